This is an optimization exercise on Yosys and OpenROAD, whose aim is small area, a short achievable clock period and few clock cycles, not a production implementation.
Only simulation tests tie the RTL to the original design; equivalence was not proved.
Runs are listed by start time; runs that overlapped did not see each other's results, and the first one shown may already differ from the original design.
Not every run is shown, and edits may drop behaviour that the tests do not exercise.

[design/flow/run.sh]
#!/bin/bash
# synth_recipe.tcl (not shown) runs the flow's synth.tcl, then flattens the netlist and writes it again
# the make line also repeats each setting of config.mk as NAME=value (left out here)
make -C /OpenROAD-flow-scripts/flow DESIGN_CONFIG=/design/flow/config.mk WORK_HOME=/design/flow/orfs CLKGATE_MAP_FILE= SYNTH_SCRIPT=/design/flow/synth_recipe.tcl finish
[design/flow/config.mk]
export PLATFORM = sky130hd
export DESIGN_NAME = lamos_tone_detector
export DESIGN_NICKNAME = lamos_tone_detector
export VERILOG_FILES = /design/flow/design.v
export SDC_FILE = /design/flow/constraint.sdc
export NUM_CORES = 4
export LEC_CHECK = 0
export CAP_MARGIN = 20
export CORE_MARGIN = 2
export CORE_UTILIZATION = 40
export PLACE_DENSITY = 0.6
export SLEW_MARGIN = 20
[design/flow/constraint.sdc]
create_clock -name core_clock -period 12.0 [get_ports {clk}]
set_input_delay 2.4000 -clock core_clock [delete_from_list [all_inputs] [get_ports {clk}]]
set_output_delay 2.4000 -clock core_clock [all_outputs]
set_load 0.01 [all_outputs]
[design/flow/design.v]
module lamos_tone_detector (
    input  wire        clk,
    input  wire        rst,
    input  wire        cmd_valid,
    output wire        cmd_ready,
    input  wire        cmd_op,        
    input  wire [15:0] cmd_sample,
    input  wire [4:0]  cmd_bin0,
    input  wire [4:0]  cmd_bin1,
    input  wire [7:0]  cmd_theta,     
    output reg         res_valid,
    output reg  [1:0]  res_det,
    output reg  [20:0] res_mag0,
    output reg  [20:0] res_mag1
);
    localparam [2:0] S_IDLE = 3'd0,
                     S_ACC  = 3'd1,
                     S_SQ   = 3'd2,
                     S_SQRT = 3'd3,
                     S_SUM  = 3'd4,
                     S_FIN1 = 3'd5,
                     S_FIN2 = 3'd6,
                     S_FIN3 = 3'd7;
    reg [2:0] state;
    reg signed [15:0] ring [0:31];
    reg [4:0]  wp;
    reg [4:0]  bin0, bin1;
    reg [7:0]  theta;
    reg [4:0]  k;
    reg [4:0]  n;
    reg signed [33:0] acc_re, acc_im;
    reg [41:0] pwr;
    reg [22:0] rem;     
    reg [20:0] root;
    reg [4:0]  sq_i;
    reg [25:0] s1;
    reg [47:0] s2;
    reg [20:0] a0, a1;
    reg [52:0] var_n;               
    reg signed [27:0] l0, l1;       
    reg [69:0] tv;                  
    reg [59:0] ll0, ll1;            
    assign cmd_ready = (state == S_IDLE);
    function signed [13:0] cos_tab;
        input [4:0] m;
        begin
            case (m)
                5'd0:  cos_tab =  14'sd4096;
                5'd1:  cos_tab =  14'sd4017;
                5'd2:  cos_tab =  14'sd3784;
                5'd3:  cos_tab =  14'sd3406;
                5'd4:  cos_tab =  14'sd2896;
                5'd5:  cos_tab =  14'sd2276;
                5'd6:  cos_tab =  14'sd1567;
                5'd7:  cos_tab =  14'sd799;
                5'd8:  cos_tab =  14'sd0;
                5'd9:  cos_tab = -14'sd799;
                5'd10: cos_tab = -14'sd1567;
                5'd11: cos_tab = -14'sd2276;
                5'd12: cos_tab = -14'sd2896;
                5'd13: cos_tab = -14'sd3406;
                5'd14: cos_tab = -14'sd3784;
                5'd15: cos_tab = -14'sd4017;
                5'd16: cos_tab = -14'sd4096;
                5'd17: cos_tab = -14'sd4017;
                5'd18: cos_tab = -14'sd3784;
                5'd19: cos_tab = -14'sd3406;
                5'd20: cos_tab = -14'sd2896;
                5'd21: cos_tab = -14'sd2276;
                5'd22: cos_tab = -14'sd1567;
                5'd23: cos_tab = -14'sd799;
                5'd24: cos_tab =  14'sd0;
                5'd25: cos_tab =  14'sd799;
                5'd26: cos_tab =  14'sd1567;
                5'd27: cos_tab =  14'sd2276;
                5'd28: cos_tab =  14'sd2896;
                5'd29: cos_tab =  14'sd3406;
                5'd30: cos_tab =  14'sd3784;
                default: cos_tab = 14'sd4017;
            endcase
        end
    endfunction
    wire [9:0]  kn      = k * n;
    wire [4:0]  ph      = kn[4:0];
    wire signed [13:0] tw_c = cos_tab(ph);
    wire signed [13:0] tw_s = cos_tab(ph - 5'd8);    
    wire signed [15:0] x    = ring[n];
    wire signed [29:0] prod_re = x * tw_c;
    wire signed [29:0] prod_im = x * tw_s;
    wire signed [21:0] re_s = acc_re >>> 12;
    wire signed [21:0] im_s = acc_im >>> 12;
    wire [43:0] re_sq = re_s * re_s;
    wire [43:0] im_sq = im_s * im_s;
    wire [24:0] rem_sh  = {rem, pwr[41:40]};
    wire [24:0] trial   = {2'b00, root, 2'b01};
    wire        take    = (rem_sh >= trial);
    wire [41:0] a_sq = root * root;
    wire [55:0] l0_sq = l0 * l0;
    wire [55:0] l1_sq = l1 * l1;
    integer i;
    always @(posedge clk) begin
        if (rst) begin
            state     <= S_IDLE;
            wp        <= 5'd0;
            res_valid <= 1'b0;
            for (i = 0; i < 32; i = i + 1)
                ring[i] <= 16'sd0;
        end else begin
            res_valid <= 1'b0;
            case (state)
                S_IDLE: begin
                    if (cmd_valid) begin
                        if (!cmd_op) begin
                            ring[wp] <= cmd_sample;
                            wp       <= wp + 5'd1;
                        end else begin
                            bin0   <= cmd_bin0;
                            bin1   <= cmd_bin1;
                            theta  <= cmd_theta;
                            k      <= 5'd0;
                            n      <= 5'd0;
                            acc_re <= 34'sd0;
                            acc_im <= 34'sd0;
                            s1     <= 26'd0;
                            s2     <= 48'd0;
                            state  <= S_ACC;
                        end
                    end
                end
                S_ACC: begin
                    acc_re <= acc_re + prod_re;
                    acc_im <= acc_im + prod_im;
                    n      <= n + 5'd1;
                    if (n == 5'd31)
                        state <= S_SQ;
                end
                S_SQ: begin
                    pwr   <= re_sq[41:0] + im_sq[41:0];
                    rem   <= 23'd0;
                    root  <= 21'd0;
                    sq_i  <= 5'd0;
                    state <= S_SQRT;
                end
                S_SQRT: begin
                    if (take) begin
                        rem  <= rem_sh[22:0] - trial[22:0];
                        root <= {root[19:0], 1'b1};
                    end else begin
                        rem  <= rem_sh[22:0];
                        root <= {root[19:0], 1'b0};
                    end
                    pwr  <= {pwr[39:0], 2'b00};
                    sq_i <= sq_i + 5'd1;
                    if (sq_i == 5'd20)
                        state <= S_SUM;
                end
                S_SUM: begin
                    s1 <= s1 + root;
                    s2 <= s2 + a_sq;
                    if (k == bin0) a0 <= root;
                    if (k == bin1) a1 <= root;
                    acc_re <= 34'sd0;
                    acc_im <= 34'sd0;
                    n      <= 5'd0;
                    k      <= k + 5'd1;
                    if (k == 5'd31)
                        state <= S_FIN1;
                    else
                        state <= S_ACC;
                end
                S_FIN1: begin
                    var_n <= {s2, 5'd0} - s1 * s1;
                    l0    <= $signed({2'b00, a0, 5'd0}) - $signed({2'b00, s1});
                    l1    <= $signed({2'b00, a1, 5'd0}) - $signed({2'b00, s1});
                    state <= S_FIN2;
                end
                S_FIN2: begin
                    tv    <= (theta * theta) * var_n;
                    ll0   <= {l0_sq[51:0], 8'd0};
                    ll1   <= {l1_sq[51:0], 8'd0};
                    state <= S_FIN3;
                end
                S_FIN3: begin
                    res_valid  <= 1'b1;
                    res_det[0] <= (l0 > 0) && ({10'd0, ll0} > tv);
                    res_det[1] <= (l1 > 0) && ({10'd0, ll1} > tv);
                    res_mag0   <= a0;
                    res_mag1   <= a1;
                    state      <= S_IDLE;
                end
                default: state <= S_IDLE;
            endcase
        end
    end
endmodule
==> reports/results.tsv, run 1 <==
metric	value	unit
status	timing/DRC/antenna clean	
endpoint_kind	register	
drt-total-wl	565000	um
grt_setup_unrepaired	false	
crit_arrival	12.01	ns
period_minus_slack	11.33	ns
vias_per_cell	5.02	
synth_cell_types	89	
cts_root_buf	clkbuf_16	
finalCritPeriodShare	0.944	
synth-edff-count	1125	
numCtsBuffers	145	
ys_seq_area_frac	0.163	
port_buffers	83	
synthXorXnorAreaFrac	0.0239	
met1_usage	0.303	
yosys.area.top_type	fa_1	
dpl.hpwl	453000	um
start_util	0.402	
clk_latency	0.93	ns
cpPeakStageDelay	0.57	ns
avgRoutedWirePerCell	20.7	um
hold_slack	0.463	ns
crit_type	reg -> reg	
io_pins	84	
hp-class	reg -> reg	
synth_comb_area_leader	adder cells	
synth.area.top_cells	fa_1, edfxtp_1, inv_1	
row_count	265	
mostFrequentLayoutCells	inv_1, fa_1, nand2_1	
required	12.68	ns
grt_util_met3	0.0338	
slew_headroom	0.246	
core	521000	um2
num_vias	137000	
first_pass_iters	6	
yosysWarnings	1	
drtIter0Drc	9026	
ant_nets	0	
synth-compound-area-share	0.0431	
globalRouteMet2Util	0.356	
die_y	727	um
fin_skew	0.0806	ns
drt_drc_violations_left	0	
grt_pass1_wl	891000	um
final_common_cell	inv_1	
max_freq	88.3	MHz
grt_overflow	0	
setup_viol_count_final	0	
grt_max_degree	150	
clock_sinks	1139	
cpMostUsedCell	fa_1	
routabilityCongestion	0.900	
final_nets	26400	
cp_max_fo	5	
area_delta_synth_final	6.90	%
synth_fa_ha_area_frac	0.532	
critPathSlowestCell	fa_1	
synthSimpleGateAreaFrac	0.111	
async_flop_share	0	
h-tree-depth	4	
startpoint_type	register	
synth_mux_area_frac	0.0196	
synthCells	20300	
synth_seq_cells	1139	
grt_pass1_vias	151000	
maxSlewViolCount	0	
tightest_slew	1.13	ns
dieArea	528000	um2
synth_area_per_cell	10.3	um2
clk_pin_slew	0.07	ns
synthFlopType	edfxtp_1	
layout-drive-gt1-share	0.0447	
busiest_layer	met2	
syn_area	209000	um2
clock_path_buffers	4	
setup_tns	0	ns
die_x	727	um
hold_viol_final	0	
placed_cells	27000	
cts_tree	built	
synth_top_cell_area_share	0.440	
fin_cells	27300	
maxCapViolations	0	
track_usage	0.219	
antenna_found_initial	17	
[area by class of cell]
| cell class | count | area [um2] |
|---|---|---|
| Inverter | 5216 | 19600 |
| Multi-Input combinational cell | 13200 | 153000 |
| Timing Repair Buffer | 441 | 3640 |
| Clock buffer | 179 | 3830 |
| Sequential cell | 1139 | 34100 |
| Tap cell | 6942 | 8690 |
| Antenna cell | 9 | 22.5 |
| Fill cell | 50100 | 297000 |
| Clock inverter | 82 | 739 |
[logic make-up (layout without fill, tap and decap cells)]
logic type / Yosys count / count (layout)
XOR/XNOR: 570 / 570
AND/OR/NAND/NOR: 4922 / 4923
flip-flops: 1139 / 1139
AO/OA/AOI/OAI: 1407 / 1407
multiplexers: 205 / 205
adder cells (fa/ha/maj): 6137 / 6137
buffers and inverters: 5957 / 5918
other: 0 / 9
[what timing repair did]
item,4_1_cts,5_1_grt
setup endpoints to repair,0,14
resized for setup,0,16
setup buffers,0,1
hold buffers,0,0
[final timing paths]
kind,start,endpoint,slack (ns),cells past startpoint
max,theta[4],tv[66],0.67,37
min,a1[20],res_mag1[20],0.46,0
max reg2reg,theta[4],tv[66],0.67,37
min reg2reg,a1[20],res_mag1[20],0.46,0
[metal layers]
layer / share of wire / up-vias
met5: 0.000048 / -
met4: 0.038 / 4
met3: 0.067 / 810
met2: 0.47 / 3941
met1: 0.43 / 71300
li1: - / 60800
[cells in the mapped netlist (67+ instances only)]
cell / n
a21o_1: 278
nand4_1: 69
nor2_1: 963
clkbuf_1: 693
ha_1: 1543
xnor2_1: 397
nor2b_1: 130
or2_2: 67
nor3_1: 83
xor2_1: 173
o21ai_0: 240
edfxtp_1: 1125
and3_1: 82
nand3_1: 91
a21oi_1: 455
nand2_1: 2001
inv_1: 5185
nand2b_1: 152
fa_1: 4594
and2_1: 1180
mux4_2: 162
[worst max-delay path: cells and delay by family (launching register included)]
kind	cells	cell delay, ns
AOI/OAI and AO/OA	16	3.62
adders and majority gates	12	5.23
buffers and inverters	1	0.05
DFF	1	0.46
and+or+nand+nor	8	1.78
[per-stage QoR]
| step | utilization | setup WS (ns) | instance area [um2] |
|---|---|---|---|
| final | 0.429 | 0.673 | 223000 |
| after global routing | 0.429 | 0.0160 | 223000 |
| after CTS | 0.429 | 0.237 | 223000 |
| after detailed placement | 0.420 | 0.332 | 219000 |
| after global placement | 0.420 | 0.354 | 219000 |
| after floorplan | - | 1.23 | 209000 |
[sequential cells by signal, indices dropped and copies added (netlist names), 23 cells and up, named ones only]
name	flops
acc_re	34
ring	512
acc_im	34
l0	26
ll1	51
pwr	42
s2	48
var_n	52
tv	68
s1	26
rem	23
ll0	47
Testbench counts, summed over its fixed seeds: cycles 226,824.
Power of run 1 is not shown: default switching activity piles up to over one toggle a cycle in this logic, so the estimate is an artifact.
==> run 2: too many edits to list; what changed since run 1 <==
design/flow/design.v: 195 -> 8983 lines; modules unchanged: 0
  lamos_tone_detector: edited, 195 -> 8983 lines, shown in part
==> module lamos_tone_detector as of run 2, first 71 of 8983 lines <==
module lamos_tone_detector (
    input  wire        clk,
    input  wire        rst,
    input  wire        cmd_valid,
    output wire        cmd_ready,
    input  wire        cmd_op,        
    input  wire [15:0] cmd_sample,
    input  wire [4:0]  cmd_bin0,
    input  wire [4:0]  cmd_bin1,
    input  wire [7:0]  cmd_theta,     
    output reg         res_valid,
    output reg  [1:0]  res_det,
    output reg  [20:0] res_mag0,
    output reg  [20:0] res_mag1
);
    integer i;
    reg        run;           
    reg  [3:0] c;             
    reg        busy;          
    reg  [4:0] wp;
    reg  [4:0] eb0, eb1;      
    reg  [7:0] eth;           
    reg [15:0] th_hold;       
    assign cmd_ready = ~cmd_op | ~busy;
    wire do_push = cmd_valid & ~cmd_op & ~rst;
    wire do_det  = cmd_valid & cmd_op & ~busy & ~rst;
    reg [15:0] r0;
    reg [15:0] r1;
    reg [15:0] r2;
    reg [15:0] r3;
    reg [15:0] r4;
    reg [15:0] r5;
    reg [15:0] r6;
    reg [15:0] r7;
    reg [15:0] r8;
    reg [15:0] r9;
    reg [15:0] r10;
    reg [15:0] r11;
    reg [15:0] r12;
    reg [15:0] r13;
    reg [15:0] r14;
    reg [15:0] r15;
    reg [15:0] r16;
    reg [15:0] r17;
    reg [15:0] r18;
    reg [15:0] r19;
    reg [15:0] r20;
    reg [15:0] r21;
    reg [15:0] r22;
    reg [15:0] r23;
    reg [15:0] r24;
    reg [15:0] r25;
    reg [15:0] r26;
    reg [15:0] r27;
    reg [15:0] r28;
    reg [15:0] r29;
    reg [15:0] r30;
    reg [15:0] r31;
    always @(posedge clk) begin
        if (rst) begin
            r0 <= 16'd0;
            r1 <= 16'd0;
            r2 <= 16'd0;
            r3 <= 16'd0;
            r4 <= 16'd0;
            r5 <= 16'd0;
            r6 <= 16'd0;
            r7 <= 16'd0;
            r8 <= 16'd0;
            r9 <= 16'd0;
            r10 <= 16'd0;
--- a/design/flow/config.mk
+++ b/design/flow/config.mk
@@ -8,5 +8,5 @@
 export CAP_MARGIN = 20
 export CORE_MARGIN = 2
-export CORE_UTILIZATION = 40
-export PLACE_DENSITY = 0.6
+export CORE_UTILIZATION = 50
+export PLACE_DENSITY = 0.65
 export SLEW_MARGIN = 20
==> run 2 against run 1 <==
  * Register-to-register slack better by 4.9 ns
  * Still clean
  * Fmax up 75%
  * Non-clock buffer count down 186
  * Final area up 17%
  * Largest cell class unchanged
  * Die area down 8.5%
  * Global-route usage up 8.2 points
  * Setup slack better by 4.9 ns
  * Sequential share of layout area up 17 points
  * Utilization up 12 points
  * Hold slack worse by 0.17 ns
==> reports/results.tsv, run 2 <==
metric	value	unit
numCtsBuffers	418	
final_nets	28900	
synth_common_cells	inv_1, dfxtp_1, nand2_1	
period_minus_slack	6.46	ns
hold_viol_final	0	
fillerInstances	42600	
synthFlopType	dfxtp_1	
final_common_cell	inv_1	
layout-drive-gt1-share	0.0553	
die_x	695	um
cts_root_buf	clkbuf_16	
tightest_slew	1.32	ns
max_freq	155	MHz
drtIter0Drc	14400	
cts_tree	built	
h-tree-depth	5	
slew_headroom	0.118	
core	475000	um2
dpl.hpwl	589000	um
cp_max_fo	121	
setup_tns	0	ns
synth.area.top_cells	dfxtp_1, fa_1, ha_1	
hold_depth	0	
finalCritPeriodShare	0.538	
grt_pass1_vias	171000	
grt_setup_unrepaired	false	
routabilityCongestion	1.04	
synth_cell_types	100	
die_y	695	um
area_delta_synth_final	9.30	%
clk_latency	1.06	ns
r2r_end	q_pa[40]	
startpoint_type	register	
required	13.00	ns
yosysWarnings	4	
io_pins	84	
reg2regPathDepth	19	
yosys.area.top_type	dfxtp_1	
clock_sinks	3896	
cts_setup_buffers	0	
yosysMostFrequentCell	inv_1	
maxSlewViolCount	0	
maxCapViolations	0	
top_regs	R x67, acc x67, fs x56	
reg2reg_from	q_g	
first_pass_iters	12	
worstHoldEndpoint	sqb_s8_p[0]	
antenna_found_initial	39	
crit_type	reg -> reg	
clk_pin_slew	0.07	ns
syn_area	239000	um2
status	timing/DRC/antenna clean	
clock_path_buffers	4	
synth-edff-count	501	
ys_seq_area_frac	0.347	
track_usage	0.301	
grt_overflow	0	
drt-total-wl	741000	um
synth_seq_cells	3896	
async_flop_share	0	
rrSetupSlack	5.54	ns
port_buffers	83	
endpoint_kind	register	
start_util	0.503	
crit_arrival	7.45	ns
grt_max_degree	198	
dieArea	484000	um2
synthCells	25200	
num_vias	174000	
avgRoutedWirePerCell	23.3	um
setup_viol_count_final	0	
mostFrequentLayoutCells	inv_1, dfxtp_1, nand2_1	
row_count	253	
hp-class	reg -> reg	
ant_nets	0	
vias_per_cell	5.47	
cts_hold_buffers	0	
fin_skew	0.0912	ns
cts_resized	0	
synth_area_per_cell	9.50	um2
synth_top_cell_area_share	0.284	
min_from	sqb_s7_p[0]	
drt_drc_violations_left	0	
grt_pass1_wl	1090000	um
run 2: cell count changes after synthesis, moves of 428 or more:
cell,before,now
nand2_1,2001,2601
dfxtp_1,14,3395
xnor2_1,397,1111
and2_1,1180,752
fa_1,4594,1941
edfxtp_1,1125,501
inv_1,5185,3612
a21oi_1,455,1841
o21ai_0,240,964
run 2: final cells by class:
| cell class | instances | area [um2] | area share |
|---|---|---|---|
| diodes | 53 | 133 | 0.000508 |
| flip-flops and latches | 3896 | 83000 | 0.318 |
| inverters | 3616 | 13600 | 0.0520 |
| well taps | 6375 | 7980 | 0.0305 |
| repair buffers | 255 | 2100 | 0.00806 |
| clock buffers | 561 | 11900 | 0.0456 |
| multi-input cells | 16800 | 140000 | 0.535 |
| clock inverters | 216 | 2770 | 0.0106 |
run 2: stage by stage:
step	cells	hold slack [ns]	setup slack, ns	instance area [um2]	util
6_report	31800	0.296	5.54	261000	0.549
5_1_grt	31800	0.257	5.12	261000	0.549
4_1_cts	31700	0.261	5.52	261000	0.549
3_5_place_dp	31000	0.312	5.49	246000	0.518
3_3_place_gp	31000	0.310	5.68	246000	0.518
2_1_floorplan	25200	0.310	5.00	239000	-
run 2: worst max-delay path by stage:
stage | start | slack, ns | depth (start not counted) | end
after floorplan | rst | 5.00 | 4 | fa0[0]
after global placement | q_g | 5.68 | 19 | q_pa[37]
after detailed placement | q_g | 5.49 | 19 | q_pa[40]
after CTS | q_g | 5.52 | 19 | q_pa[40]
after global routing | q_g | 5.12 | 19 | q_pa[40]
final | q_g | 5.54 | 19 | q_pa[40]
run 2: logic make-up (layout without fill, tap and decap cells):
logic type,count (synthesis),count (layout),share of synthesized area
buffers and inverters,4436,4648,0.0699
AOI/OAI and AO/OA,4818,4818,0.124
adders and majority gates,3890,3890,0.265
other,0,53,0
muxes,392,392,0.0180
xor gates and xnor gates,1502,1502,0.0553
and+or+nand+nor,6220,6220,0.121
DFF,3896,3896,0.347
run 2: worst max-delay path: stages, from the launching register on:
cell and delay [ns]:
dfxtp_4 0.58, buf_4 0.79, nand2_1 0.16, fa_1 0.53, inv_1 0.05, fa_1 0.45, ha_1 0.36, and4_1 0.26
nand3_1 0.08, o211ai_1 0.10, a41oi_1 0.40, o21ai_1 0.27, a41oi_1 0.41, a31oi_1 0.25, a2111oi_0 0.57, o21bai_1 0.23
a41oi_1 0.38, o21ai_0 0.16, a21oi_1 0.20, xor2_1 0.14
run 2: per-layer routing:
layer,track usage,wire [um],vias to the layer above
met1,0.392,308000,85200
met2,0.484,336000,5555
met3,0.0407,47400,1360
met5,0,114,-
met4,0.169,49200,16
li1,-,-,81800
Testbench counts for the RTL of run 2, summed over its fixed seeds: cycles 2,408.
Power of run 2 is left out for the same reason.
==> run 3: too many edits to list; what changed since run 2 <==
design/flow/design.v: 8983 -> 9087 lines; modules unchanged: 0
  lamos_tone_detector: edited, 8983 -> 9087 lines, shown in part
==> module lamos_tone_detector, changes in run 3, first 52 of 2473 lines <==
@@ -17,12 +17,24 @@
     reg        run;           
     reg  [3:0] c;             
-    reg        busy;          
+    reg        rdy;           
+    reg        pend;          
+    reg  [4:0] pb0, pb1;      
+    reg  [7:0] pth;           
+    reg        pq_v;          
+    reg [15:0] pq_d;
+    reg        rst_r;
     reg  [4:0] wp;
     reg  [4:0] eb0, eb1;      
     reg  [7:0] eth;           
     reg [15:0] th_hold;       
-    assign cmd_ready = ~cmd_op | ~busy;
-    wire do_push = cmd_valid & ~cmd_op & ~rst;
-    wire do_det  = cmd_valid & cmd_op & ~busy & ~rst;
+    assign cmd_ready = rdy;
+    wire acc_push = cmd_valid & ~cmd_op & rdy & ~rst;
+    wire acc_det  = cmd_valid & cmd_op & rdy & ~rst;
+    wire efree = ~run | (c == 4'd15);      
+    reg  start;           
+    reg  fold;            
+    wire pend_n = (pend & ~efree) | acc_det;
+    wire run_n = start | (run & (c != 4'd15));
+    wire efree_n = ~run_n | (~start & (c == 4'd14));
     reg [15:0] r0;
     reg [15:0] r1;
@@ -58,5 +70,5 @@
     reg [15:0] r31;
     always @(posedge clk) begin
-        if (rst) begin
+        if (rst_r) begin
             r0 <= 16'd0;
             r1 <= 16'd0;
@@ -91,60 +103,64 @@
             r30 <= 16'd0;
             r31 <= 16'd0;
-        end else if (do_push) begin
+        end else if (pq_v) begin
             case (wp)
-                5'd0: r0 <= cmd_sample;
-                5'd1: r1 <= cmd_sample;
-                5'd2: r2 <= cmd_sample;
-                5'd3: r3 <= cmd_sample;
-                5'd4: r4 <= cmd_sample;
-                5'd5: r5 <= cmd_sample;
-                5'd6: r6 <= cmd_sample;
-                5'd7: r7 <= cmd_sample;
-                5'd8: r8 <= cmd_sample;
-                5'd9: r9 <= cmd_sample;
==> run 3 against run 2 <==
  * Still clean
  * Global-route usage increased by 0.29 points
  * Die area increased by 4.4%
  * Final area increased by 4.9%
  * Sequential cell count increased by 471
  * Sequential share of layout area increased by 1.8 points
  * Clock-buffer cell count increased by 59
  * Synthesized area increased by 4.4%
  * Critical path depth increased by 1
  * Wire length increased by 5.2%
  * Register-to-register slack improved by 0.65 ns
  * Synthesized cell count increased by 1.5%
  * Highest routed layer unchanged
==> reports/results.tsv, run 3 <==
metric	value	unit
tightest_slew	1.23	ns
dpl.hpwl	624000	um
drtIter0Drc	14300	
synth_area_per_cell	9.77	um2
synth_seq_cells	4367	
die_y	710	um
required	12.85	ns
yosysWarnings	4	
final_nets	29400	
largest_reg_flops	68	
yosysMostFrequentCell	dfxtp_1	
track_usage	0.304	
slew_headroom	0.174	
fillerInstances	44100	
pre_cts_ws	6.18	ns
row_count	259	
core	497000	um2
ys_seq_area_frac	0.368	
start_util	0.502	
cts_resized	0	
grt_max_degree	200	
clock_path_buffers	4	
startpoint_type	register	
h-tree-depth	5	
dieArea	505000	um2
synth-edff-count	452	
final_common_cell	dfxtp_1	
synth_top_cell_area_share	0.314	
fin_skew	0.118	ns
fin_cells	32500	
area_delta_synth_final	9.80	%
hp-class	reg -> reg	
routabilityCongestion	1.02	
avgRoutedWirePerCell	24.0	um
die_x	710	um
ant_nets	0	
crit_arrival	6.65	ns
maxCapViolations	0	
cts_hold_buffers	0	
clk_latency	1.07	ns
synthCells	25500	
maxSlewViolCount	0	
timing.final.ws_setup	6.19	ns
clk_pin_slew	0.06	ns
num_vias	177000	
max_freq	172	MHz
layout-drive-gt1-share	0.0628	
clock_sinks	4367	
finalCritPeriodShare	0.484	
cts_tree	built	
synthFlopType	dfxtp_1	
synth.area.top_cells	dfxtp_1, fa_1, ha_1	
period_minus_slack	5.81	ns
drt-total-wl	779000	um
top_regs	fs x68, R x67, acc x67	
io_pins	84	
port_buffers	83	
grt_pass1_wl	1140000	um
antenna_found_initial	58	
async_flop_share	0	
first_pass_iters	9	
grt_setup_unrepaired	false	
cts_setup_buffers	0	
placed_cells	31600	
grt_overflow	0	
mostFrequentLayoutCells	dfxtp_1, inv_1, nand2_1	
cp_max_fo	5	
syn_area	250000	um2
vias_per_cell	5.45	
grt_pass1_vias	177000	
reg2regPathDepth	20	
hold_viol_final	0	
setup_tns	0	ns
setup_viol_count_final	0	
crit_type	reg -> reg	
drt_drc_violations_left	0	
numCtsBuffers	460	
synth_cell_types	106	
largest_register	fs	
synth_common_cells	dfxtp_1, inv_1, nand2_1	
endpoint_kind	register	
cts_root_buf	clkbuf_16	
status	timing/DRC/antenna clean	
hold_depth	0	
yosys.area.top_type	dfxtp_1	
==> run 3: final cells by class <==
class,instances,area [um2],area share
multi-input combinational,16600,141000,0.514
inverter,3684,13800,0.0505
clock buffer,620,13200,0.0481
tap,6655,8330,0.0304
sequential,4367,92000,0.336
clock inverter,236,3290,0.0120
antenna,57,143,0.000521
timing repair buffer,273,2360,0.00861
==> run 3: logic make-up after synthesis <==
kind of cell               after synthesis  synth area share
and+or+nand+nor                       5765             0.108
AOI/OAI and AO/OA                     4858             0.122
buffers and inverters                 4545            0.0686
DFF                                   4367             0.368
adders and majority gates             3905             0.254
xor gates and xnor gates              1551            0.0547
muxes                                  552            0.0242
==> run 3: per-layer routing <==
layer	global-route usage	vias to the layer above	wire, um
met1	0.386	87000	318000
met4	0.164	20	50200
met3	0.0440	1504	49200
li1	-	83100	-
met2	0.502	5635	362000
met5	0	-	121
==> run 3: worst paths after layout <==
check | start | end | slack [ns]
setup / recovery | s25[2] | q_d7[17] | 6.19
hold / removal | cs[14][0] | cs[15][0] | 0.25
setup reg to reg | s25[2] | q_d7[17] | 6.19
hold reg to reg | cs[14][0] | cs[15][0] | 0.25
==> run 3: through the flow <==
step	cell area [um2]	hold WS (ns)	utilization
after global routing	274000	0.259	0.551
after global placement	257000	0.310	0.517
after CTS	274000	0.243	0.550
after detailed placement	257000	0.312	0.517
after floorplan	250000	0.310	-
final	274000	0.252	0.551
==> run 3: critical path: stages, from the launching register on <==
cell       delay [ns]
dfxtp_1          0.33
inv_1            0.06
ha_1             0.35
nor2b_1          0.15
o21ai_0          0.30
a21oi_1          0.14
o21ai_0          0.37
a21oi_1          0.15
o21ai_0          0.58
a21boi_0         0.25
o21a_1           0.23
or2_2            0.28
xor2_1           0.40
inv_1            0.09
ha_1             0.28
a2111oi_1        0.71
o41ai_1          0.24
a21oi_1          0.20
o21bai_1         0.10
nor2b_1          0.15
o41ai_1          0.24
Testbench counts for the RTL of run 3, summed over its fixed seeds: cycles 2,448.
Power of run 3 is left out for the same reason.
==> run 4, diff against run 3 <==
--- a/design/flow/design.v
+++ b/design/flow/design.v
@@ -7296,467 +7296,285 @@
         end
     end
-    wire [2:0] sqa_0_sh = {q_pa[41:40]};
-    wire [2:0] sqa_0_df = sqa_0_sh - 2'b01;
-    wire sqa_0_t = ~sqa_0_df[2];
-    wire [1:0] sqa_0_rem = sqa_0_t ? sqa_0_df[1:0] : sqa_0_sh[1:0];
-    wire [0:0] sqa_0_root = sqa_0_t;
+    wire [0:0] sqa_0_q = |q_pa[41:40];
+    wire [1:0] sqa_0_r = q_pa[41:40] - {1'b0, sqa_0_q};
     wire [39:0] sqa_0_p = q_pa[39:0];
-    wire [3:0] sqa_1_sh = {sqa_0_rem, sqa_0_p[39:38]};
-    wire [3:0] sqa_1_df = sqa_1_sh - {sqa_0_root, 2'b01};
-    wire sqa_1_t = ~sqa_1_df[3];
-    wire [2:0] sqa_1_rem = sqa_1_t ? sqa_1_df[2:0] : sqa_1_sh[2:0];
-    wire [1:0] sqa_1_root = {sqa_0_root, sqa_1_t};
-    wire [37:0] sqa_1_p = sqa_0_p[37:0];
-    wire [4:0] sqa_2_sh = {sqa_1_rem, sqa_1_p[37:36]};
-    wire [4:0] sqa_2_df = sqa_2_sh - {sqa_1_root, 2'b01};
-    wire sqa_2_t = ~sqa_2_df[4];
-    wire [3:0] sqa_2_rem = sqa_2_t ? sqa_2_df[3:0] : sqa_2_sh[3:0];
-    wire [2:0] sqa_2_root = {sqa_1_root, sqa_2_t};
-    wire [35:0] sqa_2_p = sqa_1_p[35:0];
-    wire [5:0] sqa_3_sh = {sqa_2_rem, sqa_2_p[35:34]};
-    wire [5:0] sqa_3_df = sqa_3_sh - {sqa_2_root, 2'b01};
-    wire sqa_3_t = ~sqa_3_df[5];
-    wire [4:0] sqa_3_rem = sqa_3_t ? sqa_3_df[4:0] : sqa_3_sh[4:0];
-    wire [3:0] sqa_3_root = {sqa_2_root, sqa_3_t};
-    wire [33:0] sqa_3_p = sqa_2_p[33:0];
-    reg [3:0] sqa_s0_root; reg [4:0] sqa_s0_rem;
-    reg [33:0] sqa_s0_p;
-    always @(posedge clk) begin
-        sqa_s0_root <= sqa_3_root; sqa_s0_rem <= sqa_3_rem;
-        sqa_s0_p <= sqa_3_p;
-    end
-    wire [6:0] sqa_4_sh = {sqa_s0_rem, sqa_s0_p[33:32]};
-    wire [6:0] sqa_4_df = sqa_4_sh - {sqa_s0_root, 2'b01};
-    wire sqa_4_t = ~sqa_4_df[6];
-    wire [5:0] sqa_4_rem = sqa_4_t ? sqa_4_df[5:0] : sqa_4_sh[5:0];
-    wire [4:0] sqa_4_root = {sqa_s0_root, sqa_4_t};
-    wire [31:0] sqa_4_p = sqa_s0_p[31:0];
-    wire [7:0] sqa_5_sh = {sqa_4_rem, sqa_4_p[31:30]};
-    wire [7:0] sqa_5_df = sqa_5_sh - {sqa_4_root, 2'b01};
-    wire sqa_5_t = ~sqa_5_df[7];
-    wire [6:0] sqa_5_rem = sqa_5_t ? sqa_5_df[6:0] : sqa_5_sh[6:0];
-    wire [5:0] sqa_5_root = {sqa_4_root, sqa_5_t};
-    wire [29:0] sqa_5_p = sqa_4_p[29:0];
-    reg [5:0] sqa_s1_root; reg [6:0] sqa_s1_rem;
-    reg [29:0] sqa_s1_p;
-    always @(posedge clk) begin
-        sqa_s1_root <= sqa_5_root; sqa_s1_rem <= sqa_5_rem;
-        sqa_s1_p <= sqa_5_p;
-    end
-    wire [8:0] sqa_6_sh = {sqa_s1_rem, sqa_s1_p[29:28]};
-    wire [8:0] sqa_6_df = sqa_6_sh - {sqa_s1_root, 2'b01};
-    wire sqa_6_t = ~sqa_6_df[8];
-    wire [7:0] sqa_6_rem = sqa_6_t ? sqa_6_df[7:0] : sqa_6_sh[7:0];
-    wire [6:0] sqa_6_root = {sqa_s1_root, sqa_6_t};
-    wire [27:0] sqa_6_p = sqa_s1_p[27:0];
-    reg [6:0] sqa_s2_root; reg [7:0] sqa_s2_rem;
-    reg [27:0] sqa_s2_p;
-    always @(posedge clk) begin
-        sqa_s2_root <= sqa_6_root; sqa_s2_rem <= sqa_6_rem;
-        sqa_s2_p <= sqa_6_p;
-    end
-    wire [9:0] sqa_7_sh = {sqa_s2_rem, sqa_s2_p[27:26]};
-    wire [9:0] sqa_7_df = sqa_7_sh - {sqa_s2_root, 2'b01};
-    wire sqa_7_t = ~sqa_7_df[9];
-    wire [8:0] sqa_7_rem = sqa_7_t ? sqa_7_df[8:0] : sqa_7_sh[8:0];
-    wire [7:0] sqa_7_root = {sqa_s2_root, sqa_7_t};
-    wire [25:0] sqa_7_p = sqa_s2_p[25:0];
-    reg [7:0] sqa_s3_root; reg [8:0] sqa_s3_rem;
-    reg [25:0] sqa_s3_p;
-    always @(posedge clk) begin
-        sqa_s3_root <= sqa_7_root; sqa_s3_rem <= sqa_7_rem;
-        sqa_s3_p <= sqa_7_p;
-    end
-    wire [10:0] sqa_8_sh = {sqa_s3_rem, sqa_s3_p[25:24]};
-    wire [10:0] sqa_8_df = sqa_8_sh - {sqa_s3_root, 2'b01};
-    wire sqa_8_t = ~sqa_8_df[10];
-    wire [9:0] sqa_8_rem = sqa_8_t ? sqa_8_df[9:0] : sqa_8_sh[9:0];
-    wire [8:0] sqa_8_root = {sqa_s3_root, sqa_8_t};
-    wire [23:0] sqa_8_p = sqa_s3_p[23:0];
-    reg [8:0] sqa_s4_root; reg [9:0] sqa_s4_rem;
-    reg [23:0] sqa_s4_p;
-    always @(posedge clk) begin
-        sqa_s4_root <= sqa_8_root; sqa_s4_rem <= sqa_8_rem;
-        sqa_s4_p <= sqa_8_p;
-    end
-    wire [11:0] sqa_9_sh = {sqa_s4_rem, sqa_s4_p[23:22]};
-    wire [11:0] sqa_9_df = sqa_9_sh - {sqa_s4_root, 2'b01};
-    wire sqa_9_t = ~sqa_9_df[11];
-    wire [10:0] sqa_9_rem = sqa_9_t ? sqa_9_df[10:0] : sqa_9_sh[10:0];
-    wire [9:0] sqa_9_root = {sqa_s4_root, sqa_9_t};
-    wire [21:0] sqa_9_p = sqa_s4_p[21:0];
-    reg [9:0] sqa_s5_root; reg [10:0] sqa_s5_rem;
-    reg [21:0] sqa_s5_p;
-    always @(posedge clk) begin
-        sqa_s5_root <= sqa_9_root; sqa_s5_rem <= sqa_9_rem;
-        sqa_s5_p <= sqa_9_p;
-    end
-    wire [12:0] sqa_10_sh = {sqa_s5_rem, sqa_s5_p[21:20]};
-    wire [12:0] sqa_10_df = sqa_10_sh - {sqa_s5_root, 2'b01};
-    wire sqa_10_t = ~sqa_10_df[12];
-    wire [11:0] sqa_10_rem = sqa_10_t ? sqa_10_df[11:0] : sqa_10_sh[11:0];
-    wire [10:0] sqa_10_root = {sqa_s5_root, sqa_10_t};
-    wire [19:0] sqa_10_p = sqa_s5_p[19:0];
-    reg [10:0] sqa_s6_root; reg [11:0] sqa_s6_rem;
-    reg [19:0] sqa_s6_p;
-    always @(posedge clk) begin
-        sqa_s6_root <= sqa_10_root; sqa_s6_rem <= sqa_10_rem;
-        sqa_s6_p <= sqa_10_p;
-    end
-    wire [13:0] sqa_11_sh = {sqa_s6_rem, sqa_s6_p[19:18]};
-    wire [13:0] sqa_11_df = sqa_11_sh - {sqa_s6_root, 2'b01};
-    wire sqa_11_t = ~sqa_11_df[13];
-    wire [12:0] sqa_11_rem = sqa_11_t ? sqa_11_df[12:0] : sqa_11_sh[12:0];
-    wire [11:0] sqa_11_root = {sqa_s6_root, sqa_11_t};
-    wire [17:0] sqa_11_p = sqa_s6_p[17:0];
-    reg [11:0] sqa_s7_root; reg [12:0] sqa_s7_rem;
-    reg [17:0] sqa_s7_p;
-    always @(posedge clk) begin
-        sqa_s7_root <= sqa_11_root; sqa_s7_rem <= sqa_11_rem;
-        sqa_s7_p <= sqa_11_p;
-    end
-    wire [14:0] sqa_12_sh = {sqa_s7_rem, sqa_s7_p[17:16]};
-    wire [14:0] sqa_12_df = sqa_12_sh - {sqa_s7_root, 2'b01};
-    wire sqa_12_t = ~sqa_12_df[14];
-    wire [13:0] sqa_12_rem = sqa_12_t ? sqa_12_df[13:0] : sqa_12_sh[13:0];
-    wire [12:0] sqa_12_root = {sqa_s7_root, sqa_12_t};
-    wire [15:0] sqa_12_p = sqa_s7_p[15:0];
-    reg [12:0] sqa_s8_root; reg [13:0] sqa_s8_rem;
-    reg [15:0] sqa_s8_p;
-    always @(posedge clk) begin
-        sqa_s8_root <= sqa_12_root; sqa_s8_rem <= sqa_12_rem;
-        sqa_s8_p <= sqa_12_p;
-    end
-    wire [15:0] sqa_13_sh = {sqa_s8_rem, sqa_s8_p[15:14]};
-    wire [15:0] sqa_13_df = sqa_13_sh - {sqa_s8_root, 2'b01};
-    wire sqa_13_t = ~sqa_13_df[15];
-    wire [14:0] sqa_13_rem = sqa_13_t ? sqa_13_df[14:0] : sqa_13_sh[14:0];
-    wire [13:0] sqa_13_root = {sqa_s8_root, sqa_13_t};
-    wire [13:0] sqa_13_p = sqa_s8_p[13:0];
-    reg [13:0] sqa_s9_root; reg [14:0] sqa_s9_rem;
-    reg [13:0] sqa_s9_p;
-    always @(posedge clk) begin
-        sqa_s9_root <= sqa_13_root; sqa_s9_rem <= sqa_13_rem;
-        sqa_s9_p <= sqa_13_p;
-    end
-    wire [16:0] sqa_14_sh = {sqa_s9_rem, sqa_s9_p[13:12]};
-    wire [16:0] sqa_14_df = sqa_14_sh - {sqa_s9_root, 2'b01};
-    wire sqa_14_t = ~sqa_14_df[16];
-    wire [15:0] sqa_14_rem = sqa_14_t ? sqa_14_df[15:0] : sqa_14_sh[15:0];
-    wire [14:0] sqa_14_root = {sqa_s9_root, sqa_14_t};
-    wire [11:0] sqa_14_p = sqa_s9_p[11:0];
-    reg [14:0] sqa_s10_root; reg [15:0] sqa_s10_rem;
-    reg [11:0] sqa_s10_p;
-    always @(posedge clk) begin
-        sqa_s10_root <= sqa_14_root; sqa_s10_rem <= sqa_14_rem;
-        sqa_s10_p <= sqa_14_p;
-    end
-    wire [17:0] sqa_15_sh = {sqa_s10_rem, sqa_s10_p[11:10]};
-    wire [17:0] sqa_15_df = sqa_15_sh - {sqa_s10_root, 2'b01};
-    wire sqa_15_t = ~sqa_15_df[17];
-    wire [16:0] sqa_15_rem = sqa_15_t ? sqa_15_df[16:0] : sqa_15_sh[16:0];
-    wire [15:0] sqa_15_root = {sqa_s10_root, sqa_15_t};
-    wire [9:0] sqa_15_p = sqa_s10_p[9:0];
-    reg [15:0] sqa_s11_root; reg [16:0] sqa_s11_rem;
-    reg [9:0] sqa_s11_p;
-    always @(posedge clk) begin
-        sqa_s11_root <= sqa_15_root; sqa_s11_rem <= sqa_15_rem;
-        sqa_s11_p <= sqa_15_p;
-    end
-    wire [18:0] sqa_16_sh = {sqa_s11_rem, sqa_s11_p[9:8]};
-    wire [18:0] sqa_16_df = sqa_16_sh - {sqa_s11_root, 2'b01};
-    wire sqa_16_t = ~sqa_16_df[18];
-    wire [17:0] sqa_16_rem = sqa_16_t ? sqa_16_df[17:0] : sqa_16_sh[17:0];
-    wire [16:0] sqa_16_root = {sqa_s11_root, sqa_16_t};
-    wire [7:0] sqa_16_p = sqa_s11_p[7:0];
-    reg [16:0] sqa_s12_root; reg [17:0] sqa_s12_rem;
-    reg [7:0] sqa_s12_p;
-    always @(posedge clk) begin
-        sqa_s12_root <= sqa_16_root; sqa_s12_rem <= sqa_16_rem;
-        sqa_s12_p <= sqa_16_p;
-    end
-    wire [19:0] sqa_17_sh = {sqa_s12_rem, sqa_s12_p[7:6]};
-    wire [19:0] sqa_17_df = sqa_17_sh - {sqa_s12_root, 2'b01};
-    wire sqa_17_t = ~sqa_17_df[19];
-    wire [18:0] sqa_17_rem = sqa_17_t ? sqa_17_df[18:0] : sqa_17_sh[18:0];
-    wire [17:0] sqa_17_root = {sqa_s12_root, sqa_17_t};
-    wire [5:0] sqa_17_p = sqa_s12_p[5:0];
-    reg [17:0] sqa_s13_root; reg [18:0] sqa_s13_rem;
-    reg [5:0] sqa_s13_p;
-    always @(posedge clk) begin
-        sqa_s13_root <= sqa_17_root; sqa_s13_rem <= sqa_17_rem;
-        sqa_s13_p <= sqa_17_p;
-    end
-    wire [20:0] sqa_18_sh = {sqa_s13_rem, sqa_s13_p[5:4]};
-    wire [20:0] sqa_18_df = sqa_18_sh - {sqa_s13_root, 2'b01};
-    wire sqa_18_t = ~sqa_18_df[20];
-    wire [19:0] sqa_18_rem = sqa_18_t ? sqa_18_df[19:0] : sqa_18_sh[19:0];
-    wire [18:0] sqa_18_root = {sqa_s13_root, sqa_18_t};
-    wire [3:0] sqa_18_p = sqa_s13_p[3:0];
-    reg [18:0] sqa_s14_root; reg [19:0] sqa_s14_rem;
-    reg [3:0] sqa_s14_p;
-    always @(posedge clk) begin
-        sqa_s14_root <= sqa_18_root; sqa_s14_rem <= sqa_18_rem;
-        sqa_s14_p <= sqa_18_p;
-    end
-    wire [21:0] sqa_19_sh = {sqa_s14_rem, sqa_s14_p[3:2]};
-    wire [21:0] sqa_19_df = sqa_19_sh - {sqa_s14_root, 2'b01};
-    wire sqa_19_t = ~sqa_19_df[21];
-    wire [20:0] sqa_19_rem = sqa_19_t ? sqa_19_df[20:0] : sqa_19_sh[20:0];
-    wire [19:0] sqa_19_root = {sqa_s14_root, sqa_19_t};
-    wire [1:0] sqa_19_p = sqa_s14_p[1:0];
-    reg [19:0] sqa_s15_root; reg [20:0] sqa_s15_rem;
-    reg [1:0] sqa_s15_p;
-    always @(posedge clk) begin
-        sqa_s15_root <= sqa_19_root; sqa_s15_rem <= sqa_19_rem;
-        sqa_s15_p <= sqa_19_p;
-    end
-    wire [22:0] sqa_20_sh = {sqa_s15_rem, sqa_s15_p[1:0]};
-    wire [22:0] sqa_20_df = sqa_20_sh - {sqa_s15_root, 2'b01};
-    wire sqa_20_t = ~sqa_20_df[22];
-    wire [21:0] sqa_20_rem = sqa_20_t ? sqa_20_df[21:0] : sqa_20_sh[21:0];
-    wire [20:0] sqa_20_root = {sqa_s15_root, sqa_20_t};
-    reg [20:0] sqa_s16_root; reg [21:0] sqa_s16_rem;
-    always @(posedge clk) begin
-        sqa_s16_root <= sqa_20_root; sqa_s16_rem <= sqa_20_rem;
-    end
-    wire [20:0] mag_a = sqa_s16_root;
-    wire [21:0] rem_a = sqa_s16_rem;
-    wire [2:0] sqb_0_sh = {q_pb[41:40]};
-    wire [2:0] sqb_0_df = sqb_0_sh - 2'b01;
-    wire sqb_0_t = ~sqb_0_df[2];
-    wire [1:0] sqb_0_rem = sqb_0_t ? sqb_0_df[1:0] : sqb_0_sh[1:0];
-    wire [0:0] sqb_0_root = sqb_0_t;
+    wire [5:0] sqa_1_x = {sqa_0_r, sqa_0_p[39:36]};
+    wire [6:0] sqa_1_d1 = {1'b0, sqa_1_x} - {3'b0, sqa_0_q, 3'b001};
+    wire [6:0] sqa_1_d2 = {1'b0, sqa_1_x} - {2'b0, sqa_0_q, 4'b0100};
+    wire [6:0] sqa_1_d3 = {1'b0, sqa_1_x} - {2'b0, sqa_0_q, 4'b0000} - {3'b0, sqa_0_q, 3'b000} - 7'd9;
+    wire sqa_1_g1 = ~sqa_1_d1[6], sqa_1_g2 = ~sqa_1_d2[6], sqa_1_g3 = ~sqa_1_d3[6];
+    wire [3:0] sqa_1_r = sqa_1_g3 ? sqa_1_d3[3:0] : sqa_1_g2 ? sqa_1_d2[3:0] : sqa_1_g1 ? sqa_1_d1[3:0] : sqa_1_x[3:0];
+    wire [2:0] sqa_1_q = {sqa_0_q, sqa_1_g2 | sqa_1_g3, sqa_1_g3 | (sqa_1_g1 & ~sqa_1_g2)};
+    wire [35:0] sqa_1_p = sqa_0_p[35:0];
+    wire [7:0] sqa_2_x = {sqa_1_r, sqa_1_p[35:32]};
+    wire [8:0] sqa_2_d1 = {1'b0, sqa_2_x} - {3'b0, sqa_1_q, 3'b001};
+    wire [8:0] sqa_2_d2 = {1'b0, sqa_2_x} - {2'b0, sqa_1_q, 4'b0100};
+    wire [8:0] sqa_2_d3 = {1'b0, sqa_2_x} - {2'b0, sqa_1_q, 4'b0000} - {3'b0, sqa_1_q, 3'b000} - 9'd9;
+    wire sqa_2_g1 = ~sqa_2_d1[8], sqa_2_g2 = ~sqa_2_d2[8], sqa_2_g3 = ~sqa_2_d3[8];
+    wire [5:0] sqa_2_r = sqa_2_g3 ? sqa_2_d3[5:0] : sqa_2_g2 ? sqa_2_d2[5:0] : sqa_2_g1 ? sqa_2_d1[5:0] : sqa_2_x[5:0];
+    wire [4:0] sqa_2_q = {sqa_1_q, sqa_2_g2 | sqa_2_g3, sqa_2_g3 | (sqa_2_g1 & ~sqa_2_g2)};
+    wire [31:0] sqa_2_p = sqa_1_p[31:0];
+    reg [4:0] sqa_s0_q; reg [5:0] sqa_s0_r;
+    reg [31:0] sqa_s0_p;
+    always @(posedge clk) begin
+        sqa_s0_q <= sqa_2_q; sqa_s0_r <= sqa_2_r;
+        sqa_s0_p <= sqa_2_p;
+    end
+    wire [9:0] sqa_3_x = {sqa_s0_r, sqa_s0_p[31:28]};
+    wire [10:0] sqa_3_d1 = {1'b0, sqa_3_x} - {3'b0, sqa_s0_q, 3'b001};
+    wire [10:0] sqa_3_d2 = {1'b0, sqa_3_x} - {2'b0, sqa_s0_q, 4'b0100};
+    wire [10:0] sqa_3_d3 = {1'b0, sqa_3_x} - {2'b0, sqa_s0_q, 4'b0000} - {3'b0, sqa_s0_q, 3'b000} - 11'd9;
+    wire sqa_3_g1 = ~sqa_3_d1[10], sqa_3_g2 = ~sqa_3_d2[10], sqa_3_g3 = ~sqa_3_d3[10];
+    wire [7:0] sqa_3_r = sqa_3_g3 ? sqa_3_d3[7:0] : sqa_3_g2 ? sqa_3_d2[7:0] : sqa_3_g1 ? sqa_3_d1[7:0] : sqa_3_x[7:0];
+    wire [6:0] sqa_3_q = {sqa_s0_q, sqa_3_g2 | sqa_3_g3, sqa_3_g3 | (sqa_3_g1 & ~sqa_3_g2)};
+    wire [27:0] sqa_3_p = sqa_s0_p[27:0];
+    reg [6:0] sqa_s1_q; reg [7:0] sqa_s1_r;
+    reg [27:0] sqa_s1_p;
+    always @(posedge clk) begin
+        sqa_s1_q <= sqa_3_q; sqa_s1_r <= sqa_3_r;
+        sqa_s1_p <= sqa_3_p;
+    end
+    wire [11:0] sqa_4_x = {sqa_s1_r, sqa_s1_p[27:24]};
+    wire [12:0] sqa_4_d1 = {1'b0, sqa_4_x} - {3'b0, sqa_s1_q, 3'b001};
+    wire [12:0] sqa_4_d2 = {1'b0, sqa_4_x} - {2'b0, sqa_s1_q, 4'b0100};
+    wire [12:0] sqa_4_d3 = {1'b0, sqa_4_x} - {2'b0, sqa_s1_q, 4'b0000} - {3'b0, sqa_s1_q, 3'b000} - 13'd9;
+    wire sqa_4_g1 = ~sqa_4_d1[12], sqa_4_g2 = ~sqa_4_d2[12], sqa_4_g3 = ~sqa_4_d3[12];
+    wire [9:0] sqa_4_r = sqa_4_g3 ? sqa_4_d3[9:0] : sqa_4_g2 ? sqa_4_d2[9:0] : sqa_4_g1 ? sqa_4_d1[9:0] : sqa_4_x[9:0];
+    wire [8:0] sqa_4_q = {sqa_s1_q, sqa_4_g2 | sqa_4_g3, sqa_4_g3 | (sqa_4_g1 & ~sqa_4_g2)};
+    wire [23:0] sqa_4_p = sqa_s1_p[23:0];
+    reg [8:0] sqa_s2_q; reg [9:0] sqa_s2_r;
+    reg [23:0] sqa_s2_p;
+    always @(posedge clk) begin
+        sqa_s2_q <= sqa_4_q; sqa_s2_r <= sqa_4_r;
+        sqa_s2_p <= sqa_4_p;
+    end
+    wire [13:0] sqa_5_x = {sqa_s2_r, sqa_s2_p[23:20]};
+    wire [14:0] sqa_5_d1 = {1'b0, sqa_5_x} - {3'b0, sqa_s2_q, 3'b001};
+    wire [14:0] sqa_5_d2 = {1'b0, sqa_5_x} - {2'b0, sqa_s2_q, 4'b0100};
+    wire [14:0] sqa_5_d3 = {1'b0, sqa_5_x} - {2'b0, sqa_s2_q, 4'b0000} - {3'b0, sqa_s2_q, 3'b000} - 15'd9;
+    wire sqa_5_g1 = ~sqa_5_d1[14], sqa_5_g2 = ~sqa_5_d2[14], sqa_5_g3 = ~sqa_5_d3[14];
+    wire [11:0] sqa_5_r = sqa_5_g3 ? sqa_5_d3[11:0] : sqa_5_g2 ? sqa_5_d2[11:0] : sqa_5_g1 ? sqa_5_d1[11:0] : sqa_5_x[11:0];
+    wire [10:0] sqa_5_q = {sqa_s2_q, sqa_5_g2 | sqa_5_g3, sqa_5_g3 | (sqa_5_g1 & ~sqa_5_g2)};
+    wire [19:0] sqa_5_p = sqa_s2_p[19:0];
+    reg [10:0] sqa_s3_q; reg [11:0] sqa_s3_r;
+    reg [19:0] sqa_s3_p;
+    always @(posedge clk) begin
+        sqa_s3_q <= sqa_5_q; sqa_s3_r <= sqa_5_r;
+        sqa_s3_p <= sqa_5_p;
+    end
+    wire [15:0] sqa_6_x = {sqa_s3_r, sqa_s3_p[19:16]};
+    wire [16:0] sqa_6_d1 = {1'b0, sqa_6_x} - {3'b0, sqa_s3_q, 3'b001};
+    wire [16:0] sqa_6_d2 = {1'b0, sqa_6_x} - {2'b0, sqa_s3_q, 4'b0100};
+    wire [16:0] sqa_6_d3 = {1'b0, sqa_6_x} - {2'b0, sqa_s3_q, 4'b0000} - {3'b0, sqa_s3_q, 3'b000} - 17'd9;
+    wire sqa_6_g1 = ~sqa_6_d1[16], sqa_6_g2 = ~sqa_6_d2[16], sqa_6_g3 = ~sqa_6_d3[16];
+    wire [13:0] sqa_6_r = sqa_6_g3 ? sqa_6_d3[13:0] : sqa_6_g2 ? sqa_6_d2[13:0] : sqa_6_g1 ? sqa_6_d1[13:0] : sqa_6_x[13:0];
+    wire [12:0] sqa_6_q = {sqa_s3_q, sqa_6_g2 | sqa_6_g3, sqa_6_g3 | (sqa_6_g1 & ~sqa_6_g2)};
+    wire [15:0] sqa_6_p = sqa_s3_p[15:0];
+    reg [12:0] sqa_s4_q; reg [13:0] sqa_s4_r;
+    reg [15:0] sqa_s4_p;
+    always @(posedge clk) begin
+        sqa_s4_q <= sqa_6_q; sqa_s4_r <= sqa_6_r;
+        sqa_s4_p <= sqa_6_p;
+    end
+    wire [17:0] sqa_7_x = {sqa_s4_r, sqa_s4_p[15:12]};
+    wire [18:0] sqa_7_d1 = {1'b0, sqa_7_x} - {3'b0, sqa_s4_q, 3'b001};
+    wire [18:0] sqa_7_d2 = {1'b0, sqa_7_x} - {2'b0, sqa_s4_q, 4'b0100};
+    wire [18:0] sqa_7_d3 = {1'b0, sqa_7_x} - {2'b0, sqa_s4_q, 4'b0000} - {3'b0, sqa_s4_q, 3'b000} - 19'd9;
+    wire sqa_7_g1 = ~sqa_7_d1[18], sqa_7_g2 = ~sqa_7_d2[18], sqa_7_g3 = ~sqa_7_d3[18];
+    wire [15:0] sqa_7_r = sqa_7_g3 ? sqa_7_d3[15:0] : sqa_7_g2 ? sqa_7_d2[15:0] : sqa_7_g1 ? sqa_7_d1[15:0] : sqa_7_x[15:0];
+    wire [14:0] sqa_7_q = {sqa_s4_q, sqa_7_g2 | sqa_7_g3, sqa_7_g3 | (sqa_7_g1 & ~sqa_7_g2)};
+    wire [11:0] sqa_7_p = sqa_s4_p[11:0];
+    reg [14:0] sqa_s5_q; reg [15:0] sqa_s5_r;
+    reg [11:0] sqa_s5_p;
+    always @(posedge clk) begin
+        sqa_s5_q <= sqa_7_q; sqa_s5_r <= sqa_7_r;
+        sqa_s5_p <= sqa_7_p;
+    end
+    wire [19:0] sqa_8_x = {sqa_s5_r, sqa_s5_p[11:8]};
+    wire [20:0] sqa_8_d1 = {1'b0, sqa_8_x} - {3'b0, sqa_s5_q, 3'b001};
+    wire [20:0] sqa_8_d2 = {1'b0, sqa_8_x} - {2'b0, sqa_s5_q, 4'b0100};
+    wire [20:0] sqa_8_d3 = {1'b0, sqa_8_x} - {2'b0, sqa_s5_q, 4'b0000} - {3'b0, sqa_s5_q, 3'b000} - 21'd9;
+    wire sqa_8_g1 = ~sqa_8_d1[20], sqa_8_g2 = ~sqa_8_d2[20], sqa_8_g3 = ~sqa_8_d3[20];
+    wire [17:0] sqa_8_r = sqa_8_g3 ? sqa_8_d3[17:0] : sqa_8_g2 ? sqa_8_d2[17:0] : sqa_8_g1 ? sqa_8_d1[17:0] : sqa_8_x[17:0];
+    wire [16:0] sqa_8_q = {sqa_s5_q, sqa_8_g2 | sqa_8_g3, sqa_8_g3 | (sqa_8_g1 & ~sqa_8_g2)};
+    wire [7:0] sqa_8_p = sqa_s5_p[7:0];
+    reg [16:0] sqa_s6_q; reg [17:0] sqa_s6_r;
+    reg [7:0] sqa_s6_p;
+    always @(posedge clk) begin
+        sqa_s6_q <= sqa_8_q; sqa_s6_r <= sqa_8_r;
+        sqa_s6_p <= sqa_8_p;
+    end
+    wire [21:0] sqa_9_x = {sqa_s6_r, sqa_s6_p[7:4]};
+    wire [22:0] sqa_9_d1 = {1'b0, sqa_9_x} - {3'b0, sqa_s6_q, 3'b001};
+    wire [22:0] sqa_9_d2 = {1'b0, sqa_9_x} - {2'b0, sqa_s6_q, 4'b0100};
+    wire [22:0] sqa_9_d3 = {1'b0, sqa_9_x} - {2'b0, sqa_s6_q, 4'b0000} - {3'b0, sqa_s6_q, 3'b000} - 23'd9;
+    wire sqa_9_g1 = ~sqa_9_d1[22], sqa_9_g2 = ~sqa_9_d2[22], sqa_9_g3 = ~sqa_9_d3[22];
+    wire [19:0] sqa_9_r = sqa_9_g3 ? sqa_9_d3[19:0] : sqa_9_g2 ? sqa_9_d2[19:0] : sqa_9_g1 ? sqa_9_d1[19:0] : sqa_9_x[19:0];
+    wire [18:0] sqa_9_q = {sqa_s6_q, sqa_9_g2 | sqa_9_g3, sqa_9_g3 | (sqa_9_g1 & ~sqa_9_g2)};
+    wire [3:0] sqa_9_p = sqa_s6_p[3:0];
+    reg [18:0] sqa_s7_q; reg [19:0] sqa_s7_r;
+    reg [3:0] sqa_s7_p;
+    always @(posedge clk) begin
+        sqa_s7_q <= sqa_9_q; sqa_s7_r <= sqa_9_r;
+        sqa_s7_p <= sqa_9_p;
+    end
+    wire [23:0] sqa_10_x = {sqa_s7_r, sqa_s7_p[3:0]};
+    wire [24:0] sqa_10_d1 = {1'b0, sqa_10_x} - {3'b0, sqa_s7_q, 3'b001};
+    wire [24:0] sqa_10_d2 = {1'b0, sqa_10_x} - {2'b0, sqa_s7_q, 4'b0100};
+    wire [24:0] sqa_10_d3 = {1'b0, sqa_10_x} - {2'b0, sqa_s7_q, 4'b0000} - {3'b0, sqa_s7_q, 3'b000} - 25'd9;
+    wire sqa_10_g1 = ~sqa_10_d1[24], sqa_10_g2 = ~sqa_10_d2[24], sqa_10_g3 = ~sqa_10_d3[24];
+    wire [21:0] sqa_10_r = sqa_10_g3 ? sqa_10_d3[21:0] : sqa_10_g2 ? sqa_10_d2[21:0] : sqa_10_g1 ? sqa_10_d1[21:0] : sqa_10_x[21:0];
+    wire [20:0] sqa_10_q = {sqa_s7_q, sqa_10_g2 | sqa_10_g3, sqa_10_g3 | (sqa_10_g1 & ~sqa_10_g2)};
+    reg [20:0] sqa_s8_q; reg [21:0] sqa_s8_r;
+    always @(posedge clk) begin
+        sqa_s8_q <= sqa_10_q; sqa_s8_r <= sqa_10_r;
+    end
+    wire [20:0] mag_a = sqa_s8_q;
+    wire [21:0] rem_a = sqa_s8_r;
+    wire [0:0] sqb_0_q = |q_pb[41:40];
+    wire [1:0] sqb_0_r = q_pb[41:40] - {1'b0, sqb_0_q};
     wire [39:0] sqb_0_p = q_pb[39:0];
-    wire [3:0] sqb_1_sh = {sqb_0_rem, sqb_0_p[39:38]};
-    wire [3:0] sqb_1_df = sqb_1_sh - {sqb_0_root, 2'b01};
-    wire sqb_1_t = ~sqb_1_df[3];
-    wire [2:0] sqb_1_rem = sqb_1_t ? sqb_1_df[2:0] : sqb_1_sh[2:0];
-    wire [1:0] sqb_1_root = {sqb_0_root, sqb_1_t};
-    wire [37:0] sqb_1_p = sqb_0_p[37:0];
-    wire [4:0] sqb_2_sh = {sqb_1_rem, sqb_1_p[37:36]};
-    wire [4:0] sqb_2_df = sqb_2_sh - {sqb_1_root, 2'b01};
-    wire sqb_2_t = ~sqb_2_df[4];
-    wire [3:0] sqb_2_rem = sqb_2_t ? sqb_2_df[3:0] : sqb_2_sh[3:0];
-    wire [2:0] sqb_2_root = {sqb_1_root, sqb_2_t};
-    wire [35:0] sqb_2_p = sqb_1_p[35:0];
-    wire [5:0] sqb_3_sh = {sqb_2_rem, sqb_2_p[35:34]};
-    wire [5:0] sqb_3_df = sqb_3_sh - {sqb_2_root, 2'b01};
-    wire sqb_3_t = ~sqb_3_df[5];
-    wire [4:0] sqb_3_rem = sqb_3_t ? sqb_3_df[4:0] : sqb_3_sh[4:0];
-    wire [3:0] sqb_3_root = {sqb_2_root, sqb_3_t};
-    wire [33:0] sqb_3_p = sqb_2_p[33:0];
-    reg [3:0] sqb_s0_root; reg [4:0] sqb_s0_rem;
-    reg [33:0] sqb_s0_p;
-    always @(posedge clk) begin
-        sqb_s0_root <= sqb_3_root; sqb_s0_rem <= sqb_3_rem;
-        sqb_s0_p <= sqb_3_p;
-    end
-    wire [6:0] sqb_4_sh = {sqb_s0_rem, sqb_s0_p[33:32]};
-    wire [6:0] sqb_4_df = sqb_4_sh - {sqb_s0_root, 2'b01};
-    wire sqb_4_t = ~sqb_4_df[6];
-    wire [5:0] sqb_4_rem = sqb_4_t ? sqb_4_df[5:0] : sqb_4_sh[5:0];
-    wire [4:0] sqb_4_root = {sqb_s0_root, sqb_4_t};
-    wire [31:0] sqb_4_p = sqb_s0_p[31:0];
-    wire [7:0] sqb_5_sh = {sqb_4_rem, sqb_4_p[31:30]};
-    wire [7:0] sqb_5_df = sqb_5_sh - {sqb_4_root, 2'b01};
-    wire sqb_5_t = ~sqb_5_df[7];
-    wire [6:0] sqb_5_rem = sqb_5_t ? sqb_5_df[6:0] : sqb_5_sh[6:0];
-    wire [5:0] sqb_5_root = {sqb_4_root, sqb_5_t};
-    wire [29:0] sqb_5_p = sqb_4_p[29:0];
-    reg [5:0] sqb_s1_root; reg [6:0] sqb_s1_rem;
-    reg [29:0] sqb_s1_p;
-    always @(posedge clk) begin
-        sqb_s1_root <= sqb_5_root; sqb_s1_rem <= sqb_5_rem;
-        sqb_s1_p <= sqb_5_p;
-    end
-    wire [8:0] sqb_6_sh = {sqb_s1_rem, sqb_s1_p[29:28]};
-    wire [8:0] sqb_6_df = sqb_6_sh - {sqb_s1_root, 2'b01};
-    wire sqb_6_t = ~sqb_6_df[8];
-    wire [7:0] sqb_6_rem = sqb_6_t ? sqb_6_df[7:0] : sqb_6_sh[7:0];
-    wire [6:0] sqb_6_root = {sqb_s1_root, sqb_6_t};
-    wire [27:0] sqb_6_p = sqb_s1_p[27:0];
-    reg [6:0] sqb_s2_root; reg [7:0] sqb_s2_rem;
-    reg [27:0] sqb_s2_p;
-    always @(posedge clk) begin
-        sqb_s2_root <= sqb_6_root; sqb_s2_rem <= sqb_6_rem;
-        sqb_s2_p <= sqb_6_p;
-    end
-    wire [9:0] sqb_7_sh = {sqb_s2_rem, sqb_s2_p[27:26]};
-    wire [9:0] sqb_7_df = sqb_7_sh - {sqb_s2_root, 2'b01};
-    wire sqb_7_t = ~sqb_7_df[9];
-    wire [8:0] sqb_7_rem = sqb_7_t ? sqb_7_df[8:0] : sqb_7_sh[8:0];
-    wire [7:0] sqb_7_root = {sqb_s2_root, sqb_7_t};
-    wire [25:0] sqb_7_p = sqb_s2_p[25:0];
-    reg [7:0] sqb_s3_root; reg [8:0] sqb_s3_rem;
-    reg [25:0] sqb_s3_p;
-    always @(posedge clk) begin
-        sqb_s3_root <= sqb_7_root; sqb_s3_rem <= sqb_7_rem;
-        sqb_s3_p <= sqb_7_p;
-    end
-    wire [10:0] sqb_8_sh = {sqb_s3_rem, sqb_s3_p[25:24]};
-    wire [10:0] sqb_8_df = sqb_8_sh - {sqb_s3_root, 2'b01};
-    wire sqb_8_t = ~sqb_8_df[10];
-    wire [9:0] sqb_8_rem = sqb_8_t ? sqb_8_df[9:0] : sqb_8_sh[9:0];
-    wire [8:0] sqb_8_root = {sqb_s3_root, sqb_8_t};
-    wire [23:0] sqb_8_p = sqb_s3_p[23:0];
-    reg [8:0] sqb_s4_root; reg [9:0] sqb_s4_rem;
-    reg [23:0] sqb_s4_p;
-    always @(posedge clk) begin
-        sqb_s4_root <= sqb_8_root; sqb_s4_rem <= sqb_8_rem;
-        sqb_s4_p <= sqb_8_p;
-    end
-    wire [11:0] sqb_9_sh = {sqb_s4_rem, sqb_s4_p[23:22]};
-    wire [11:0] sqb_9_df = sqb_9_sh - {sqb_s4_root, 2'b01};
-    wire sqb_9_t = ~sqb_9_df[11];
-    wire [10:0] sqb_9_rem = sqb_9_t ? sqb_9_df[10:0] : sqb_9_sh[10:0];
-    wire [9:0] sqb_9_root = {sqb_s4_root, sqb_9_t};
-    wire [21:0] sqb_9_p = sqb_s4_p[21:0];
-    reg [9:0] sqb_s5_root; reg [10:0] sqb_s5_rem;
-    reg [21:0] sqb_s5_p;
-    always @(posedge clk) begin
-        sqb_s5_root <= sqb_9_root; sqb_s5_rem <= sqb_9_rem;
-        sqb_s5_p <= sqb_9_p;
-    end
-    wire [12:0] sqb_10_sh = {sqb_s5_rem, sqb_s5_p[21:20]};
-    wire [12:0] sqb_10_df = sqb_10_sh - {sqb_s5_root, 2'b01};
-    wire sqb_10_t = ~sqb_10_df[12];
-    wire [11:0] sqb_10_rem = sqb_10_t ? sqb_10_df[11:0] : sqb_10_sh[11:0];
-    wire [10:0] sqb_10_root = {sqb_s5_root, sqb_10_t};
-    wire [19:0] sqb_10_p = sqb_s5_p[19:0];
-    reg [10:0] sqb_s6_root; reg [11:0] sqb_s6_rem;
-    reg [19:0] sqb_s6_p;
-    always @(posedge clk) begin
-        sqb_s6_root <= sqb_10_root; sqb_s6_rem <= sqb_10_rem;
-        sqb_s6_p <= sqb_10_p;
-    end
-    wire [13:0] sqb_11_sh = {sqb_s6_rem, sqb_s6_p[19:18]};
-    wire [13:0] sqb_11_df = sqb_11_sh - {sqb_s6_root, 2'b01};
-    wire sqb_11_t = ~sqb_11_df[13];
-    wire [12:0] sqb_11_rem = sqb_11_t ? sqb_11_df[12:0] : sqb_11_sh[12:0];
-    wire [11:0] sqb_11_root = {sqb_s6_root, sqb_11_t};
-    wire [17:0] sqb_11_p = sqb_s6_p[17:0];
-    reg [11:0] sqb_s7_root; reg [12:0] sqb_s7_rem;
-    reg [17:0] sqb_s7_p;
-    always @(posedge clk) begin
-        sqb_s7_root <= sqb_11_root; sqb_s7_rem <= sqb_11_rem;
-        sqb_s7_p <= sqb_11_p;
-    end
-    wire [14:0] sqb_12_sh = {sqb_s7_rem, sqb_s7_p[17:16]};
-    wire [14:0] sqb_12_df = sqb_12_sh - {sqb_s7_root, 2'b01};
-    wire sqb_12_t = ~sqb_12_df[14];
-    wire [13:0] sqb_12_rem = sqb_12_t ? sqb_12_df[13:0] : sqb_12_sh[13:0];
-    wire [12:0] sqb_12_root = {sqb_s7_root, sqb_12_t};
-    wire [15:0] sqb_12_p = sqb_s7_p[15:0];
-    reg [12:0] sqb_s8_root; reg [13:0] sqb_s8_rem;
-    reg [15:0] sqb_s8_p;
-    always @(posedge clk) begin
-        sqb_s8_root <= sqb_12_root; sqb_s8_rem <= sqb_12_rem;
-        sqb_s8_p <= sqb_12_p;
-    end
-    wire [15:0] sqb_13_sh = {sqb_s8_rem, sqb_s8_p[15:14]};
-    wire [15:0] sqb_13_df = sqb_13_sh - {sqb_s8_root, 2'b01};
-    wire sqb_13_t = ~sqb_13_df[15];
-    wire [14:0] sqb_13_rem = sqb_13_t ? sqb_13_df[14:0] : sqb_13_sh[14:0];
-    wire [13:0] sqb_13_root = {sqb_s8_root, sqb_13_t};
-    wire [13:0] sqb_13_p = sqb_s8_p[13:0];
-    reg [13:0] sqb_s9_root; reg [14:0] sqb_s9_rem;
-    reg [13:0] sqb_s9_p;
-    always @(posedge clk) begin
-        sqb_s9_root <= sqb_13_root; sqb_s9_rem <= sqb_13_rem;
-        sqb_s9_p <= sqb_13_p;
-    end
-    wire [16:0] sqb_14_sh = {sqb_s9_rem, sqb_s9_p[13:12]};
-    wire [16:0] sqb_14_df = sqb_14_sh - {sqb_s9_root, 2'b01};
-    wire sqb_14_t = ~sqb_14_df[16];
-    wire [15:0] sqb_14_rem = sqb_14_t ? sqb_14_df[15:0] : sqb_14_sh[15:0];
-    wire [14:0] sqb_14_root = {sqb_s9_root, sqb_14_t};
-    wire [11:0] sqb_14_p = sqb_s9_p[11:0];
-    reg [14:0] sqb_s10_root; reg [15:0] sqb_s10_rem;
-    reg [11:0] sqb_s10_p;
-    always @(posedge clk) begin
-        sqb_s10_root <= sqb_14_root; sqb_s10_rem <= sqb_14_rem;
-        sqb_s10_p <= sqb_14_p;
-    end
-    wire [17:0] sqb_15_sh = {sqb_s10_rem, sqb_s10_p[11:10]};
-    wire [17:0] sqb_15_df = sqb_15_sh - {sqb_s10_root, 2'b01};
-    wire sqb_15_t = ~sqb_15_df[17];
-    wire [16:0] sqb_15_rem = sqb_15_t ? sqb_15_df[16:0] : sqb_15_sh[16:0];
-    wire [15:0] sqb_15_root = {sqb_s10_root, sqb_15_t};
-    wire [9:0] sqb_15_p = sqb_s10_p[9:0];
-    reg [15:0] sqb_s11_root; reg [16:0] sqb_s11_rem;
-    reg [9:0] sqb_s11_p;
-    always @(posedge clk) begin
-        sqb_s11_root <= sqb_15_root; sqb_s11_rem <= sqb_15_rem;
-        sqb_s11_p <= sqb_15_p;
-    end
-    wire [18:0] sqb_16_sh = {sqb_s11_rem, sqb_s11_p[9:8]};
-    wire [18:0] sqb_16_df = sqb_16_sh - {sqb_s11_root, 2'b01};
-    wire sqb_16_t = ~sqb_16_df[18];
-    wire [17:0] sqb_16_rem = sqb_16_t ? sqb_16_df[17:0] : sqb_16_sh[17:0];
-    wire [16:0] sqb_16_root = {sqb_s11_root, sqb_16_t};
-    wire [7:0] sqb_16_p = sqb_s11_p[7:0];
-    reg [16:0] sqb_s12_root; reg [17:0] sqb_s12_rem;
-    reg [7:0] sqb_s12_p;
-    always @(posedge clk) begin
-        sqb_s12_root <= sqb_16_root; sqb_s12_rem <= sqb_16_rem;
-        sqb_s12_p <= sqb_16_p;
-    end
-    wire [19:0] sqb_17_sh = {sqb_s12_rem, sqb_s12_p[7:6]};
-    wire [19:0] sqb_17_df = sqb_17_sh - {sqb_s12_root, 2'b01};
-    wire sqb_17_t = ~sqb_17_df[19];
-    wire [18:0] sqb_17_rem = sqb_17_t ? sqb_17_df[18:0] : sqb_17_sh[18:0];
-    wire [17:0] sqb_17_root = {sqb_s12_root, sqb_17_t};
-    wire [5:0] sqb_17_p = sqb_s12_p[5:0];
-    reg [17:0] sqb_s13_root; reg [18:0] sqb_s13_rem;
-    reg [5:0] sqb_s13_p;
-    always @(posedge clk) begin
-        sqb_s13_root <= sqb_17_root; sqb_s13_rem <= sqb_17_rem;
-        sqb_s13_p <= sqb_17_p;
-    end
-    wire [20:0] sqb_18_sh = {sqb_s13_rem, sqb_s13_p[5:4]};
-    wire [20:0] sqb_18_df = sqb_18_sh - {sqb_s13_root, 2'b01};
-    wire sqb_18_t = ~sqb_18_df[20];
-    wire [19:0] sqb_18_rem = sqb_18_t ? sqb_18_df[19:0] : sqb_18_sh[19:0];
-    wire [18:0] sqb_18_root = {sqb_s13_root, sqb_18_t};
-    wire [3:0] sqb_18_p = sqb_s13_p[3:0];
-    reg [18:0] sqb_s14_root; reg [19:0] sqb_s14_rem;
-    reg [3:0] sqb_s14_p;
-    always @(posedge clk) begin
-        sqb_s14_root <= sqb_18_root; sqb_s14_rem <= sqb_18_rem;
-        sqb_s14_p <= sqb_18_p;
-    end
-    wire [21:0] sqb_19_sh = {sqb_s14_rem, sqb_s14_p[3:2]};
-    wire [21:0] sqb_19_df = sqb_19_sh - {sqb_s14_root, 2'b01};
-    wire sqb_19_t = ~sqb_19_df[21];
-    wire [20:0] sqb_19_rem = sqb_19_t ? sqb_19_df[20:0] : sqb_19_sh[20:0];
-    wire [19:0] sqb_19_root = {sqb_s14_root, sqb_19_t};
-    wire [1:0] sqb_19_p = sqb_s14_p[1:0];
-    reg [19:0] sqb_s15_root; reg [20:0] sqb_s15_rem;
-    reg [1:0] sqb_s15_p;
-    always @(posedge clk) begin
-        sqb_s15_root <= sqb_19_root; sqb_s15_rem <= sqb_19_rem;
-        sqb_s15_p <= sqb_19_p;
-    end
-    wire [22:0] sqb_20_sh = {sqb_s15_rem, sqb_s15_p[1:0]};
-    wire [22:0] sqb_20_df = sqb_20_sh - {sqb_s15_root, 2'b01};
-    wire sqb_20_t = ~sqb_20_df[22];
-    wire [21:0] sqb_20_rem = sqb_20_t ? sqb_20_df[21:0] : sqb_20_sh[21:0];
-    wire [20:0] sqb_20_root = {sqb_s15_root, sqb_20_t};
-    reg [20:0] sqb_s16_root; reg [21:0] sqb_s16_rem;
-    always @(posedge clk) begin
-        sqb_s16_root <= sqb_20_root; sqb_s16_rem <= sqb_20_rem;
-    end
-    wire [20:0] mag_b = sqb_s16_root;
-    wire [21:0] rem_b = sqb_s16_rem;
-    reg vs [0:16]; reg [3:0] cs [0:16]; reg [3:0] fs [0:16];
+    wire [5:0] sqb_1_x = {sqb_0_r, sqb_0_p[39:36]};
+    wire [6:0] sqb_1_d1 = {1'b0, sqb_1_x} - {3'b0, sqb_0_q, 3'b001};
+    wire [6:0] sqb_1_d2 = {1'b0, sqb_1_x} - {2'b0, sqb_0_q, 4'b0100};
+    wire [6:0] sqb_1_d3 = {1'b0, sqb_1_x} - {2'b0, sqb_0_q, 4'b0000} - {3'b0, sqb_0_q, 3'b000} - 7'd9;
+    wire sqb_1_g1 = ~sqb_1_d1[6], sqb_1_g2 = ~sqb_1_d2[6], sqb_1_g3 = ~sqb_1_d3[6];
+    wire [3:0] sqb_1_r = sqb_1_g3 ? sqb_1_d3[3:0] : sqb_1_g2 ? sqb_1_d2[3:0] : sqb_1_g1 ? sqb_1_d1[3:0] : sqb_1_x[3:0];
+    wire [2:0] sqb_1_q = {sqb_0_q, sqb_1_g2 | sqb_1_g3, sqb_1_g3 | (sqb_1_g1 & ~sqb_1_g2)};
+    wire [35:0] sqb_1_p = sqb_0_p[35:0];
+    wire [7:0] sqb_2_x = {sqb_1_r, sqb_1_p[35:32]};
+    wire [8:0] sqb_2_d1 = {1'b0, sqb_2_x} - {3'b0, sqb_1_q, 3'b001};
+    wire [8:0] sqb_2_d2 = {1'b0, sqb_2_x} - {2'b0, sqb_1_q, 4'b0100};
+    wire [8:0] sqb_2_d3 = {1'b0, sqb_2_x} - {2'b0, sqb_1_q, 4'b0000} - {3'b0, sqb_1_q, 3'b000} - 9'd9;
+    wire sqb_2_g1 = ~sqb_2_d1[8], sqb_2_g2 = ~sqb_2_d2[8], sqb_2_g3 = ~sqb_2_d3[8];
+    wire [5:0] sqb_2_r = sqb_2_g3 ? sqb_2_d3[5:0] : sqb_2_g2 ? sqb_2_d2[5:0] : sqb_2_g1 ? sqb_2_d1[5:0] : sqb_2_x[5:0];
+    wire [4:0] sqb_2_q = {sqb_1_q, sqb_2_g2 | sqb_2_g3, sqb_2_g3 | (sqb_2_g1 & ~sqb_2_g2)};
+    wire [31:0] sqb_2_p = sqb_1_p[31:0];
+    reg [4:0] sqb_s0_q; reg [5:0] sqb_s0_r;
+    reg [31:0] sqb_s0_p;
+    always @(posedge clk) begin
+        sqb_s0_q <= sqb_2_q; sqb_s0_r <= sqb_2_r;
+        sqb_s0_p <= sqb_2_p;
+    end
+    wire [9:0] sqb_3_x = {sqb_s0_r, sqb_s0_p[31:28]};
+    wire [10:0] sqb_3_d1 = {1'b0, sqb_3_x} - {3'b0, sqb_s0_q, 3'b001};
+    wire [10:0] sqb_3_d2 = {1'b0, sqb_3_x} - {2'b0, sqb_s0_q, 4'b0100};
+    wire [10:0] sqb_3_d3 = {1'b0, sqb_3_x} - {2'b0, sqb_s0_q, 4'b0000} - {3'b0, sqb_s0_q, 3'b000} - 11'd9;
+    wire sqb_3_g1 = ~sqb_3_d1[10], sqb_3_g2 = ~sqb_3_d2[10], sqb_3_g3 = ~sqb_3_d3[10];
+    wire [7:0] sqb_3_r = sqb_3_g3 ? sqb_3_d3[7:0] : sqb_3_g2 ? sqb_3_d2[7:0] : sqb_3_g1 ? sqb_3_d1[7:0] : sqb_3_x[7:0];
+    wire [6:0] sqb_3_q = {sqb_s0_q, sqb_3_g2 | sqb_3_g3, sqb_3_g3 | (sqb_3_g1 & ~sqb_3_g2)};
+    wire [27:0] sqb_3_p = sqb_s0_p[27:0];
+    reg [6:0] sqb_s1_q; reg [7:0] sqb_s1_r;
+    reg [27:0] sqb_s1_p;
+    always @(posedge clk) begin
+        sqb_s1_q <= sqb_3_q; sqb_s1_r <= sqb_3_r;
+        sqb_s1_p <= sqb_3_p;
+    end
+    wire [11:0] sqb_4_x = {sqb_s1_r, sqb_s1_p[27:24]};
+    wire [12:0] sqb_4_d1 = {1'b0, sqb_4_x} - {3'b0, sqb_s1_q, 3'b001};
+    wire [12:0] sqb_4_d2 = {1'b0, sqb_4_x} - {2'b0, sqb_s1_q, 4'b0100};
+    wire [12:0] sqb_4_d3 = {1'b0, sqb_4_x} - {2'b0, sqb_s1_q, 4'b0000} - {3'b0, sqb_s1_q, 3'b000} - 13'd9;
+    wire sqb_4_g1 = ~sqb_4_d1[12], sqb_4_g2 = ~sqb_4_d2[12], sqb_4_g3 = ~sqb_4_d3[12];
+    wire [9:0] sqb_4_r = sqb_4_g3 ? sqb_4_d3[9:0] : sqb_4_g2 ? sqb_4_d2[9:0] : sqb_4_g1 ? sqb_4_d1[9:0] : sqb_4_x[9:0];
+    wire [8:0] sqb_4_q = {sqb_s1_q, sqb_4_g2 | sqb_4_g3, sqb_4_g3 | (sqb_4_g1 & ~sqb_4_g2)};
+    wire [23:0] sqb_4_p = sqb_s1_p[23:0];
+    reg [8:0] sqb_s2_q; reg [9:0] sqb_s2_r;
+    reg [23:0] sqb_s2_p;
+    always @(posedge clk) begin
+        sqb_s2_q <= sqb_4_q; sqb_s2_r <= sqb_4_r;
+        sqb_s2_p <= sqb_4_p;
+    end
+    wire [13:0] sqb_5_x = {sqb_s2_r, sqb_s2_p[23:20]};
+    wire [14:0] sqb_5_d1 = {1'b0, sqb_5_x} - {3'b0, sqb_s2_q, 3'b001};
+    wire [14:0] sqb_5_d2 = {1'b0, sqb_5_x} - {2'b0, sqb_s2_q, 4'b0100};
+    wire [14:0] sqb_5_d3 = {1'b0, sqb_5_x} - {2'b0, sqb_s2_q, 4'b0000} - {3'b0, sqb_s2_q, 3'b000} - 15'd9;
+    wire sqb_5_g1 = ~sqb_5_d1[14], sqb_5_g2 = ~sqb_5_d2[14], sqb_5_g3 = ~sqb_5_d3[14];
+    wire [11:0] sqb_5_r = sqb_5_g3 ? sqb_5_d3[11:0] : sqb_5_g2 ? sqb_5_d2[11:0] : sqb_5_g1 ? sqb_5_d1[11:0] : sqb_5_x[11:0];
+    wire [10:0] sqb_5_q = {sqb_s2_q, sqb_5_g2 | sqb_5_g3, sqb_5_g3 | (sqb_5_g1 & ~sqb_5_g2)};
+    wire [19:0] sqb_5_p = sqb_s2_p[19:0];
+    reg [10:0] sqb_s3_q; reg [11:0] sqb_s3_r;
+    reg [19:0] sqb_s3_p;
+    always @(posedge clk) begin
+        sqb_s3_q <= sqb_5_q; sqb_s3_r <= sqb_5_r;
+        sqb_s3_p <= sqb_5_p;
+    end
+    wire [15:0] sqb_6_x = {sqb_s3_r, sqb_s3_p[19:16]};
+    wire [16:0] sqb_6_d1 = {1'b0, sqb_6_x} - {3'b0, sqb_s3_q, 3'b001};
+    wire [16:0] sqb_6_d2 = {1'b0, sqb_6_x} - {2'b0, sqb_s3_q, 4'b0100};
+    wire [16:0] sqb_6_d3 = {1'b0, sqb_6_x} - {2'b0, sqb_s3_q, 4'b0000} - {3'b0, sqb_s3_q, 3'b000} - 17'd9;
+    wire sqb_6_g1 = ~sqb_6_d1[16], sqb_6_g2 = ~sqb_6_d2[16], sqb_6_g3 = ~sqb_6_d3[16];
+    wire [13:0] sqb_6_r = sqb_6_g3 ? sqb_6_d3[13:0] : sqb_6_g2 ? sqb_6_d2[13:0] : sqb_6_g1 ? sqb_6_d1[13:0] : sqb_6_x[13:0];
+    wire [12:0] sqb_6_q = {sqb_s3_q, sqb_6_g2 | sqb_6_g3, sqb_6_g3 | (sqb_6_g1 & ~sqb_6_g2)};
+    wire [15:0] sqb_6_p = sqb_s3_p[15:0];
+    reg [12:0] sqb_s4_q; reg [13:0] sqb_s4_r;
+    reg [15:0] sqb_s4_p;
+    always @(posedge clk) begin
+        sqb_s4_q <= sqb_6_q; sqb_s4_r <= sqb_6_r;
+        sqb_s4_p <= sqb_6_p;
+    end
+    wire [17:0] sqb_7_x = {sqb_s4_r, sqb_s4_p[15:12]};
+    wire [18:0] sqb_7_d1 = {1'b0, sqb_7_x} - {3'b0, sqb_s4_q, 3'b001};
+    wire [18:0] sqb_7_d2 = {1'b0, sqb_7_x} - {2'b0, sqb_s4_q, 4'b0100};
+    wire [18:0] sqb_7_d3 = {1'b0, sqb_7_x} - {2'b0, sqb_s4_q, 4'b0000} - {3'b0, sqb_s4_q, 3'b000} - 19'd9;
+    wire sqb_7_g1 = ~sqb_7_d1[18], sqb_7_g2 = ~sqb_7_d2[18], sqb_7_g3 = ~sqb_7_d3[18];
+    wire [15:0] sqb_7_r = sqb_7_g3 ? sqb_7_d3[15:0] : sqb_7_g2 ? sqb_7_d2[15:0] : sqb_7_g1 ? sqb_7_d1[15:0] : sqb_7_x[15:0];
+    wire [14:0] sqb_7_q = {sqb_s4_q, sqb_7_g2 | sqb_7_g3, sqb_7_g3 | (sqb_7_g1 & ~sqb_7_g2)};
+    wire [11:0] sqb_7_p = sqb_s4_p[11:0];
+    reg [14:0] sqb_s5_q; reg [15:0] sqb_s5_r;
+    reg [11:0] sqb_s5_p;
+    always @(posedge clk) begin
+        sqb_s5_q <= sqb_7_q; sqb_s5_r <= sqb_7_r;
+        sqb_s5_p <= sqb_7_p;
+    end
+    wire [19:0] sqb_8_x = {sqb_s5_r, sqb_s5_p[11:8]};
+    wire [20:0] sqb_8_d1 = {1'b0, sqb_8_x} - {3'b0, sqb_s5_q, 3'b001};
+    wire [20:0] sqb_8_d2 = {1'b0, sqb_8_x} - {2'b0, sqb_s5_q, 4'b0100};
+    wire [20:0] sqb_8_d3 = {1'b0, sqb_8_x} - {2'b0, sqb_s5_q, 4'b0000} - {3'b0, sqb_s5_q, 3'b000} - 21'd9;
+    wire sqb_8_g1 = ~sqb_8_d1[20], sqb_8_g2 = ~sqb_8_d2[20], sqb_8_g3 = ~sqb_8_d3[20];
+    wire [17:0] sqb_8_r = sqb_8_g3 ? sqb_8_d3[17:0] : sqb_8_g2 ? sqb_8_d2[17:0] : sqb_8_g1 ? sqb_8_d1[17:0] : sqb_8_x[17:0];
+    wire [16:0] sqb_8_q = {sqb_s5_q, sqb_8_g2 | sqb_8_g3, sqb_8_g3 | (sqb_8_g1 & ~sqb_8_g2)};
+    wire [7:0] sqb_8_p = sqb_s5_p[7:0];
+    reg [16:0] sqb_s6_q; reg [17:0] sqb_s6_r;
+    reg [7:0] sqb_s6_p;
+    always @(posedge clk) begin
+        sqb_s6_q <= sqb_8_q; sqb_s6_r <= sqb_8_r;
+        sqb_s6_p <= sqb_8_p;
+    end
+    wire [21:0] sqb_9_x = {sqb_s6_r, sqb_s6_p[7:4]};
+    wire [22:0] sqb_9_d1 = {1'b0, sqb_9_x} - {3'b0, sqb_s6_q, 3'b001};
+    wire [22:0] sqb_9_d2 = {1'b0, sqb_9_x} - {2'b0, sqb_s6_q, 4'b0100};
+    wire [22:0] sqb_9_d3 = {1'b0, sqb_9_x} - {2'b0, sqb_s6_q, 4'b0000} - {3'b0, sqb_s6_q, 3'b000} - 23'd9;
+    wire sqb_9_g1 = ~sqb_9_d1[22], sqb_9_g2 = ~sqb_9_d2[22], sqb_9_g3 = ~sqb_9_d3[22];
+    wire [19:0] sqb_9_r = sqb_9_g3 ? sqb_9_d3[19:0] : sqb_9_g2 ? sqb_9_d2[19:0] : sqb_9_g1 ? sqb_9_d1[19:0] : sqb_9_x[19:0];
+    wire [18:0] sqb_9_q = {sqb_s6_q, sqb_9_g2 | sqb_9_g3, sqb_9_g3 | (sqb_9_g1 & ~sqb_9_g2)};
+    wire [3:0] sqb_9_p = sqb_s6_p[3:0];
+    reg [18:0] sqb_s7_q; reg [19:0] sqb_s7_r;
+    reg [3:0] sqb_s7_p;
+    always @(posedge clk) begin
+        sqb_s7_q <= sqb_9_q; sqb_s7_r <= sqb_9_r;
+        sqb_s7_p <= sqb_9_p;
+    end
+    wire [23:0] sqb_10_x = {sqb_s7_r, sqb_s7_p[3:0]};
+    wire [24:0] sqb_10_d1 = {1'b0, sqb_10_x} - {3'b0, sqb_s7_q, 3'b001};
+    wire [24:0] sqb_10_d2 = {1'b0, sqb_10_x} - {2'b0, sqb_s7_q, 4'b0100};
+    wire [24:0] sqb_10_d3 = {1'b0, sqb_10_x} - {2'b0, sqb_s7_q, 4'b0000} - {3'b0, sqb_s7_q, 3'b000} - 25'd9;
+    wire sqb_10_g1 = ~sqb_10_d1[24], sqb_10_g2 = ~sqb_10_d2[24], sqb_10_g3 = ~sqb_10_d3[24];
+    wire [21:0] sqb_10_r = sqb_10_g3 ? sqb_10_d3[21:0] : sqb_10_g2 ? sqb_10_d2[21:0] : sqb_10_g1 ? sqb_10_d1[21:0] : sqb_10_x[21:0];
+    wire [20:0] sqb_10_q = {sqb_s7_q, sqb_10_g2 | sqb_10_g3, sqb_10_g3 | (sqb_10_g1 & ~sqb_10_g2)};
+    reg [20:0] sqb_s8_q; reg [21:0] sqb_s8_r;
+    always @(posedge clk) begin
+        sqb_s8_q <= sqb_10_q; sqb_s8_r <= sqb_10_r;
+    end
+    wire [20:0] mag_b = sqb_s8_q;
+    wire [21:0] rem_b = sqb_s8_r;
+    reg vs [0:8]; reg [3:0] cs [0:8]; reg [3:0] fs [0:8];
     always @(posedge clk) begin
         vs[0] <= v4 & ~rst; cs[0] <= c4; fs[0] <= f4;
-        fin_go <= vs[15] & ~rst & (cs[15] == 4'd15);
-        for (i = 1; i < 17; i = i + 1) begin
+        fin_go <= vs[7] & ~rst & (cs[7] == 4'd15);
+        for (i = 1; i < 9; i = i + 1) begin
             vs[i] <= vs[i-1] & ~rst; cs[i] <= cs[i-1]; fs[i] <= fs[i-1];
         end
     end
-    wire vq = vs[16]; wire [3:0] cq = cs[16]; wire [3:0] fq = fs[16];
+    wire vq = vs[8]; wire [3:0] cq = cs[8]; wire [3:0] fq = fs[8];
     reg [25:0] as1; reg [27:0] sr; reg [20:0] a0, a1;
     wire [25:0] s1_new = ((cq == 4'd0) ? 26'd0 : as1) + mag_a + mag_b;
==> run 4 against run 3 <==
  * Fmax is 2.4% lower
  * Global-route usage is 2.1 points higher
  * Clock skew is 0.017 ns lower
  * Die area is 1.3% higher
  * Setup slack worse by 0.14 ns
  * Hold slack better by 0.066 ns
  * Synthesized cell count is 6.9% higher
  * Still clean
  * Highest routed layer unchanged
  * Critical path depth is 2 higher
  * Final area is 0.21% higher
  * Register-to-register slack worse by 0.14 ns
  * Non-clock buffer count is 19 higher
  * Sequential share of layout area is 5.6 points lower
==> reports/results.tsv, run 4 <==
metric	value	unit
startpoint_type	register	
clock_sinks	3607	
yosysMostFrequentCell	inv_1	
syn_area	253000	um2
maxSlewViolCount	0	
cts_hold_buffers	0	
slew_headroom	0.0902	
hold_depth	0	
layout-drive-gt1-share	0.0433	
cts_setup_buffers	0	
final_nets	31800	
drtIter0Drc	15700	
synth_cell_types	102	
drt_drc_violations_left	0	
routabilityCongestion	1.05	
dpl.hpwl	692000	um
row_count	261	
io_pins	84	
clk_latency	1.09	ns
synth_area_per_cell	9.26	um2
async_flop_share	0	
max_freq	168	MHz
crit_type	reg -> reg	
first_pass_iters	12	
final_common_cell	inv_1	
track_usage	0.325	
top_regs	R x67, acc x67	
avgRoutedWirePerCell	24.8	um
crit_arrival	6.91	ns
ys_seq_area_frac	0.304	
dieArea	511000	um2
finalCritPeriodShare	0.496	
cts_resized	0	
num_vias	190000	
synthFlopType	dfxtp_1	
die_x	715	um
start_util	0.501	
endpoint_kind	register	
hp-class	reg -> reg	
cts_root_buf	clkbuf_16	
grt_max_degree	173	
ant_nets	0	
reg2regPathDepth	22	
final_area	275000	um2
setup_tns	0	ns
status	timing/DRC/antenna clean	
synth_seq_cells	3607	
grt_pass1_vias	188000	
hold_viol_final	0	
required	12.96	ns
fin_util	0.545	
cp_max_fo	7	
clk_pin_slew	0.06	ns
fin_skew	0.101	ns
antenna_found_initial	53	
grt_setup_unrepaired	false	
die_y	715	um
cts_tree	built	
h-tree-depth	5	
setup_viol_count_final	0	
core	504000	um2
clock_path_buffers	4	
yosys.area.top_type	dfxtp_1	
grt_pass1_wl	1240000	um
port_buffers	83	
tightest_slew	1.36	ns
synth_common_cells	inv_1, dfxtp_1, nand2_1	
synth.area.top_cells	dfxtp_1, fa_1, ha_1	
numCtsBuffers	399	
pre_cts_ws	6.25	ns
synth-edff-count	452	
vias_per_cell	5.58	
area_delta_synth_final	8.65	%
synth_top_cell_area_share	0.250	
yosysWarnings	4	
placed_area	260000	um2
drt-total-wl	846000	um
grt_overflow	0	
maxCapViolations	0	
timing.final.ws_setup	6.05	ns
period_minus_slack	5.95	ns
synthCells	27300	
mostFrequentLayoutCells	inv_1, dfxtp_1, nand2_1	
[run 4: cell types whose count changed after synthesis, sizes merged, moves of 171 or more]
cell   change
nor2     +184
fa       +202
mux2     -348
nand2    +316
o21ai    +341
ha       +546
dfxtp    -760
a21oi    +171
inv      +263
[run 4: layer usage]
| layer | GRT usage | wire, um | part of all wire |
|---|---|---|---|
| met3 | 0.0451 | 50900 | 0.060 |
| met5 | 0 | 116 | 0.00014 |
| met4 | 0.184 | 58000 | 0.068 |
| met1 | 0.409 | 345000 | 0.41 |
| met2 | 0.538 | 393000 | 0.46 |
[run 4: critical path, stage by stage, from the launching register on]
cell and delay, ns:
dfxtp_1 0.33, inv_1 0.06, ha_1 0.35, nor2b_1 0.16
o21ai_0 0.23, a21oi_1 0.14, o21ai_0 0.34, a21oi_1 0.14
o21ai_0 0.65, a21boi_0 0.29, o21a_1 0.25, o21ai_0 0.24
nand2b_1 0.09, a21oi_1 0.56, xnor2_1 0.18, ha_1 0.47
inv_1 0.15, a21oi_1 0.16, o41ai_1 0.13, a21oi_1 0.22
o21bai_1 0.13, a2111oi_0 0.44, a21o_1 0.14
[run 4: path summary, 6_finish.rpt]
kind	to	slack, ns	startpoint
setup / recovery	q_d5[17]	6.05	s27[2]
hold / removal	c3b[0]	0.32	c3[0]
setup reg to reg	q_d5[17]	6.05	s27[2]
hold reg to reg	c3b[0]	0.32	c3[0]
[run 4: logic make-up after synthesis]
kind of cell,Yosys count,share of synthesized area
flops,3607,0.304
fa+ha+maj,4653,0.294
compound gates,5722,0.142
simple gates,6545,0.120
buf+inv,4879,0.0726
xor+xnor,1602,0.0557
mux,297,0.0121
[run 4: per-stage QoR]
stage               hold slack [ns]  instances
CTS                           0.300      34100
finish                        0.318      34200
detailed placement            0.312      33400
global route                  0.310      34100
floorplan                     0.310      27300
global placement              0.310      33400
[run 4: area by class of cell]
type | instances | area [um2]
clock inverters | 223 | 2950
inverters | 3947 | 14800
repair buffers | 292 | 2470
flip-flops and latches | 3607 | 76800
diodes | 52 | 130
well taps | 6706 | 8390
multi-input cells | 18800 | 158000
clock buffers | 518 | 11100
fillers | 45500 | 230000
Testbench counts for the RTL of run 4, summed over its fixed seeds: cycles 2,384.
Power of run 4 is left out for the same reason.
==> run 5, diff against run 4 <==
--- a/design/flow/design.v
+++ b/design/flow/design.v
@@ -313,18 +313,4 @@
     wire signed [17:0] y14 = s14 - s30;
     wire signed [16:0] y15 = s15 - s31;
-    wire signed [17:0] dd1 = y1 - y15;
-    wire signed [17:0] ee1 = y7 + y9;
-    wire signed [18:0] dd2 = y2 - y14;
-    wire signed [18:0] ee2 = y6 + y10;
-    wire signed [17:0] dd3 = y3 - y13;
-    wire signed [17:0] ee3 = y5 + y11;
-    wire signed [19:0] dd4 = y4 - y12;
-    wire signed [19:0] ee4 = y4 + y12;
-    wire signed [17:0] dd5 = y5 - y11;
-    wire signed [17:0] ee5 = y3 + y13;
-    wire signed [18:0] dd6 = y6 - y10;
-    wire signed [18:0] ee6 = y2 + y14;
-    wire signed [17:0] dd7 = y7 - y9;
-    wire signed [17:0] ee7 = y1 + y15;
     reg [4:0] ka, kb;
     always @* begin
@@ -349,4 +335,56 @@
         endcase
     end
+    reg v0; reg [3:0] c0; reg [3:0] f0;
+    reg signed [20:0] q_yy0;
+    reg signed [16:0] q_yy1;
+    reg signed [17:0] q_yy2;
+    reg signed [16:0] q_yy3;
+    reg signed [18:0] q_yy4;
+    reg signed [16:0] q_yy5;
+    reg signed [17:0] q_yy6;
+    reg signed [16:0] q_yy7;
+    reg signed [20:0] q_yy8;
+    reg signed [16:0] q_yy9;
+    reg signed [17:0] q_yy10;
+    reg signed [16:0] q_yy11;
+    reg signed [18:0] q_yy12;
+    reg signed [16:0] q_yy13;
+    reg signed [17:0] q_yy14;
+    reg signed [16:0] q_yy15;
+    always @(posedge clk) begin
+        v0 <= run & ~rst;
+        c0 <= c;
+        f0 <= {kb == eb1, ka == eb1, kb == eb0, ka == eb0};
+        q_yy0 <= y0;
+        q_yy1 <= y1;
+        q_yy2 <= y2;
+        q_yy3 <= y3;
+        q_yy4 <= y4;
+        q_yy5 <= y5;
+        q_yy6 <= y6;
+        q_yy7 <= y7;
+        q_yy8 <= y8;
+        q_yy9 <= y9;
+        q_yy10 <= y10;
+        q_yy11 <= y11;
+        q_yy12 <= y12;
+        q_yy13 <= y13;
+        q_yy14 <= y14;
+        q_yy15 <= y15;
+    end
+    wire signed [17:0] dd1 = q_yy1 - q_yy15;
+    wire signed [17:0] ee1 = q_yy7 + q_yy9;
+    wire signed [18:0] dd2 = q_yy2 - q_yy14;
+    wire signed [18:0] ee2 = q_yy6 + q_yy10;
+    wire signed [17:0] dd3 = q_yy3 - q_yy13;
+    wire signed [17:0] ee3 = q_yy5 + q_yy11;
+    wire signed [19:0] dd4 = q_yy4 - q_yy12;
+    wire signed [19:0] ee4 = q_yy4 + q_yy12;
+    wire signed [17:0] dd5 = q_yy5 - q_yy11;
+    wire signed [17:0] ee5 = q_yy3 + q_yy13;
+    wire signed [18:0] dd6 = q_yy6 - q_yy10;
+    wire signed [18:0] ee6 = q_yy2 + q_yy14;
+    wire signed [17:0] dd7 = q_yy7 - q_yy9;
+    wire signed [17:0] ee7 = q_yy1 + q_yy15;
     reg v1; reg [3:0] c1; reg [3:0] f1;
     reg signed [20:0] q_y0, q_y8;
@@ -366,8 +404,8 @@
     reg signed [17:0] q_e7;
     always @(posedge clk) begin
-        v1 <= run & ~rst;
-        c1 <= c;
-        f1 <= {kb == eb1, ka == eb1, kb == eb0, ka == eb0};
-        q_y0 <= y0; q_y8 <= y8;
+        v1 <= v0 & ~rst;
+        c1 <= c0;
+        f1 <= f0;
+        q_y0 <= q_yy0; q_y8 <= q_yy8;
         q_d1 <= dd1; q_e1 <= ee1;
         q_d2 <= dd2; q_e2 <= ee2;
@@ -7571,5 +7609,5 @@
     always @(posedge clk) begin
         vs[0] <= v4 & ~rst; cs[0] <= c4; fs[0] <= f4;
-        fin_go <= vs[7] & ~rst & (cs[7] == 4'd15);
+        fin_go <= vs[8] & ~rst & (cs[8] == 4'd15);
         for (i = 1; i < 9; i = i + 1) begin
             vs[i] <= vs[i-1] & ~rst; cs[i] <= cs[i-1]; fs[i] <= fs[i-1];
@@ -7577,12 +7615,20 @@
     end
     wire vq = vs[8]; wire [3:0] cq = cs[8]; wire [3:0] fq = fs[8];
+    reg vq2; reg [3:0] cq2; reg hit0, hit1;
+    reg [21:0] msum; reg [22:0] rsum; reg [20:0] sel0, sel1;
+    always @(posedge clk) begin
+        vq2 <= vq & ~rst; cq2 <= cq;
+        msum <= mag_a + mag_b; rsum <= rem_a + rem_b;
+        hit0 <= fq[0] | fq[1]; sel0 <= fq[0] ? mag_a : mag_b;
+        hit1 <= fq[2] | fq[3]; sel1 <= fq[2] ? mag_a : mag_b;
+    end
     reg [25:0] as1; reg [27:0] sr; reg [20:0] a0, a1;
-    wire [25:0] s1_new = ((cq == 4'd0) ? 26'd0 : as1) + mag_a + mag_b;
-    wire [27:0] sr_new = ((cq == 4'd0) ? 28'd0 : sr) + rem_a + rem_b;
-    wire [20:0] a0_new = fq[0] ? mag_a : (fq[1] ? mag_b : a0);
-    wire [20:0] a1_new = fq[2] ? mag_a : (fq[3] ? mag_b : a1);
+    wire [25:0] s1_new = ((cq2 == 4'd0) ? 26'd0 : as1) + msum;
+    wire [27:0] sr_new = ((cq2 == 4'd0) ? 28'd0 : sr) + rsum;
+    wire [20:0] a0_new = hit0 ? sel0 : a0;
+    wire [20:0] a1_new = hit1 ? sel1 : a1;
     reg fin_go;                           
     always @(posedge clk) begin
-        if (vq) begin as1 <= s1_new; sr <= sr_new; a0 <= a0_new; a1 <= a1_new; end
+        if (vq2) begin as1 <= s1_new; sr <= sr_new; a0 <= a0_new; a1 <= a1_new; end
     end
     reg        fact;
==> run 5 against run 4 <==
  * Final area is 4.5% higher
  * Clock skew is 0.039 ns higher
  * First-iteration DRC count is 0.56% higher
  * Still clean on timing, DRC and antenna
  * Hold slack better by 0.00064 ns
  * Die area is 4.1% higher
  * Via count is 3.6% higher
==> reports/results.tsv, run 5 <==
metric	value	unit
status	timing/DRC/antenna clean	
final_nets	32800	
top_regs	R x67, acc x67	
cts_resized	0	
final_common_cell	inv_1	
fin_skew	0.140	ns
row_count	266	
ant_nets	0	
cts_tree	built	
area_delta_synth_final	9.13	%
num_vias	197000	
yosysMostFrequentCell	inv_1	
dpl.hpwl	678000	um
ys_seq_area_frac	0.321	
grt_overflow	0	
maxCapViolations	0	
synth_comb_area_leader	adder cells	
cpPeakStageDelay	0.83	ns
grt_setup_unrepaired	false	
r2r_end	q_rex[12]	
io_pins	84	
yosysWarnings	4	
drt-total-wl	841000	um
synthSimpleGateAreaFrac	0.120	
critPathLaunch	q_e5[0]	
async_flop_share	0	
crit_type	reg -> reg	
clk_latency	1.10	ns
port_buffers	83	
startpoint_type	register	
max_freq	193	MHz
synthXorXnorAreaFrac	0.0522	
grt_pass1_vias	196000	
cp_max_fo	6	
synthCells	28200	
die_x	729	um
synth_fa_ha_area_frac	0.282	
antenna_found_initial	100	
reg2reg_from	q_e5[0]	
synth_top_cell_area_share	0.270	
tightest_slew	1.33	ns
endpoint_kind	register	
clock_path_buffers	4	
cts_setup_buffers	0	
hold_viol_final	0	
core	525000	um2
drt_drc_violations_left	0	
finalCritPeriodShare	0.432	
grt_max_degree	219	
layout-drive-gt1-share	0.0463	
synth_common_cells	inv_1, dfxtp_1, nand2_1	
hp-class	reg -> reg	
period_minus_slack	5.19	ns
start_util	0.501	
critPathSlowestCell	dfxtp_1	
crit_end	q_rex[12]	
track_usage	0.311	
synth_seq_cells	3998	
yosys.area.top_type	dfxtp_1	
mostFrequentLayoutCells	inv_1, dfxtp_1, nand2_1	
h-tree-depth	5	
clk_pin_slew	0.07	ns
avgRoutedWirePerCell	23.7	um
clock_sinks	3998	
first_pass_iters	12	
drtIter0Drc	15800	
rrSetupSlack	6.81	ns
synth_cell_types	96	
die_y	729	um
cpMostUsedCell	fa_1	
synth.area.top_cells	dfxtp_1, fa_1, ha_1	
vias_per_cell	5.55	
required	12.88	ns
synth-edff-count	452	
setup_viol_count_final	0	
reg2regPathDepth	9	
synthFlopType	dfxtp_1	
path_cells	inv_1, fa_1, fa_1, fa_1, fa_1, fa_1, fa_1, inv_1, fa_1	
setup_tns	0	ns
synth_mux_area_frac	0.0137	
crit_arrival	6.07	ns
hold_slack	0.319	ns
numCtsBuffers	437	
cts_hold_buffers	0	
syn_area	263000	um2
slew_headroom	0.106	
synth_area_per_cell	9.32	um2
dieArea	532000	um2
routabilityCongestion	0.998	
cts_root_buf	clkbuf_16	
grt_pass1_wl	1250000	um
synth-compound-area-share	0.140	
maxSlewViolCount	0	
-- run 5: changes by cell type after synthesis, moves of 43 or more --
cell	delta
a21o_1	-43
a21oi_1	+204
and3_1	+61
dfxtp_1	+391
ha_1	+48
inv_1	+143
mux2_2	+91
mux2i_1	-46
nand2_1	-84
nor2_1	+165
o211ai_1	+47
o21bai_1	-49
or3_1	+60
-- run 5: final cells by class --
cell class | instances | area (um2)
Timing Repair Buffer | 285 | 2430
Multi-Input combinational cell | 19200 | 160000
Inverter | 4092 | 15400
Sequential cell | 3998 | 84600
Clock buffer | 589 | 12500
Fill cell | 47400 | 237000
Tap cell | 6968 | 8720
Clock inverter | 225 | 3090
Antenna cell | 151 | 378
-- run 5: worst min-delay path by stage --
stage / cells past startpoint / slack (ns) / endpoint / startpoint
after global placement: 0 / 0.31 / sqb_s1_p[14] / sqb_s0_p[14]
final: 0 / 0.32 / sqb_s5_p[11] / sqb_s4_p[11]
after detailed placement: 0 / 0.31 / fs[5][3] / fs[4][3]
after floorplan: 0 / 0.31 / acc[0] / prod_x[0]
after CTS: 0 / 0.32 / sqa_s3_p[14] / sqa_s2_p[14]
after global routing: 0 / 0.33 / sqb_s5_p[6] / sqb_s4_p[6]
-- run 5: layer usage --
layer,GRT usage,share of wire
met4,0.164,0.060
met5,0,0.00014
met1,0.396,0.41
met2,0.514,0.47
met3,0.0425,0.062
-- run 5: kinds of logic after synthesis --
logic type / after synthesis
xor+xnor: 1564
simple gates: 6766
fa+ha+maj: 4660
mux: 342
flops: 3998
other cells: 1
compound gates: 5913
buf+inv: 4991
-- run 5: worst max-delay path, delay by kind of cell, from the launching register on --
family | cells | cell delay (ns)
adders and majority gates | 7 | 3.72
buffers and inverters | 2 | 0.52
DFF | 1 | 0.83
-- run 5: per-stage QoR --
stage | cells | util | setup WS, ns | instance area (um2)
global route | 35500 | 0.547 | 6.57 | 287000
floorplan | 28200 | - | 7.26 | 263000
detailed placement | 34600 | 0.517 | 6.87 | 271000
global placement | 34600 | 0.517 | 6.87 | 271000
finish | 35600 | 0.547 | 6.81 | 287000
CTS | 35400 | 0.546 | 6.84 | 287000
Testbench counts for the RTL of run 5, summed over its fixed seeds: cycles 2,400.
Power of run 5 is left out for the same reason.
==> run 6, diff against run 5 <==
--- a/design/flow/config.mk
+++ b/design/flow/config.mk
@@ -8,5 +8,5 @@
 export CAP_MARGIN = 20
 export CORE_MARGIN = 2
-export CORE_UTILIZATION = 50
-export PLACE_DENSITY = 0.65
+export CORE_UTILIZATION = 60
+export PLACE_DENSITY = 0.75
 export SLEW_MARGIN = 20
==> run 6 against run 5 <==
  * First-iteration DRC count grew 12%
  * Sequential cell count stayed put
  * Critical endpoint is now q_imx[12]
  * Synthesized cell count stayed put
  * Critical path type unchanged
  * Sequential share of layout area is 0.25 points higher
  * Still clean
  * Clock skew fell by 0.050 ns
  * Global-route usage is 7.6 points higher
  * Die area shrank 17%
  * Critical path depth unchanged
  * Register-to-register slack lost 0.095 ns
  * Clock-buffer cell count decreased by 30
  * Synthesized area is the same
  * Setup slack lost 0.095 ns
==> reports/results.tsv, run 6 <==
metric	value	unit
status	timing/DRC/antenna clean	
yosysWarnings	4	
maxCapViolations	0	
area_delta_synth_final	8.22	%
period_minus_slack	5.28	ns
path_cells	inv_1, fa_1, fa_1, fa_1, fa_1, fa_1, fa_1, inv_1, fa_1	
cpPeakStageDelay	0.95	ns
setup_viol_count_final	0	
routabilityCongestion	1.01	
first_pass_iters	10	
num_vias	201000	
mostFrequentLayoutCells	inv_1, dfxtp_1, nand2_1	
synthFlopType	dfxtp_1	
grt_pass1_vias	198000	
cts_hold_buffers	0	
final_nets	32800	
synthCells	28200	
setup_tns	0	ns
critPathSlowestCell	dfxtp_1	
crit_arrival	6.15	ns
hp-class	reg -> reg	
startpoint_type	register	
grt_pass1_wl	1270000	um
cts_root_buf	clkbuf_16	
grt_overflow	0	
critPathLaunch	q_d5[0]	
avgRoutedWirePerCell	25.4	um
h-tree-depth	5	
die_y	666	um
cp_max_fo	6	
endpoint_kind	register	
finalCritPeriodShare	0.440	
clk_latency	1.04	ns
synth_seq_cells	3998	
cpMostUsedCell	fa_1	
reg2regPathDepth	9	
required	12.86	ns
slew_headroom	0.109	
dieArea	444000	um2
fin_skew	0.0895	ns
yosysMostFrequentCell	inv_1	
yosys.area.top_type	dfxtp_1	
dpl.hpwl	705000	um
rrSetupSlack	6.72	ns
core	437000	um2
crit_type	reg -> reg	
antenna_found_initial	92	
hold_viol_final	0	
io_pins	84	
clock_sinks	3998	
synth_common_cells	inv_1, dfxtp_1, nand2_1	
grt_setup_unrepaired	false	
tightest_slew	1.33	ns
fin_util	0.651	
syn_area	263000	um2
ant_nets	0	
ys_seq_area_frac	0.321	
top_regs	R x67, acc x67	
fin_cells	34300	
synth_area_per_cell	9.32	um2
start_util	0.602	
synth.area.top_cells	dfxtp_1, fa_1, ha_1	
cts_setup_buffers	0	
layout-drive-gt1-share	0.0455	
drtIter0Drc	17600	
track_usage	0.386	
row_count	243	
final_common_cell	inv_1	
numCtsBuffers	426	
hold_slack	0.304	ns
clk_pin_slew	0.06	ns
cts_resized	0	
async_flop_share	0	
maxSlewViolCount	0	
grt_max_degree	194	
r2r_end	q_imx[12]	
die_x	666	um
placed_cells	33400	
cts_tree	built	
max_freq	189	MHz
drt-total-wl	872000	um
synth-edff-count	452	
drt_drc_violations_left	0	
synth_top_cell_area_share	0.270	
crit_end	q_imx[12]	
vias_per_cell	5.86	
port_buffers	83	
clock_path_buffers	4	
reg2reg_from	q_d5[0]	
synth_cell_types	96	
==> run 6: cell count changes in the layout (fill, tap and decap cells not counted), moves of 5 or more <==
cell / change
buf_4: +6
clkbuf_1: +5
clkinv_2: +5
clkbuf_16: -9
clkinv_1: +6
clkinv_16: -11
clkinvlp_4: +6
clkbuf_8: -23
diode_2: -67
==> run 6: kinds of logic (layout without fill, tap and decap cells) <==
| group | count (synthesis) | after routing | synth area share |
|---|---|---|---|
| other | 1 | 86 | 0.0000143 |
| and+or+nand+nor | 6766 | 6766 | 0.120 |
| xor gates and xnor gates | 1564 | 1564 | 0.0522 |
| DFF | 3998 | 3998 | 0.321 |
| muxes | 342 | 342 | 0.0137 |
| adders and majority gates | 4660 | 4660 | 0.282 |
| AOI/OAI and AO/OA | 5913 | 5913 | 0.140 |
| buffers and inverters | 4991 | 5177 | 0.0713 |
==> run 6: critical path: cells and delay by family (launching register included) <==
family                   cells  cell delay, ns
adder cells (fa/ha/maj)      7            3.64
buffers and inverters        2            0.55
flip-flops                   1            0.95
==> run 6: area by class of cell <==
| class | instances | area (um2) |
|---|---|---|
| Sequential cell | 3998 | 84600 |
| Clock buffer | 559 | 11900 |
| Antenna cell | 84 | 210 |
| Timing Repair Buffer | 293 | 2490 |
| Inverter | 4092 | 15400 |
| Clock inverter | 233 | 2840 |
| Multi-Input combinational cell | 19200 | 160000 |
| Tap cell | 5757 | 7200 |
| Fill cell | 35900 | 153000 |
==> run 6: layer usage <==
metal  GRT usage  share of wire  vias up
li1            -              -    92900
met5     0.00239        0.00043        -
met3      0.0714          0.078     2082
met4       0.244          0.075       36
met1       0.482           0.39    98200
met2       0.620           0.45     7704
==> run 6: per-stage QoR <==
| stage | area [um2] | setup WS, ns |
|---|---|---|
| 6_report | 285000 | 6.72 |
| 5_1_grt | 285000 | 6.35 |
| 3_3_place_gp | 270000 | 6.85 |
| 4_1_cts | 284000 | 6.83 |
| 3_5_place_dp | 270000 | 6.81 |
| 2_1_floorplan | 263000 | 7.26 |
==> run 6: worst min path at each step <==
stage	start	to	cells past startpoint
6_report	sqa_s0_p[27]	sqa_s1_p[27]	0
3_5_place_dp	c2[3]	c2b[3]	0
2_1_floorplan	prod_x[0]	acc[0]	0
5_1_grt	sqa_s0_p[27]	sqa_s1_p[27]	0
3_3_place_gp	cs[6][0]	cs[7][0]	0
4_1_cts	sqa_s0_p[27]	sqa_s1_p[27]	0
Power of run 6 is left out for the same reason.
==> run 7, diff against run 6 <==
--- a/design/flow/config.mk
+++ b/design/flow/config.mk
@@ -8,5 +8,5 @@
 export CAP_MARGIN = 20
 export CORE_MARGIN = 2
-export CORE_UTILIZATION = 60
-export PLACE_DENSITY = 0.75
+export CORE_UTILIZATION = 65
+export PLACE_DENSITY = 0.8
 export SLEW_MARGIN = 20
==> run 7 against run 6 <==
  * Register-to-register slack better by 0.12 ns
  * Clock skew down 0.026 ns
  * Global-route usage up 2.2 points
  * Die area down 7.6%
  * Utilization up 5.3 points
  * Sequential cell count unchanged
  * Critical path type unchanged
  * Hold slack better by 0.0072 ns
  * First-iteration DRC count up 14%
  * Final cell count down 1.0%
  * Non-clock buffer count down 25
  * Still clean
==> reports/results.tsv, run 7 <==
metric	value	unit
clk_latency	1.03	ns
antenna_found_initial	110	
first_pass_iters	11	
period_minus_slack	5.16	ns
status	timing/DRC/antenna clean	
io_pins	84	
start_util	0.653	
crit_type	reg -> reg	
synthFlopType	dfxtp_1	
avgRoutedWirePerCell	25.1	um
dpl.hpwl	681000	um
h-tree-depth	5	
drt_drc_violations_left	0	
finalCritPeriodShare	0.430	
async_flop_share	0	
fillerInstances	30800	
cpPeakStageDelay	0.67	ns
path_cells	or4_1, buf_4, and2_1, ha_1, inv_1, fa_1, nor2b_1, o21ai_0, a21o_1, a21oi_1, a2111oi_2, a2111oi_0, o41a_1, o31a_1, a211oi_1, a211oi_1, mux2i_1	
setup_tns	0	ns
multiInputGateArea	160000	um2
synth_cell_types	96	
synth_common_cells	inv_1, dfxtp_1, nand2_1	
seqCellArea	84600	um2
hold_depth	0	
ant_nets	0	
tightest_slew	1.42	ns
hp-class	reg -> reg	
synth-edff-count	452	
port_buffers	83	
grt_setup_unrepaired	false	
maxSlewViolCount	0	
cts_tree	built	
critPathSlowestCell	a2111oi_2	
maxCapViolations	0	
die_y	640	um
synthCells	28200	
syn_area	263000	um2
slew_headroom	0.0433	
vias_per_cell	5.97	
numCtsBuffers	418	
cpMostUsedCell	a211oi_1	
grt_overflow	0	
area_delta_synth_final	7.89	%
synth_area_per_cell	9.32	um2
startpoint_type	register	
max_freq	194	MHz
track_usage	0.408	
cp_max_fo	50	
endpoint_kind	register	
dieArea	410000	um2
grt_pass1_wl	1250000	um
routabilityCongestion	1.02	
layout-drive-gt1-share	0.0445	
cts_setup_buffers	0	
grt_max_degree	242	
synth_seq_cells	3998	
final_common_cell	inv_1	
yosysWarnings	4	
drtIter0Drc	20000	
final_nets	32700	
reg2regPathDepth	17	
mostFrequentLayoutCells	inv_1, dfxtp_1, nand2_1	
setup_viol_count_final	0	
core	403000	um2
hold_viol_final	0	
cts_resized	0	
crit_arrival	5.90	ns
clock_path_buffers	4	
yosysMostFrequentCell	inv_1	
drt-total-wl	850000	um
die_x	640	um
synth_top_cell_area_share	0.270	
required	12.74	ns
synth.area.top_cells	dfxtp_1, fa_1, ha_1	
cts_root_buf	clkbuf_16	
fin_skew	0.0640	ns
clock_sinks	3998	
clk_pin_slew	0.06	ns
num_vias	203000	
yosys.area.top_type	dfxtp_1	
top_regs	R x67, acc x67	
grt_pass1_vias	200000	
cts_hold_buffers	0	
row_count	233	
ys_seq_area_frac	0.321	
run 7: cell counts after synthesis:
Identical to the previous run, type by type.
run 7: metrics by stage:
stage | hold slack, ns | setup WS (ns) | util | cell area, um2 | std cells
2_1_floorplan | 0.310 | 7.26 | - | 263000 | 28200
3_3_place_gp | 0.310 | 6.88 | 0.668 | 269000 | 33000
3_5_place_dp | 0.312 | 6.87 | 0.668 | 269000 | 33000
4_1_cts | 0.306 | 6.83 | 0.703 | 283000 | 33800
5_1_grt | 0.314 | 6.46 | 0.704 | 284000 | 33900
6_report | 0.311 | 6.84 | 0.704 | 284000 | 33900
run 7: cell type report:
cell class,count,share of cell area
Multi-Input combinational cell,19200,0.564
Sequential cell,3998,0.298
Inverter,4092,0.0542
Clock buffer,553,0.0415
Tap cell,5405,0.0238
Clock inverter,228,0.00940
Timing Repair Buffer,268,0.00809
Antenna cell,126,0.00111
run 7: kinds of logic after synthesis:
kind of cell	count (synthesis)	share of synthesized area
adder cells (fa/ha/maj)	4660	0.282
buffers and inverters	4991	0.0713
other	1	0.0000143
AND/OR/NAND/NOR	6766	0.120
flip-flops	3998	0.321
AO/OA/AOI/OAI	5913	0.140
XOR/XNOR	1564	0.0522
multiplexers	342	0.0137
run 7: per-layer routing:
layer | global-route usage | wire length (um) | vias to the layer above
met2 | 0.649 | 382000 | 9052
met3 | 0.0847 | 75100 | 2254
li1 | - | - | 92900
met4 | 0.273 | 67400 | 42
met5 | 0 | 279 | -
met1 | 0.503 | 325000 | 98300
run 7: path summary, 6_finish.rpt:
| path | startpoint | end | slack (ns) |
|---|---|---|---|
| max | c5[3] | sp[46] | 6.84 |
| min | sqa_s3_p[13] | sqa_s4_p[13] | 0.31 |
| max reg2reg | c5[3] | sp[46] | 6.84 |
| min reg2reg | sqa_s3_p[13] | sqa_s4_p[13] | 0.31 |
run 7: critical path, delay by kind of cell (launching register included):
family	cells	cell delay, ns
AO/OA/AOI/OAI	9	2.81
adder cells (fa/ha/maj)	2	0.41
buffers and inverters	2	0.38
flip-flops	1	0.31
multiplexers	1	0.16
AND/OR/NAND/NOR	3	0.79
Power of run 7 is left out for the same reason.

==> re-timing with driven ports <==
The results above use ideal ports. As a check the final layouts listed here were re-extracted and re-timed, cells and wires unchanged.
Step 1 assumes that a clkbuf_16 drives the clock port and a buf_2 every other input.
Step 2 times the ports against the registers' clock, not the clock port: input delays grow and output delays shrink by t, the midpoint of the rising clock arrivals with the driver on.
Three values: no drivers, after step 1, after step 2; two values: the first two.
run	t, ns	setup slack, ns	slew at the worst register clock pin (ns)
run 1	0.995	0.673 / 0.673 / 0.673	0.07 / 0.07
run 2	1.122	5.545 / 5.545 / 5.449	0.07 / 0.07
run 3	1.143	6.195 / 6.195 / 6.195	0.07 / 0.07
run 4	1.183	6.052 / 6.052 / 6.052	0.08 / 0.08
run 5	1.167	6.815 / 6.815 / 6.815	0.07 / 0.07
run 6	1.141	6.719 / 6.719 / 6.719	0.07 / 0.07
run 7	1.134	6.840 / 6.840 / 6.840	0.08 / 0.08
After both steps setup and hold are still met in every run listed. For run 2, which loses most, drivers alone change the setup slack by 0.000 ns; drivers and shift together by -0.096 ns.
